What follows belongs to an exercise in optimizing a design on an open flow for a short achievable clock period and few clock cycles per item; a production flow would make more cautious choices.
At most, simulation tests tie the RTL to the original design; equivalence was not proved.
Runs are listed by start time; runs that overlapped did not see each other's results, and the first one shown may already differ from the original design.
Not every run is shown, and edits may drop behaviour that the tests do not exercise.
Only the layout flow was run in runs 2 and 4; the RTL was not checked for function there.
Power and IR drop assume default switching activity.

## design/flow/config.mk

```make
export PLATFORM = sky130hd
export DESIGN_NAME = trinket_core
export DESIGN_NICKNAME = trinket_core
export VERILOG_FILES = /design/flow/design.v
export SDC_FILE = /design/flow/constraint.sdc
export NUM_CORES = 4
export LEC_CHECK = 0
export CAP_MARGIN = 20
export CORE_MARGIN = 2
export CORE_UTILIZATION = 40
export PLACE_DENSITY = 0.6
export SLEW_MARGIN = 20
```

## design/flow/design.v

```verilog
module trinket_core (
    input  wire        clk,
    input  wire        rst,           
    input  wire        cmd_valid,
    input  wire [2:0]  cmd_op,
    input  wire [15:0] cmd_arg,
    output wire        cmd_ready,
    output wire [15:0] imem_addr,
    input  wire [15:0] imem_rdata,
    output wire [15:0] dmem_addr,
    output wire        dmem_we,
    output wire [15:0] dmem_wdata,
    input  wire [15:0] dmem_rdata,
    input  wire [2:0]  dbg_sel,
    output wire [15:0] dbg_data,
    output wire [15:0] pc_out,
    output wire        bp_hit
);
    localparam CMD_STEP   = 3'd0;
    localparam CMD_RUN    = 3'd1;
    localparam CMD_SETPC  = 3'd2;
    localparam CMD_ADDBP  = 3'd3;
    localparam CMD_DELBP  = 3'd4;
    localparam CMD_CLRREG = 3'd5;
    localparam OP_ADD  = 3'd0;
    localparam OP_ADDI = 3'd1;
    localparam OP_NAND = 3'd2;
    localparam OP_LUI  = 3'd3;
    localparam OP_SW   = 3'd4;
    localparam OP_LW   = 3'd5;
    localparam OP_BEQ  = 3'd6;
    localparam OP_JALR = 3'd7;
    localparam S_IDLE  = 2'd0;
    localparam S_FETCH = 2'd1;
    localparam S_EXEC  = 2'd2;
    localparam S_LOAD  = 2'd3;
    localparam NBP = 4;
    reg  [1:0]  state;
    reg  [15:0] pc;
    reg  [15:0] regs [1:7];
    reg  [15:0] ticks_left;
    reg         use_bp;
    reg         hit;
    reg  [2:0]  ld_rd;
    reg  [15:0] bp_addr  [0:NBP-1];
    reg         bp_valid [0:NBP-1];
    integer i;
    wire [15:0] instr = imem_rdata;
    wire [2:0]  opcode = instr[15:13];
    wire [2:0]  ra     = instr[12:10];
    wire [2:0]  rb     = instr[9:7];
    wire [2:0]  rc     = instr[2:0];
    wire [15:0] imm7   = {9'd0, instr[6:0]};
    wire [15:0] imm10s = {instr[9:0], 6'd0};
    wire [15:0] xa = (ra == 3'd0) ? 16'd0 : regs[ra];
    wire [15:0] xb = (rb == 3'd0) ? 16'd0 : regs[rb];
    wire [15:0] xc = (rc == 3'd0) ? 16'd0 : regs[rc];
    wire [15:0] pc_plus1 = pc + 16'd1;
    wire [15:0] ea       = xb + imm7;
    reg         wr_en;
    reg  [15:0] wr_data;
    reg  [15:0] next_pc;
    always @(*) begin
        wr_en   = 1'b0;
        wr_data = 16'd0;
        next_pc = pc_plus1;
        case (opcode)
            OP_ADD:  begin wr_en = 1'b1; wr_data = xb + xc; end
            OP_ADDI: begin wr_en = 1'b1; wr_data = xb + imm7; end
            OP_NAND: begin wr_en = 1'b1; wr_data = ~(xb & xc); end
            OP_LUI:  begin wr_en = 1'b1; wr_data = imm10s; end
            OP_SW:   ;
            OP_LW:   ;   
            OP_BEQ:  if (xa == xb) next_pc = pc_plus1 + imm7;
            OP_JALR: begin
                wr_en   = 1'b1;
                wr_data = pc_plus1;
                next_pc = (ra == rb && ra != 3'd0) ? pc_plus1 : xb;
            end
        endcase
    end
    function automatic bp_match(input [15:0] a);
        integer k;
        begin
            bp_match = 1'b0;
            for (k = 0; k < NBP; k = k + 1)
                if (bp_valid[k] && bp_addr[k] == a) bp_match = 1'b1;
        end
    endfunction
    wire [15:0] tick_pc  = (state == S_LOAD) ? pc_plus1 : next_pc;
    wire        tick_end = (state == S_LOAD) || (state == S_EXEC && opcode != OP_LW);
    wire        tick_bp  = use_bp && bp_match(tick_pc);
    wire        last     = (ticks_left == 16'd1);
    reg         bp_present;
    reg         bp_free_found;
    reg  [1:0]  bp_free_idx;
    always @(*) begin
        bp_present    = 1'b0;
        bp_free_found = 1'b0;
        bp_free_idx   = 2'd0;
        for (i = 0; i < NBP; i = i + 1) begin
            if (bp_valid[i] && bp_addr[i] == cmd_arg) bp_present = 1'b1;
            if (!bp_valid[i] && !bp_free_found) begin
                bp_free_found = 1'b1;
                bp_free_idx   = i[1:0];
            end
        end
    end
    always @(posedge clk) begin
        if (rst) begin
            state      <= S_IDLE;
            pc         <= 16'd0;
            ticks_left <= 16'd0;
            use_bp     <= 1'b0;
            hit        <= 1'b0;
            ld_rd      <= 3'd0;
            for (i = 1; i < 8; i = i + 1) regs[i] <= 16'd0;
            for (i = 0; i < NBP; i = i + 1) begin
                bp_addr[i]  <= 16'd0;
                bp_valid[i] <= 1'b0;
            end
        end else begin
            case (state)
                S_IDLE: if (cmd_valid) begin
                    case (cmd_op)
                        CMD_STEP, CMD_RUN: begin
                            hit        <= 1'b0;
                            use_bp     <= (cmd_op == CMD_RUN);
                            ticks_left <= cmd_arg;
                            if (cmd_arg != 16'd0) state <= S_FETCH;
                        end
                        CMD_SETPC: pc <= cmd_arg;
                        CMD_ADDBP: if (!bp_present && bp_free_found) begin
                            bp_addr[bp_free_idx]  <= cmd_arg;
                            bp_valid[bp_free_idx] <= 1'b1;
                        end
                        CMD_DELBP: for (i = 0; i < NBP; i = i + 1)
                            if (bp_addr[i] == cmd_arg) bp_valid[i] <= 1'b0;
                        CMD_CLRREG: begin
                            pc <= 16'd0;
                            for (i = 1; i < 8; i = i + 1) regs[i] <= 16'd0;
                        end
                        default: ;
                    endcase
                end
                S_FETCH: state <= S_EXEC;
                S_EXEC: begin
                    if (wr_en && ra != 3'd0) regs[ra] <= wr_data;
                    if (opcode == OP_LW) begin
                        ld_rd <= ra;
                        state <= S_LOAD;
                    end
                end
                S_LOAD: begin
                    if (ld_rd != 3'd0) regs[ld_rd] <= dmem_rdata;
                end
            endcase
            if (tick_end) begin
                pc         <= tick_pc;
                ticks_left <= ticks_left - 16'd1;
                if (tick_bp) begin
                    hit   <= 1'b1;
                    state <= S_IDLE;
                end else if (last) begin
                    state <= S_IDLE;
                end else begin
                    state <= S_FETCH;
                end
            end
        end
    end
    assign cmd_ready  = (state == S_IDLE);
    assign imem_addr  = pc;
    assign dmem_addr  = ea;
    assign dmem_we    = (state == S_EXEC) && (opcode == OP_SW) && (ea[15:13] != 3'b000);
    assign dmem_wdata = xa;
    assign dbg_data   = (dbg_sel == 3'd0) ? 16'd0 : regs[dbg_sel];
    assign pc_out     = pc;
    assign bp_hit     = hit;
endmodule
```

## design/flow/constraint.sdc

```tcl
create_clock -name core_clock -period 8.0 [get_ports {clk}]
set_input_delay 1.6000 -clock core_clock [delete_from_list [all_inputs] [get_ports {clk}]]
set_output_delay 1.6000 -clock core_clock [all_outputs]
set_load 0.01 [all_outputs]
```

## design/flow/run.sh

```bash
#!/bin/bash
# synth_recipe.tcl (not shown) runs the flow's synth.tcl, then flattens the netlist and writes it again
# the make line also repeats each setting of config.mk as NAME=value (left out here)
make -C /OpenROAD-flow-scripts/flow DESIGN_CONFIG=/design/flow/config.mk WORK_HOME=/design/flow/orfs CLKGATE_MAP_FILE= SYNTH_SCRIPT=/design/flow/synth_recipe.tcl finish
```

==> results.json, run 1 <==
{
  "status": "no timing/DRC/antenna violations",
  "rsz0062_at_grt": "no",
  "utilization": 0.468,
  "max_stage_delay_ns": 0.58,
  "gp_congestion": 0.981,
  "end_kind": "output pin",
  "synthCells": 1971,
  "h-tree-depth": 1,
  "fin_ws_ns": 0.375,
  "async_reset_ff_frac": 0,
  "maxCapViolCount": 0,
  "drt-initial-drc-count": 1990,
  "timing.critical_path.buf_inv": 3,
  "post-route-cell-area_um2": 20800,
  "path_common_cell": "o21a_1",
  "place_inst": 2606,
  "die_w_um": 217,
  "multi_input_area_um2": 11000,
  "clock_path_buffers": 3,
  "vias_per_cell": 6.35,
  "coreArea_um2": 44400,
  "dieHeight_um": 217,
  "vias": 16900,
  "std_cell_rows": 77,
  "drive_gt1_frac": 0.102,
  "placed_cell_area_um2": 20000,
  "postCtsSetupRepairBufs": 0,
  "port_buffers": 139,
  "hold_class": "flop to flop",
  "layout_commonest_cell": "nor2_1",
  "synth.yosys.warnings": 1,
  "mostFrequentLayoutCells": "nor2_1, edfxtp_1, clkdlybuf4s50_1",
  "crit_type": "primary input to output pin",
  "dpl_worst_slack_ns": 0.420,
  "start_kind": "primary input",
  "crit_fanout": 5,
  "p_leak_nw": 7.59,
  "setup_viol": 0,
  "power.density_nw_per_um2": 197,
  "cts.sinks": 219,
  "ant_nets": 0,
  "clkLatencyLatePin_ns": 0.57,
  "nets": 2140,
  "max_clock_freq_mhz": 131,
  "grt_overflow": 0,
  "die_area_um2": 46900,
  "path_delay_family": "compound AO/OA/AOI/OAI gates",
  "cts_made_buffers": 26,
  "routedWlPerCell_um": 26.3,
  "start_util": 0.407,
  "fillCellCount": 4201,
  "seq_area_um2": 6150,
  "finalCriticalPeriod_ns": 7.63,
  "drv_slew": 0,
  "clk_pin_slew_ns": 0.06,
  "cts_resized": 0,
  "crit_slowest_cell": "clkdlybuf4s50_1",
  "fin_cells": 2653,
  "antenna_found_initial": 3,
  "relSlewSlack": 0.243,
  "arrival_ns": 6.03,
  "seq_area_frac_synth": 0.340,
  "path_cells": "clkdlybuf4s50_1, and2b_1, a221o_1, and2_1, ha_1, inv_1, fa_1, nor2b_1, o21ai_0, a21boi_1, o21a_1, o21a_1, o21a_1, and2_1, and3_1, xor2_1, nor3_1, nor4_1, clkdlybuf4s50_1",
  "drc": 0,
  "hold_violations": 0,
  "whs_ns": 0.456,
  "synth_seq_cells": 219,
  "ys_types": 88,
  "skew_ns": 0.0223,
  "postSynthAreaPerCell_um2": 9.17,
  "cts_hold_buffers": 0,
  "grt_max_degree": 56,
  "tritoncts": "built",
  "hpwl_um": 51100,
  "syn_to_final_growth_pct": 15.0,
  "grt_pass1_vias": 15800,
  "synth_edf_count": 176,
  "cts.root.buffer_cell": "clkbuf_16",
  "grtUsageTotal": 0.292,
  "netlist_area_um2": 18100,
  "pin_count": 140,
  "first_pass_iters": 8,
  "ys_dominant_reg_cell": "edfxtp_1",
  "ir_worst_vdd_mv": 0.147,
  "cp.required_ns": 6.40,
  "grt_pass1_wl_um": 104000,
  "finalSetupTns_ns": 0,
  "worstMarginPinSlew_ns": 1.13,
  "power_mw": 4.09,
  "period_share": 0.953,
  "finalWirelength_um": 69700
}
-- synthesized netlist by cell type, types with 14 or more instances --
library cell / n / area share
inv_1: 52 / 0.011
a221oi_1: 41 / 0.020
mux2i_1: 97 / 0.054
buf_4: 23 / 0.0096
nand4_1: 40 / 0.014
nor4_1: 22 / 0.0076
mux4_2: 37 / 0.046
edfxtp_1: 176 / 0.29
and2_1: 90 / 0.031
and3_1: 16 / 0.0055
a22oi_1: 21 / 0.0087
xnor2_1: 117 / 0.057
a211oi_1: 20 / 0.0083
nand2_1: 126 / 0.026
ha_1: 38 / 0.026
mux2_2: 35 / 0.022
clkbuf_1: 111 / 0.023
o211ai_1: 23 / 0.0096
o21ai_0: 71 / 0.020
nand3_1: 45 / 0.012
o21ai_1: 14 / 0.0039
nor2_1: 251 / 0.052
a21oi_1: 72 / 0.020
xor2_1: 45 / 0.022
dfxtp_1: 43 / 0.048
nor3_1: 54 / 0.015
a31oi_1: 24 / 0.0083
mux2_1: 17 / 0.011
-- final cells by class --
| class | count | area share |
|---|---|---|
| diodes | 1 | 0.000120 |
| multi-input cells | 1538 | 0.531 |
| flip-flops and latches | 219 | 0.296 |
| clock inverters | 9 | 0.00301 |
| inverters | 53 | 0.00957 |
| well taps | 592 | 0.0356 |
| clock buffers | 37 | 0.0347 |
| repair buffers | 204 | 0.0902 |
-- layer usage --
layer,global-route usage,routed length [um],up-vias
met5,0,29,-
met4,0.0989,2560,4
met2,0.435,29600,969
li1,-,-,7504
met1,0.420,30200,8221
met3,0.0591,7250,153
-- cells by family (layout without fill, tap and decap cells) --
family,after synthesis,in the layout,share of synthesized area
buf+inv,214,303,0.0529
xor+xnor,162,162,0.0785
compound gates,420,420,0.166
simple gates,729,729,0.201
flops,219,219,0.340
fa+ha+maj,41,41,0.0296
mux,186,186,0.132
other cells,0,1,0
-- final timing paths --
path	from	to	slack (ns)	depth (start not counted)
worst max-delay path	imem_rdata[7]	dmem_we	0.37	19
worst min-delay path	use_bp	use_bp	0.46	2
worst max register to register	pc[0]	state[0]	2.26	18
worst min register to register	use_bp	use_bp	0.46	2
-- tightest hold or removal path, cell delays in order (launching register included) --
cell	delay (ns)
dfxtp_1	0.31
nand2_1	0.05
a21oi_1	0.05
-- sequential cells by signal, indices dropped and copies added, names as in the netlist --
signal,count
ticks_left,16
use_bp,1
ld_rd,3
state,2
bp_valid,4
pc,16
hit,1
regs,112
bp_addr,64
-- power by group --
group          internal [mW]  switching, mW  leakage, nW  total [mW]
Combinational          0.597          0.908         5.04        1.50
Sequential              1.34          0.142         2.17        1.48
Clock                  0.627          0.484        0.380        1.11
==> run 2, diff against run 1 <==
==> design/flow/design.v (replaced) <==
module trinket_core (
    input  wire        clk,
    input  wire        rst,           
    input  wire        cmd_valid,
    input  wire [2:0]  cmd_op,
    input  wire [15:0] cmd_arg,
    output wire        cmd_ready,
    output wire [15:0] imem_addr,
    input  wire [15:0] imem_rdata,
    output wire [15:0] dmem_addr,
    output wire        dmem_we,
    output wire [15:0] dmem_wdata,
    input  wire [15:0] dmem_rdata,
    input  wire [2:0]  dbg_sel,
    output wire [15:0] dbg_data,
    output wire [15:0] pc_out,
    output wire        bp_hit
);
    localparam CMD_STEP   = 3'd0;
    localparam CMD_RUN    = 3'd1;
    localparam CMD_SETPC  = 3'd2;
    localparam CMD_ADDBP  = 3'd3;
    localparam CMD_DELBP  = 3'd4;
    localparam CMD_CLRREG = 3'd5;
    localparam OP_ADD  = 3'd0;
    localparam OP_ADDI = 3'd1;
    localparam OP_NAND = 3'd2;
    localparam OP_LUI  = 3'd3;
    localparam OP_SW   = 3'd4;
    localparam OP_LW   = 3'd5;
    localparam OP_BEQ  = 3'd6;
    localparam OP_JALR = 3'd7;
    localparam NBP = 4;
    reg  [15:0] regs [1:7];
    reg  [15:0] xpc;           
    reg  [15:0] fpc;           
    reg         rdy;           
    reg         busy;          
    reg         xv;            
    reg         hold;          
    reg         pchk;          
    reg  [15:0] ir_hold;
    reg  [15:0] ticks_left;
    reg         use_bp;
    reg         hit;
    reg  [15:0] bp_addr  [0:NBP-1];
    reg         bp_valid [0:NBP-1];
    reg  [15:0] m_addr;
    reg  [15:0] m_wdata;
    reg         m_we;
    reg         ld1;           
    reg  [2:0]  rd1;
    reg         ld2;           
    reg  [2:0]  rd2;
    integer i;
    wire [15:0] rf [0:7];
    assign rf[0] = 16'd0;
    genvar g;
    generate
        for (g = 1; g < 8; g = g + 1) begin : g_rf
            assign rf[g] = (ld2 && rd2 == g) ? dmem_rdata : regs[g];
        end
    endgenerate
    wire [15:0] w_in    = imem_rdata;
    wire        jsel_in = xv && !hold && (w_in[15:13] == OP_JALR) &&
                          !(w_in[12:10] == w_in[9:7] && w_in[12:10] != 3'd0);
    wire [15:0] rr [0:7];
    assign rr[0] = 16'd0;
    generate
        for (g = 1; g < 8; g = g + 1) begin : g_rr
            assign rr[g] = regs[g];
        end
    endgenerate
    assign imem_addr = jsel_in ? rr[w_in[9:7]] : fpc;
    wire [15:0] rr1 [0:7];       
    wire [7:0]  rr_smc;          
    generate
        for (g = 0; g < 8; g = g + 1) begin : g_rr1
            assign rr1[g]    = rr[g] + 16'd1;
            assign rr_smc[g] = (m_addr == rr[g]);
        end
    endgenerate
    wire [15:0] w      = hold ? ir_hold : imem_rdata;
    wire [2:0]  opcode = w[15:13];
    wire [2:0]  ra     = w[12:10];
    wire [2:0]  rb     = w[9:7];
    wire [2:0]  rc     = w[2:0];
    wire [15:0] imm7   = {9'd0, w[6:0]};
    wire [15:0] imm10s = {w[9:0], 6'd0};
    wire [15:0] xa = rf[ra];
    wire [15:0] xb = rf[rb];
    wire [15:0] xc = rf[rc];
    wire [15:0] ea = xb + imm7;
    reg         uses_rd1;
    always @(*) begin
        case (opcode)
            OP_ADD, OP_NAND:         uses_rd1 = (rb == rd1) || (rc == rd1);
            OP_ADDI, OP_LW, OP_JALR: uses_rd1 = (rb == rd1);
            OP_SW, OP_BEQ:           uses_rd1 = (ra == rd1) || (rb == rd1);
            default:                 uses_rd1 = 1'b0;
        endcase
    end
    wire stall = ld1 && uses_rd1;
    function automatic bp_match(input [15:0] a);
        integer k;
        begin
            bp_match = 1'b0;
            for (k = 0; k < NBP; k = k + 1)
                if (bp_valid[k] && bp_addr[k] == a) bp_match = 1'b1;
        end
    endfunction
    wire bpc = pchk && use_bp && bp_match(xpc);
    wire smc_self = m_we && (m_addr == xpc);
    wire exec = busy && xv && !stall && !smc_self && !bpc;
    wire        j_nd    = (opcode == OP_JALR) && !(ra == rb && ra != 3'd0);
    wire        j_fast  = j_nd && !hold && !(ld2 && rd2 == rb);
    wire        beq_tk  = (opcode == OP_BEQ) && (xa == xb);
    wire        smc_nxt = m_we && (j_fast ? rr_smc[rb] : (m_addr == fpc));
    wire        redir   = beq_tk || (j_nd && !j_fast) || smc_nxt;
    reg         wr_en;
    reg  [15:0] wr_data;
    reg  [15:0] next_pc;
    always @(*) begin
        wr_en   = 1'b0;
        wr_data = 16'd0;
        next_pc = fpc;
        case (opcode)
            OP_ADD:  begin wr_en = 1'b1; wr_data = xb + xc; end
            OP_ADDI: begin wr_en = 1'b1; wr_data = ea; end
            OP_NAND: begin wr_en = 1'b1; wr_data = ~(xb & xc); end
            OP_LUI:  begin wr_en = 1'b1; wr_data = imm10s; end
            OP_SW:   ;
            OP_LW:   ;
            OP_BEQ:  if (xa == xb) next_pc = fpc + imm7;
            OP_JALR: begin
                wr_en   = 1'b1;
                wr_data = fpc;
                if (!(ra == rb && ra != 3'd0)) next_pc = xb;
            end
        endcase
    end
    wire last = (ticks_left == 16'd1);
    wire is_lw = (opcode == OP_LW);
    wire is_sw = (opcode == OP_SW);
    wire ld_go = exec && is_lw && ra != 3'd0;
    wire st_go = exec && is_sw && ea[15:13] != 3'b000;
    wire kill1 = exec && (wr_en || is_lw) && ra == rd1;
    reg         bp_present;
    reg         bp_free_found;
    reg  [1:0]  bp_free_idx;
    always @(*) begin
        bp_present    = 1'b0;
        bp_free_found = 1'b0;
        bp_free_idx   = 2'd0;
        for (i = 0; i < NBP; i = i + 1) begin
            if (bp_valid[i] && bp_addr[i] == cmd_arg) bp_present = 1'b1;
            if (!bp_valid[i] && !bp_free_found) begin
                bp_free_found = 1'b1;
                bp_free_idx   = i[1:0];
            end
        end
    end
    wire busy_nxt = busy && !(exec && last) && !bpc;
    wire ld2_nxt  = ld1 && !kill1;
    wire accept   = rdy && cmd_valid;
    wire start    = accept && (cmd_op == CMD_STEP || cmd_op == CMD_RUN) &&
                    cmd_arg != 16'd0;
    always @(posedge clk) begin
        if (rst) begin
            xpc        <= 16'd0;
            fpc        <= 16'd0;
            rdy        <= 1'b1;
            busy       <= 1'b0;
            xv         <= 1'b0;
            hold       <= 1'b0;
            ir_hold    <= 16'd0;
            pchk       <= 1'b0;
            ticks_left <= 16'd0;
            use_bp     <= 1'b0;
            hit        <= 1'b0;
            m_addr     <= 16'd0;
            m_wdata    <= 16'd0;
            m_we       <= 1'b0;
            ld1        <= 1'b0;
            rd1        <= 3'd0;
            ld2        <= 1'b0;
            rd2        <= 3'd0;
            for (i = 1; i < 8; i = i + 1) regs[i] <= 16'd0;
            for (i = 0; i < NBP; i = i + 1) begin
                bp_addr[i]  <= 16'd0;
                bp_valid[i] <= 1'b0;
            end
        end else begin
            m_we <= st_go;
            if (exec && (is_lw || is_sw)) begin
                m_addr  <= ea;
                m_wdata <= xa;
            end
            ld1 <= ld_go;
            if (ld_go) rd1 <= ra;
            ld2 <= ld2_nxt;
            rd2 <= rd1;
            if (ld2) regs[rd2] <= dmem_rdata;
            if (exec && wr_en && ra != 3'd0) regs[ra] <= wr_data;
            rdy  <= !busy_nxt && !(exec && (is_sw || is_lw)) && !ld2_nxt && !start;
            pchk <= exec;
            if (!busy && bpc) hit <= 1'b1;
            if (busy) begin
                hold <= 1'b0;
                if (bpc) begin
                    busy <= 1'b0;
                    hit  <= 1'b1;
                    xv   <= 1'b0;
                    fpc  <= xpc;
                end else if (!xv) begin
                    xv  <= 1'b1;
                    fpc <= fpc + 16'd1;
                end else if (stall) begin
                    hold    <= 1'b1;
                    ir_hold <= w;
                end else if (smc_self) begin
                    xv  <= 1'b0;
                    fpc <= xpc;
                end else begin
                    ticks_left <= ticks_left - 16'd1;
                    xpc        <= next_pc;
                    if (last) begin
                        busy <= 1'b0;
                        xv   <= 1'b0;
                        fpc  <= next_pc;
                    end else if (redir) begin
                        xv  <= 1'b0;
                        fpc <= next_pc;
                    end else if (j_fast) begin
                        fpc <= rr1[rb];
                    end else begin
                        fpc <= fpc + 16'd1;
                    end
                end
            end else if (accept) begin
                case (cmd_op)
                    CMD_STEP, CMD_RUN: begin
                        hit        <= 1'b0;
                        use_bp     <= (cmd_op == CMD_RUN);
                        ticks_left <= cmd_arg;
                        if (cmd_arg != 16'd0) begin
                            busy <= 1'b1;
                            xv   <= 1'b1;
                            fpc  <= fpc + 16'd1;
                        end
                    end
                    CMD_SETPC: begin
                        xpc <= cmd_arg;
                        fpc <= cmd_arg;
                    end
                    CMD_ADDBP: if (!bp_present && bp_free_found) begin
                        bp_addr[bp_free_idx]  <= cmd_arg;
                        bp_valid[bp_free_idx] <= 1'b1;
                    end
                    CMD_DELBP: for (i = 0; i < NBP; i = i + 1)
                        if (bp_addr[i] == cmd_arg) bp_valid[i] <= 1'b0;
                    CMD_CLRREG: begin
                        xpc <= 16'd0;
                        fpc <= 16'd0;
                        for (i = 1; i < 8; i = i + 1) regs[i] <= 16'd0;
                    end
                    default: ;
                endcase
            end
        end
    end
    assign cmd_ready  = rdy;
    assign dmem_addr  = m_addr;
    assign dmem_we    = m_we;
    assign dmem_wdata = m_wdata;
    assign dbg_data   = (dbg_sel == 3'd0) ? 16'd0 : regs[dbg_sel];
    assign pc_out     = xpc;
    assign bp_hit     = hit || bpc;
endmodule
--- a/design/flow/config.mk
+++ b/design/flow/config.mk
@@ -9,4 +9,5 @@
 export CORE_MARGIN = 2
 export CORE_UTILIZATION = 40
 export PLACE_DENSITY = 0.6
+export SETUP_SLACK_MARGIN = 4.5
 export SLEW_MARGIN = 20
==> results.json, run 2 <==
{
  "status": "no timing/DRC/antenna violations",
  "end_kind": "flop",
  "clkLatencyLatePin_ns": 0.58,
  "drv_slew": 0,
  "relSlewSlack": 0.155,
  "die_area_um2": 68900,
  "cp.required_ns": 8.33,
  "place_inst": 4148,
  "cts.sinks": 292,
  "synthCells": 3301,
  "synth_top_cells_by_count": "nand2_1, o21ai_0, xnor2_1",
  "power.density_nw_per_um2": 135,
  "power_mw": 5.42,
  "finalSetupTns_ns": 0,
  "synth_area_leaders": "edfxtp_1, dfxtp_1, xnor2_1",
  "cts_made_buffers": 35,
  "vias_per_cell": 7.22,
  "p_leak_nw": 14.7,
  "utilization": 0.607,
  "ys_types": 102,
  "grt_max_degree": 50,
  "finalWirelength_um": 180000,
  "arrival_ns": 5.75,
  "hpwl_um": 115000,
  "fin_cells": 4682,
  "synth_edf_count": 176,
  "yosysTopAreaCellShare": 0.198,
  "port_buffers": 139,
  "clock_path_buffers": 3,
  "start_util": 0.405,
  "routedWlPerCell_um": 38.4,
  "synth_top_area_cell": "edfxtp_1",
  "tritoncts": "built",
  "start_kind": "primary input",
  "crit_fanout": 7,
  "post-route-cell-area_um2": 40100,
  "postSynthAreaPerCell_um2": 8.10,
  "ir_worst_vdd_mv": 0.164,
  "busiest_layer": "met2",
  "grtUsageMet3": 0.217,
  "synth_seq_cells": 292,
  "grt_pass1_vias": 30700,
  "rsz0062_at_grt": "yes",
  "h-tree-depth": 2,
  "drc": 0,
  "std_cell_rows": 94,
  "fillCellCount": 5512,
  "max_clock_freq_mhz": 185,
  "gp_congestion": 1.09,
  "vias": 33800,
  "coreArea_um2": 66000,
  "finalCriticalPeriod_ns": 5.42,
  "setup_viol": 0,
  "placed_cell_area_um2": 30100,
  "cts_hold_buffers": 0,
  "async_reset_ff_frac": 0,
  "hold_class": "flop to flop",
  "cts.root.buffer_cell": "clkbuf_16",
  "crit_type": "primary input to flop",
  "die_w_um": 263,
  "pin_count": 140,
  "layout_commonest_cell": "buf_4",
  "multi_input_area_um2": 21500,
  "dieHeight_um": 263,
  "grtUsageTotal": 0.493,
  "use_met2": 0.686,
  "grt_pass1_wl_um": 242000,
  "use_met1": 0.608,
  "maxCapViolCount": 0,
  "antenna_found_initial": 7,
  "worstMarginPinSlew_ns": 1.27,
  "netlist_area_um2": 26700,
  "ys_dominant_reg_cell": "edfxtp_1",
  "syn_to_final_growth_pct": 49.9,
  "hold_violations": 0,
  "ant_nets": 0,
  "drt-initial-drc-count": 5217,
  "mostFrequentLayoutCells": "buf_4, nand2_1, xnor2_1",
  "seq_area_um2": 7670,
  "drive_gt1_frac": 0.390,
  "synth.yosys.warnings": 1,
  "seq_area_frac_synth": 0.284,
  "grt_overflow": 0,
  "first_pass_iters": 9,
  "clk_pin_slew_ns": 0.06,
  "largest_reg_flops": 112,
  "skew_ns": 0.0402,
  "whs_ns": 0.478,
  "fin_ws_ns": 2.58,
  "dpl_worst_slack_ns": 0.732,
  "period_share": 0.677,
  "nets": 3866,
  "yosysMostFrequentCell": "nand2_1"
}
[run 2: cell types whose count changed in the layout (fill, tap and decap cells not counted), moves of 76 or more]
cell | previous run | this run
buf_4 | 63 | 328
buf_6 | 0 | 146
nand2_1 | 125 | 262
xnor2_1 | 117 | 241
o21ai_2 | 0 | 119
o22ai_1 | 11 | 107
buf_12 | 1 | 85
nand3_1 | 45 | 128
clkdlybuf4s50_1 | 134 | 58
[run 2: final timing paths]
kind	startpoint	to	slack (ns)	depth (start not counted)
max	imem_rdata[2]	regs[4][15]	2.58	25
min	m_addr[11]	m_addr[11]	0.48	2
max reg2reg	rd2[1]	regs[4][15]	2.65	25
min reg2reg	m_addr[11]	m_addr[11]	0.48	2
[run 2: cell families after synthesis]
logic type	after synthesis	synth area share
adder cells (fa/ha/maj)	37	0.0182
XOR/XNOR	360	0.118
AO/OA/AOI/OAI	974	0.233
buffers and inverters	368	0.0611
AND/OR/NAND/NOR	1066	0.192
multiplexers	204	0.0941
flip-flops	292	0.284
[run 2: per-layer routing]
metal,share of wire,vias up
li1,-,13300
met1,0.36,16600
met2,0.39,3039
met3,0.15,925
met4,0.093,17
met5,0.0031,-
[run 2: power by group]
part / internal, mW / switching, mW
logic: 0.800 / 1.12
registers: 1.65 / 0.232
clock network: 0.899 / 0.711
[run 2: worst max-delay path, stage by stage]
cell      delay, ns
buf_8          0.10
mux2i_4        0.21
clkinv_4       0.16
buf_6          0.15
a211oi_4       0.27
a22oi_2        0.09
a21oi_2        0.24
nor4_4         0.05
buf_4          0.16
inv_4          0.06
ha_4           0.18
a21o_1         0.16
a21oi_2        0.19
o21ai_2        0.09
a21oi_2        0.14
o21ai_1        0.07
a21o_1         0.17
a22o_1         0.21
o41a_1         0.42
a211o_1        0.33
a21oi_2        0.18
xnor2_2        0.11
a21oi_4        0.16
buf_12         0.16
o21ai_2        0.07
[run 2: area by class of cell]
cell class / count / share of cell area
diodes: 20 / 0.00125
clock buffers: 45 / 0.0233
clock inverters: 18 / 0.00450
inverters: 59 / 0.00609
multi-input cells: 2650 / 0.537
flip-flops and latches: 292 / 0.191
well taps: 864 / 0.0270
repair buffers: 733 / 0.209
repair inverters: 1 / 0.0000937
[run 2: repair_timing]
action / 4_1_cts / 5_1_grt
setup buffers: 273 / 118
gates resized for setup: 907 / 471
pin swaps: 220 / 233
cloned: 45 / 15
setup endpoints to repair: 515 / 493
==> run 3, diff against run 2 <==
--- a/design/flow/design.v
+++ b/design/flow/design.v
@@ -38,7 +38,6 @@
     reg         busy;          
     reg         xv;            
     reg         hold;          
-    reg         pchk;          
     reg  [15:0] ir_hold;
     reg  [15:0] ticks_left;
     reg         use_bp;
@@ -61,25 +60,15 @@
             assign rf[g] = (ld2 && rd2 == g) ? dmem_rdata : regs[g];
         end
     endgenerate
-    wire [15:0] w_in    = imem_rdata;
-    wire        jsel_in = xv && !hold && (w_in[15:13] == OP_JALR) &&
-                          !(w_in[12:10] == w_in[9:7] && w_in[12:10] != 3'd0);
-    wire [15:0] rr [0:7];
-    assign rr[0] = 16'd0;
-    generate
-        for (g = 1; g < 8; g = g + 1) begin : g_rr
-            assign rr[g] = regs[g];
-        end
-    endgenerate
-    assign imem_addr = jsel_in ? rr[w_in[9:7]] : fpc;
-    wire [15:0] rr1 [0:7];       
-    wire [7:0]  rr_smc;          
-    generate
-        for (g = 0; g < 8; g = g + 1) begin : g_rr1
-            assign rr1[g]    = rr[g] + 16'd1;
-            assign rr_smc[g] = (m_addr == rr[g]);
-        end
-    endgenerate
+    wire [15:0] w_in   = imem_rdata;
+    wire        j_in   = (w_in[15:13] == OP_JALR) &&
+                         !(w_in[12:10] == w_in[9:7] && w_in[12:10] != 3'd0);
+    wire        j_h    = (ir_hold[15:13] == OP_JALR) &&
+                         !(ir_hold[12:10] == ir_hold[9:7] && ir_hold[12:10] != 3'd0);
+    wire        jsel_in = xv && !hold && j_in;
+    wire        jsel_h  = xv && hold && j_h;
+    assign imem_addr = jsel_in ? rf[w_in[9:7]] :
+                       jsel_h  ? rf[ir_hold[9:7]] : fpc;
     wire [15:0] w      = hold ? ir_hold : imem_rdata;
     wire [2:0]  opcode = w[15:13];
     wire [2:0]  ra     = w[12:10];
@@ -94,36 +83,24 @@
     reg         uses_rd1;
     always @(*) begin
         case (opcode)
-            OP_ADD, OP_NAND:         uses_rd1 = (rb == rd1) || (rc == rd1);
+            OP_ADD, OP_NAND:        uses_rd1 = (rb == rd1) || (rc == rd1);
             OP_ADDI, OP_LW, OP_JALR: uses_rd1 = (rb == rd1);
-            OP_SW, OP_BEQ:           uses_rd1 = (ra == rd1) || (rb == rd1);
-            default:                 uses_rd1 = 1'b0;
+            OP_SW, OP_BEQ:          uses_rd1 = (ra == rd1) || (rb == rd1);
+            default:                uses_rd1 = 1'b0;
         endcase
     end
     wire stall = ld1 && uses_rd1;
-    function automatic bp_match(input [15:0] a);
-        integer k;
-        begin
-            bp_match = 1'b0;
-            for (k = 0; k < NBP; k = k + 1)
-                if (bp_valid[k] && bp_addr[k] == a) bp_match = 1'b1;
-        end
-    endfunction
-    wire bpc = pchk && use_bp && bp_match(xpc);
     wire smc_self = m_we && (m_addr == xpc);
-    wire exec = busy && xv && !stall && !smc_self && !bpc;
-    wire        j_nd    = (opcode == OP_JALR) && !(ra == rb && ra != 3'd0);
-    wire        j_fast  = j_nd && !hold && !(ld2 && rd2 == rb);
-    wire        beq_tk  = (opcode == OP_BEQ) && (xa == xb);
-    wire        smc_nxt = m_we && (j_fast ? rr_smc[rb] : (m_addr == fpc));
-    wire        redir   = beq_tk || (j_nd && !j_fast) || smc_nxt;
+    wire exec = busy && xv && !stall && !smc_self;
     reg         wr_en;
     reg  [15:0] wr_data;
     reg  [15:0] next_pc;
+    reg         seq;        
     always @(*) begin
         wr_en   = 1'b0;
         wr_data = 16'd0;
         next_pc = fpc;
+        seq     = 1'b1;
         case (opcode)
             OP_ADD:  begin wr_en = 1'b1; wr_data = xb + xc; end
             OP_ADDI: begin wr_en = 1'b1; wr_data = ea; end
@@ -131,7 +108,7 @@
             OP_LUI:  begin wr_en = 1'b1; wr_data = imm10s; end
             OP_SW:   ;
             OP_LW:   ;
-            OP_BEQ:  if (xa == xb) next_pc = fpc + imm7;
+            OP_BEQ:  if (xa == xb) begin next_pc = fpc + imm7; seq = 1'b0; end
             OP_JALR: begin
                 wr_en   = 1'b1;
                 wr_data = fpc;
@@ -139,7 +116,17 @@
             end
         endcase
     end
-    wire last = (ticks_left == 16'd1);
+    function automatic bp_match(input [15:0] a);
+        integer k;
+        begin
+            bp_match = 1'b0;
+            for (k = 0; k < NBP; k = k + 1)
+                if (bp_valid[k] && bp_addr[k] == a) bp_match = 1'b1;
+        end
+    endfunction
+    wire last    = (ticks_left == 16'd1);
+    wire stop    = last || (use_bp && bp_match(next_pc));
+    wire smc_nxt = m_we && (m_addr == next_pc);
     wire is_lw = (opcode == OP_LW);
     wire is_sw = (opcode == OP_SW);
     wire ld_go = exec && is_lw && ra != 3'd0;
@@ -160,11 +147,9 @@
             end
         end
     end
-    wire busy_nxt = busy && !(exec && last) && !bpc;
+    wire busy_nxt = busy && !(exec && stop);
     wire ld2_nxt  = ld1 && !kill1;
     wire accept   = rdy && cmd_valid;
-    wire start    = accept && (cmd_op == CMD_STEP || cmd_op == CMD_RUN) &&
-                    cmd_arg != 16'd0;
     always @(posedge clk) begin
         if (rst) begin
             xpc        <= 16'd0;
@@ -174,7 +159,6 @@
             xv         <= 1'b0;
             hold       <= 1'b0;
             ir_hold    <= 16'd0;
-            pchk       <= 1'b0;
             ticks_left <= 16'd0;
             use_bp     <= 1'b0;
             hit        <= 1'b0;
@@ -202,17 +186,11 @@
             rd2 <= rd1;
             if (ld2) regs[rd2] <= dmem_rdata;
             if (exec && wr_en && ra != 3'd0) regs[ra] <= wr_data;
-            rdy  <= !busy_nxt && !(exec && (is_sw || is_lw)) && !ld2_nxt && !start;
-            pchk <= exec;
-            if (!busy && bpc) hit <= 1'b1;
+            rdy <= !busy_nxt && !st_go && !ld_go && !ld2_nxt && !(accept &&
+                   (cmd_op == CMD_STEP || cmd_op == CMD_RUN) && cmd_arg != 16'd0);
             if (busy) begin
                 hold <= 1'b0;
-                if (bpc) begin
-                    busy <= 1'b0;
-                    hit  <= 1'b1;
-                    xv   <= 1'b0;
-                    fpc  <= xpc;
-                end else if (!xv) begin
+                if (!xv) begin
                     xv  <= 1'b1;
                     fpc <= fpc + 16'd1;
                 end else if (stall) begin
@@ -224,17 +202,16 @@
                 end else begin
                     ticks_left <= ticks_left - 16'd1;
                     xpc        <= next_pc;
-                    if (last) begin
+                    if (stop) begin
                         busy <= 1'b0;
                         xv   <= 1'b0;
                         fpc  <= next_pc;
-                    end else if (redir) begin
+                        if (use_bp && bp_match(next_pc)) hit <= 1'b1;
+                    end else if (smc_nxt || !seq) begin
                         xv  <= 1'b0;
                         fpc <= next_pc;
-                    end else if (j_fast) begin
-                        fpc <= rr1[rb];
                     end else begin
-                        fpc <= fpc + 16'd1;
+                        fpc <= next_pc + 16'd1;
                     end
                 end
             end else if (accept) begin
@@ -275,5 +252,5 @@
     assign dmem_wdata = m_wdata;
     assign dbg_data   = (dbg_sel == 3'd0) ? 16'd0 : regs[dbg_sel];
     assign pc_out     = xpc;
-    assign bp_hit     = hit || bpc;
+    assign bp_hit     = hit;
 endmodule
==> results.json, run 3 <==
{
  "status": "no timing/DRC/antenna violations",
  "yosysMostFrequentCell": "nand2_1",
  "maxCapViolCount": 0,
  "gp_congestion": 1.02,
  "async_reset_ff_frac": 0,
  "netlist_area_um2": 25900,
  "crit_type": "primary input to flop",
  "fillCellCount": 5403,
  "hpwl_um": 91900,
  "largest_reg_flops": 112,
  "ant_nets": 0,
  "synth_area_leaders": "edfxtp_1, dfxtp_1, nand2_1",
  "pin_count": 140,
  "finalCriticalPeriod_ns": 6.09,
  "synth_seq_cells": 291,
  "crit_slowest_cell": "or4_4",
  "end_kind": "flop",
  "grt_max_degree": 50,
  "grt_pass1_vias": 29000,
  "grtUsageTotal": 0.406,
  "port_buffers": 139,
  "cts_made_buffers": 38,
  "clk_pin_slew_ns": 0.06,
  "nets": 3726,
  "cts.root.buffer_cell": "clkbuf_16",
  "synth_edf_count": 176,
  "path_cells": "buf_4, nor2b_4, a2bb2oi_4, buf_12, buf_12, o22ai_1, a21oi_1, a21oi_2, xnor2_4, nand4_4, or4_4, buf_12, o211ai_1, nand2_2, a2111o_1, nor4_2, and4_1, o41a_1, buf_6, buf_16, nor2_4, or3_1, a31oi_1",
  "coreArea_um2": 64200,
  "skew_ns": 0.0472,
  "routedWlPerCell_um": 31.5,
  "layout_commonest_cell": "nand2_1",
  "rsz0062_at_grt": "yes",
  "tritoncts": "built",
  "p_leak_nw": 14.0,
  "utilization": 0.600,
  "clock_path_buffers": 3,
  "fin_cells": 4516,
  "drv_slew": 0,
  "power.density_nw_per_um2": 141,
  "max_clock_freq_mhz": 164,
  "drive_gt1_frac": 0.376,
  "hold_violations": 0,
  "postSynthAreaPerCell_um2": 8.14,
  "die_area_um2": 66800,
  "placed_cell_area_um2": 29400,
  "cts.sinks": 291,
  "synth_top_cells_by_count": "nand2_1, nor2_1, a21oi_1",
  "path_common_cell": "buf_12",
  "dieHeight_um": 258,
  "hold_class": "flop to flop",
  "grt_pass1_wl_um": 201000,
  "start_kind": "primary input",
  "setup_viol": 0,
  "die_w_um": 258,
  "ys_dominant_reg_cell": "edfxtp_1",
  "seq_area_frac_synth": 0.293,
  "finalWirelength_um": 142000,
  "clkLatencyLatePin_ns": 0.61,
  "antenna_found_initial": 6,
  "arrival_ns": 6.62,
  "drt-initial-drc-count": 4371,
  "max_stage_delay_ns": 0.62,
  "drc": 0,
  "vias": 30800,
  "synthCells": 3180,
  "vias_per_cell": 6.82,
  "period_share": 0.762,
  "synth.yosys.warnings": 1,
  "ir_worst_vdd_mv": 0.124,
  "place_inst": 4045,
  "start_util": 0.403,
  "std_cell_rows": 93,
  "relSlewSlack": 0.258,
  "yosysTopAreaCellShare": 0.204,
  "grt_overflow": 0,
  "worstMarginPinSlew_ns": 1.11,
  "post-route-cell-area_um2": 38600,
  "crit_fanout": 21,
  "h-tree-depth": 2,
  "syn_to_final_growth_pct": 49.0,
  "first_pass_iters": 9,
  "finalSetupTns_ns": 0,
  "synth_top_area_cell": "edfxtp_1",
  "cts_hold_buffers": 0,
  "ys_types": 106,
  "cp.required_ns": 8.52,
  "mostFrequentLayoutCells": "nand2_1, buf_4, nor2_1"
}
[run 3: cell count changes in the layout (fill, tap and decap cells not counted), moves of 36 or more]
cell,delta
xnor2_1,-130
o21ai_2,-85
nand2_1,+83
nor2_1,+76
nand3_1,-62
mux2i_4,+49
xor2_1,-44
a211oi_1,+38
a22o_1,+37
and2_1,-36
[run 3: cell families (layout without fill, tap and decap cells)]
group / count (synthesis) / after routing / synth area share
mux: 237 / 238 / 0.119
buf+inv: 346 / 816 / 0.0571
xor+xnor: 210 / 210 / 0.0722
other cells: 0 / 2 / 0
compound gates: 939 / 940 / 0.236
fa+ha+maj: 37 / 37 / 0.0188
flops: 291 / 291 / 0.293
simple gates: 1120 / 1127 / 0.204
[run 3: cell type report]
cell class | count | area, um2 | area share
tap | 855 | 1070 | 0.0277
clock inverter | 18 | 195 | 0.00506
antenna | 2 | 5.00 | 0.000130
multi-input combinational | 2552 | 21200 | 0.550
clock buffer | 49 | 1030 | 0.0268
sequential | 291 | 7600 | 0.197
timing repair buffer | 668 | 7100 | 0.184
inverter | 80 | 330 | 0.00856
timing repair inverter | 1 | 8.76 | 0.000227
[run 3: critical path: cells and delay by family]
kind	cells	cell delay [ns]
xor gates and xnor gates	1	0.25
buffers and inverters	6	0.91
AOI/OAI and AO/OA	8	1.84
and+or+nand+nor	8	1.97
[run 3: per-stage QoR]
stage	setup slack [ns]	hold WS [ns]	power [mW]
2_1_floorplan	1.87	0.454	2.59
3_3_place_gp	0.439	0.451	3.08
3_5_place_dp	0.375	0.457	3.09
4_1_cts	2.03	0.470	5.20
5_1_grt	1.82	0.492	5.57
6_report	1.91	0.470	5.45
[run 3: power breakdown]
part / internal [mW] / switching, mW
Clock: 1.02 / 0.759
Combinational: 0.817 / 1.13
Sequential: 1.64 / 0.0855
Total: 3.48 / 1.97
[run 3: final timing paths]
kind	startpoint	end	slack [ns]	cells after the start
setup / recovery	imem_rdata[10]	fpc[2]	1.91	23
hold / removal	m_wdata[1]	m_wdata[1]	0.47	2
setup reg to reg	rd2[2]	fpc[2]	2.09	21
hold reg to reg	m_wdata[1]	m_wdata[1]	0.47	2
[run 3: layer usage]
metal / vias to the layer above / share of wire / track usage / wire length [um]
met5: - / 0.00064 / 0 / 91
met4: 10 / 0.058 / 0.204 / 8270
met3: 549 / 0.13 / 0.118 / 19000
met2: 2406 / 0.42 / 0.593 / 59800
met1: 15000 / 0.39 / 0.547 / 55000
li1: 12800 / - / - / -
[run 3: what timing repair did]
action	4_1_cts	5_1_grt
setup endpoints to repair	496	470
pin swaps	162	175
cloned	26	6
endpoints found under the hold margin	0	0
setup buffers	295	75
resized for setup	948	265
Testbench counts for the RTL of run 3, summed over its fixed seeds: cycles 347,055, ticks 326,838.
==> run 4, diff against run 3 <==
==> design/flow/design.v (replaced) <==
module trinket_core (
    input  wire        clk,
    input  wire        rst,           
    input  wire        cmd_valid,
    input  wire [2:0]  cmd_op,
    input  wire [15:0] cmd_arg,
    output wire        cmd_ready,
    output wire [15:0] imem_addr,
    input  wire [15:0] imem_rdata,
    output wire [15:0] dmem_addr,
    output wire        dmem_we,
    output wire [15:0] dmem_wdata,
    input  wire [15:0] dmem_rdata,
    input  wire [2:0]  dbg_sel,
    output wire [15:0] dbg_data,
    output wire [15:0] pc_out,
    output wire        bp_hit
);
    localparam CMD_STEP   = 3'd0;
    localparam CMD_RUN    = 3'd1;
    localparam CMD_SETPC  = 3'd2;
    localparam CMD_ADDBP  = 3'd3;
    localparam CMD_DELBP  = 3'd4;
    localparam CMD_CLRREG = 3'd5;
    localparam OP_ADD  = 3'd0;
    localparam OP_ADDI = 3'd1;
    localparam OP_NAND = 3'd2;
    localparam OP_LUI  = 3'd3;
    localparam OP_SW   = 3'd4;
    localparam OP_LW   = 3'd5;
    localparam OP_BEQ  = 3'd6;
    localparam OP_JALR = 3'd7;
    localparam NBP = 4;
    reg  [15:0] regs [1:7];
    reg  [15:0] xpc;           
    reg  [15:0] bp_addr  [0:NBP-1];
    reg         bp_valid [0:NBP-1];
    reg         hit;
    reg         rdy;           
    reg         busy;          
    reg  [15:0] ticks_left;
    reg         use_bp;
    reg         issued;        
    reg         pchk;          
    reg  [15:0] fpc;           
    reg  [15:0] dpc;           
    reg         dv;            
    reg         hold;          
    reg  [15:0] ir_hold;
    reg         ev;
    reg  [2:0]  e_op;
    reg  [2:0]  e_rd;
    reg         e_wen;         
    reg         e_lw;          
    reg         e_we;          
    reg         e_beq;
    reg         e_jslow;       
    reg         e_jnd;         
    reg  [15:0] e_a, e_b, e_c;
    reg         e_fa, e_fb, e_fc;    
    reg         e_dm;          
    reg  [9:0]  e_imm;
    reg  [15:0] e_pc1;
    reg  [15:0] e_ea;
    reg  [15:0] e_tgt;
    reg  [15:0] e_tgt1;        
    reg         stale;         
    reg  [15:0] e_npc;         
    reg         ld2;
    reg  [2:0]  ld_rd;
    integer i;
    genvar  g;
    wire [15:0] a_op = e_fa ? dmem_rdata : e_a;
    wire [15:0] b_op = e_fb ? dmem_rdata : e_b;
    wire [15:0] c_op = e_fc ? dmem_rdata : e_c;
    wire [15:0] imm7e = {9'd0, e_imm[6:0]};
    wire [15:0] sum_bc, sum_bi, sum_bc_nd, sum_bi_nd;
    tc_add16 u_add  (.a(b_op), .b(c_op),  .s(sum_bc));
    tc_add16 u_addi (.a(b_op), .b(imm7e), .s(sum_bi));
    tc_add16 u_addn (.a(e_b),  .b(e_c),   .s(sum_bc_nd));
    tc_add16 u_adin (.a(e_b),  .b(imm7e), .s(sum_bi_nd));
    reg [15:0] res, res_nd;
    always @(*) begin
        case (e_op)
            OP_ADD:  begin res = sum_bc;           res_nd = sum_bc_nd; end
            OP_ADDI: begin res = sum_bi;           res_nd = sum_bi_nd; end
            OP_NAND: begin res = ~(b_op & c_op);   res_nd = ~(e_b & e_c); end
            OP_LUI:  begin res = {e_imm, 6'd0};    res_nd = {e_imm, 6'd0}; end
            default: begin res = e_pc1;            res_nd = e_pc1; end
        endcase
    end
    wire        e_redir  = ev && ((e_beq && e_a == e_b) || e_jslow);
    wire [15:0] e_target = e_beq ? e_tgt : (e_jnd ? e_b : e_pc1);
    wire [15:0] e_next   = e_redir ? e_target : e_npc;
    wire [15:0] w      = hold ? ir_hold : imem_rdata;
    wire [2:0]  opcode = w[15:13];
    wire [2:0]  ra     = w[12:10];
    wire [2:0]  rb     = w[9:7];
    wire [2:0]  rc     = w[2:0];
    wire [15:0] imm7   = {9'd0, w[6:0]};
    wire [15:0] rr [0:7];
    assign rr[0] = 16'd0;
    generate
        for (g = 1; g < 8; g = g + 1) begin : g_rr
            assign rr[g] = regs[g];
        end
    endgenerate
    wire [127:0] rr_flat = {rr[7], rr[6], rr[5], rr[4], rr[3], rr[2], rr[1], rr[0]};
    wire [15:0] rf [0:7];
    wire [15:0] rfe [0:7];     
    wire [7:0]  rf_dm;         
    wire [7:0]  rf_e;          
    assign rf[0]    = 16'd0;
    assign rfe[0]   = 16'd0;
    assign rf_dm[0] = 1'b0;
    assign rf_e[0]  = 1'b0;
    generate
        for (g = 1; g < 8; g = g + 1) begin : g_rf
            wire e_hit = ev && e_wen && e_rd == g;
            wire l_hit = ld2 && ld_rd == g;
            assign rf[g]    = e_hit ? res_nd : l_hit ? dmem_rdata : regs[g];
            assign rfe[g]   = l_hit ? dmem_rdata : regs[g];
            assign rf_dm[g] = ev && e_lw && e_rd == g;
            assign rf_e[g]  = ev && (e_lw || e_wen) && e_rd == g;
        end
    endgenerate
    wire [127:0] rf_flat  = {rf[7], rf[6], rf[5], rf[4], rf[3], rf[2], rf[1], rf[0]};
    wire [127:0] rfe_flat = {rfe[7], rfe[6], rfe[5], rfe[4], rfe[3], rfe[2], rfe[1], rfe[0]};
    wire [15:0] xa, xb, xc, xbe;
    tc_mux8 u_xa  (.sel(ra), .d(rf_flat),  .y(xa));
    tc_mux8 u_xb  (.sel(rb), .d(rf_flat),  .y(xb));
    tc_mux8 u_xc  (.sel(rc), .d(rf_flat),  .y(xc));
    tc_mux8 u_xbe (.sel(rb), .d(rfe_flat), .y(xbe));
    wire fa = rf_dm[ra];
    wire fb = rf_dm[rb];
    wire fc = rf_dm[rc];
    wire dm = ((opcode == OP_ADD || opcode == OP_NAND) && (fb || fc)) ||
              (opcode == OP_ADDI && fb);
    wire use_a = (opcode == OP_SW || opcode == OP_BEQ);
    wire use_b = (opcode != OP_LUI);
    wire use_c = (opcode == OP_ADD || opcode == OP_NAND);
    wire e_late = ev && e_wen && e_dm &&
                  ((use_a && e_rd == ra) || (use_b && e_rd == rb) || (use_c && e_rd == rc));
    wire [15:0] ea, tgt, tgt1;
    tc_add16 u_tgt1 (.a(fpc + 16'd1), .b(imm7), .s(tgt1));    
    tc_add16 u_ea  (.a(xbe), .b(imm7), .s(ea));
    tc_add16 u_tgt (.a(fpc), .b(imm7), .s(tgt));     
    wire is_lw  = (opcode == OP_LW);
    wire is_sw  = (opcode == OP_SW);
    wire is_beq = (opcode == OP_BEQ);
    wire is_j   = (opcode == OP_JALR);
    wire j_nd   = !(ra == rb && ra != 3'd0);
    wire wen    = (opcode == OP_ADD || opcode == OP_ADDI || opcode == OP_NAND ||
                   opcode == OP_LUI || opcode == OP_JALR) && ra != 3'd0;
    wire stall_c = ((is_lw || is_sw) && rf_e[rb]) || e_late ||
                   (is_beq && (fa || fb)) ||
                   (is_j && j_nd && fb);
    wire [127:0] rr1_flat;       
    wire [7:0]   rr_smc;         
    generate
        for (g = 0; g < 8; g = g + 1) begin : g_rr1
            assign rr1_flat[g*16 +: 16] = rr[g] + 16'd1;
            assign rr_smc[g] = (e_ea == rr[g]);
        end
    endgenerate
    wire        j_en = dv && !hold && !e_redir;
    wire        jsel = j_en && (imem_rdata[15:13] == OP_JALR);
    wire [7:0]  j_oh;
    tc_jdec u_jdec (.en(j_en), .op(imem_rdata[15:13]), .rb(imem_rdata[9:7]), .s(j_oh));
    wire [15:0] f_alt = e_redir ? e_target : fpc;
    tc_aor8 u_imem (.s(j_oh), .d({rr_flat[127:16], f_alt}), .y(imem_addr));
    wire [15:0] jtgt1;
    tc_mux8 u_jt1 (.sel(imem_rdata[9:7]), .d(rr1_flat), .y(jtgt1));
    wire [15:0] e_target1 = e_beq ? e_tgt1 : (e_jnd ? e_b + 16'd1 : e_pc1 + 16'd1);
    wire [15:0] fpc_next  = jsel ? jtgt1 : (e_redir ? e_target1 : fpc + 16'd1);
    wire j_fast = is_j && j_nd && !hold &&
                  !(ev && (e_wen || e_lw) && e_rd == rb) && !(ld2 && ld_rd == rb);
    wire jslow  = is_j && !j_fast && !(!j_nd && hold);
    function automatic bp_match(input [15:0] a);
        integer k;
        begin
            bp_match = 1'b0;
            for (k = 0; k < NBP; k = k + 1)
                if (bp_valid[k] && bp_addr[k] == a) bp_match = 1'b1;
        end
    endfunction
    wire smc_d   = ev && e_we && e_ea == dpc;
    wire smc_f   = ev && e_we && (jsel ? rr_smc[imem_rdata[9:7]] : e_ea == fpc);
    wire refetch = dv && !e_redir && (smc_d || (stale && !hold));
    wire d_ok    = dv && !e_redir && !refetch;
    wire bp_d  = busy && d_ok && use_bp && issued && bp_match(dpc);
    wire stall = busy && d_ok && !bp_d && stall_c;
    wire issue = busy && d_ok && !bp_d && !stall_c;
    wire last  = (ticks_left == 16'd1);
    wire busy_nxt = busy && !bp_d && !(issue && last);
    wire ld2_nxt  = ev && e_lw;
    wire [15:0] xpc_nxt = ev ? e_next : xpc;
    wire bpc = pchk && use_bp && bp_match(xpc);
    reg         bp_present;
    reg         bp_free_found;
    reg  [1:0]  bp_free_idx;
    always @(*) begin
        bp_present    = 1'b0;
        bp_free_found = 1'b0;
        bp_free_idx   = 2'd0;
        for (i = 0; i < NBP; i = i + 1) begin
            if (bp_valid[i] && bp_addr[i] == cmd_arg) bp_present = 1'b1;
            if (!bp_valid[i] && !bp_free_found) begin
                bp_free_found = 1'b1;
                bp_free_idx   = i[1:0];
            end
        end
    end
    wire accept = rdy && cmd_valid;
    wire start  = accept && (cmd_op == CMD_STEP || cmd_op == CMD_RUN) &&
                  cmd_arg != 16'd0;
    always @(posedge clk) begin
        if (rst) begin
            xpc        <= 16'd0;
            hit        <= 1'b0;
            rdy        <= 1'b1;
            busy       <= 1'b0;
            ticks_left <= 16'd0;
            use_bp     <= 1'b0;
            issued     <= 1'b0;
            pchk       <= 1'b0;
            fpc        <= 16'd0;
            dpc        <= 16'd0;
            dv         <= 1'b0;
            hold       <= 1'b0;
            ir_hold    <= 16'd0;
            ev         <= 1'b0;
            e_op       <= 3'd0;
            e_rd       <= 3'd0;
            e_wen      <= 1'b0;
            e_lw       <= 1'b0;
            e_we       <= 1'b0;
            e_beq      <= 1'b0;
            e_jslow    <= 1'b0;
            e_jnd      <= 1'b0;
            e_a        <= 16'd0;
            e_b        <= 16'd0;
            e_c        <= 16'd0;
            e_fa       <= 1'b0;
            e_fb       <= 1'b0;
            e_fc       <= 1'b0;
            e_dm       <= 1'b0;
            e_imm      <= 10'd0;
            e_pc1      <= 16'd0;
            e_ea       <= 16'd0;
            e_tgt      <= 16'd0;
            e_tgt1     <= 16'd0;
            stale      <= 1'b0;
            e_npc      <= 16'd0;
            ld2        <= 1'b0;
            ld_rd      <= 3'd0;
            for (i = 1; i < 8; i = i + 1) regs[i] <= 16'd0;
            for (i = 0; i < NBP; i = i + 1) begin
                bp_addr[i]  <= 16'd0;
                bp_valid[i] <= 1'b0;
            end
        end else begin
            if (ld2) regs[ld_rd] <= dmem_rdata;
            if (ev && e_wen) regs[e_rd] <= res;
            ld2   <= ld2_nxt;
            ld_rd <= e_rd;
            xpc   <= xpc_nxt;
            pchk  <= ev;
            if (bpc) hit <= 1'b1;
            ev    <= issue;
            stale <= smc_f;
            if (issue) begin
                ticks_left <= ticks_left - 16'd1;
                issued     <= 1'b1;
            end
            begin
                e_op    <= opcode;
                e_rd    <= ra;
                e_wen   <= wen;
                e_lw    <= is_lw && ra != 3'd0;
                e_we    <= is_sw && ea[15:13] != 3'b000;
                e_beq   <= is_beq;
                e_jslow <= jslow;
                e_jnd   <= j_nd;
                e_a     <= xa;
                e_b     <= xb;
                e_c     <= xc;
                e_fa    <= fa;
                e_fb    <= fb;
                e_fc    <= fc;
                e_dm    <= dm;
                e_imm   <= w[9:0];
                e_pc1   <= fpc;
                e_ea    <= ea;
                e_tgt   <= tgt;
                e_tgt1  <= tgt1;
                e_npc   <= imem_addr;
            end
            rdy <= !busy_nxt && !issue && !ld2_nxt && !start;
            if (busy) begin
                if (bp_d) begin
                    busy <= 1'b0;
                    hit  <= 1'b1;
                end else if (issue && last) begin
                    busy <= 1'b0;
                end
                if (stall) begin
                    hold    <= 1'b1;
                    ir_hold <= w;
                end else begin
                    hold <= 1'b0;
                    if (refetch) begin
                        dv  <= 1'b0;
                        fpc <= dpc;
                    end else begin
                        dv  <= busy_nxt;
                        dpc <= imem_addr;
                        fpc <= fpc_next;
                    end
                end
                if (!busy_nxt) begin
                    dv   <= 1'b0;
                    hold <= 1'b0;
                    dpc  <= xpc_nxt;
                    fpc  <= xpc_nxt;
                end
            end else begin
                dv   <= 1'b0;
                hold <= 1'b0;
                dpc  <= xpc_nxt;
                fpc  <= xpc_nxt;
                if (accept) begin
                    case (cmd_op)
                        CMD_STEP, CMD_RUN: begin
                            hit        <= 1'b0;
                            use_bp     <= (cmd_op == CMD_RUN);
                            ticks_left <= cmd_arg;
                            issued     <= 1'b0;
                            if (cmd_arg != 16'd0) begin
                                busy <= 1'b1;
                                dv   <= 1'b1;
                                fpc  <= xpc + 16'd1;
                            end
                        end
                        CMD_SETPC: begin
                            xpc <= cmd_arg;
                            dpc <= cmd_arg;
                            fpc <= cmd_arg;
                        end
                        CMD_ADDBP: if (!bp_present && bp_free_found) begin
                            bp_addr[bp_free_idx]  <= cmd_arg;
                            bp_valid[bp_free_idx] <= 1'b1;
                        end
                        CMD_DELBP: for (i = 0; i < NBP; i = i + 1)
                            if (bp_addr[i] == cmd_arg) bp_valid[i] <= 1'b0;
                        CMD_CLRREG: begin
                            xpc <= 16'd0;
                            dpc <= 16'd0;
                            fpc <= 16'd0;
                            for (i = 1; i < 8; i = i + 1) regs[i] <= 16'd0;
                        end
                        default: ;
                    endcase
                end
            end
        end
    end
    assign cmd_ready  = rdy;
    assign dmem_addr  = e_ea;
    assign dmem_we    = ev && e_we;
    assign dmem_wdata = a_op;
    wire [7:0] dbg_oh;
    tc_dec8 u_dbgdec (.sel(dbg_sel), .s(dbg_oh));
    tc_aor8 u_dbg (.s(dbg_oh), .d(rr_flat), .y(dbg_data));
    assign pc_out     = xpc;
    assign bp_hit     = hit || bpc;
endmodule
module tc_add16 (
    input  wire [15:0] a,
    input  wire [15:0] b,
    output wire [15:0] s
);
    reg [15:0] gg, pp;
    integer k, d;
    always @(*) begin
        gg = a & b;
        pp = a | b;
        for (d = 1; d < 16; d = d * 2)
            for (k = 15; k >= d; k = k - 1) begin
                gg[k] = gg[k] | (pp[k] & gg[k - d]);
                pp[k] = pp[k] & pp[k - d];
            end
    end
    assign s = a ^ b ^ {gg[14:0], 1'b0};
endmodule
module tc_mux8 (
    input  wire [2:0]   sel,
    input  wire [127:0] d,
    output wire [15:0]  y
);
    assign y = d[sel*16 +: 16];
endmodule
module tc_dec8 (
    input  wire [2:0] sel,
    output wire [7:0] s
);
    genvar k;
    generate
        for (k = 0; k < 8; k = k + 1) begin : g_s
            assign s[k] = (sel == k);
        end
    endgenerate
endmodule
module tc_jdec (
    input  wire       en,
    input  wire [2:0] op,
    input  wire [2:0] rb,
    output wire [7:0] s
);
    wire j = en && op == 3'd7;
    assign s[0] = !j;
    genvar k;
    generate
        for (k = 1; k < 8; k = k + 1) begin : g_s
            assign s[k] = j && rb == k;
        end
    endgenerate
endmodule
module tc_aor8 (
    input  wire [7:0]   s,
    input  wire [127:0] d,
    output wire [15:0]  y
);
    assign y = ({16{s[0]}} & d[15:0])    | ({16{s[1]}} & d[31:16])  |
               ({16{s[2]}} & d[47:32])   | ({16{s[3]}} & d[63:48])  |
               ({16{s[4]}} & d[79:64])   | ({16{s[5]}} & d[95:80])  |
               ({16{s[6]}} & d[111:96])  | ({16{s[7]}} & d[127:112]);
endmodule
--- a/design/flow/config.mk
+++ b/design/flow/config.mk
@@ -9,5 +9,6 @@
 export CORE_MARGIN = 2
 export CORE_UTILIZATION = 40
 export PLACE_DENSITY = 0.6
-export SETUP_SLACK_MARGIN = 4.5
+export SETUP_SLACK_MARGIN = 4.0
 export SLEW_MARGIN = 20
+export SYNTH_HIERARCHICAL = 1
==> results.json, run 4 <==
{
  "start_kind": "primary input",
  "synth_top_cells_by_count": "nor2_1, xnor2_1, inv_1",
  "fin_ws_ns": 2.95,
  "grtUsageTotal": 0.370,
  "synth-simple-area-share": 0.186,
  "synth_top_area_cell": "edfxtp_1",
  "h-tree-depth": 2,
  "grt_max_degree": 66,
  "cts_made_buffers": 50,
  "drt-initial-drc-count": 6811,
  "port_buffers": 139,
  "grt_overflow": 0,
  "combPwrFrac": 0.339,
  "synth_mux_area_frac": 0.179,
  "busiest_layer": "met2",
  "syn_to_final_growth_pct": 22.9,
  "rsz0062_at_grt": "yes",
  "synth-xor-area-share": 0.111,
  "synth_compound_area_frac": 0.164,
  "largest_reg_flops": 112,
  "finalWirelength_um": 228000,
  "cp.required_ns": 6.40,
  "synth.yosys.warnings": 8,
  "tritoncts": "built",
  "async_reset_ff_frac": 0,
  "use_met1": 0.456,
  "r2r.worst_path.cells": 14,
  "nets": 5843,
  "layout_commonest_cell": "nor2_1",
  "ys_types": 109,
  "period_share": 0.631,
  "gp_congestion": 1.06,
  "seq_power_share": 0.342,
  "power.density_nw_per_um2": 140,
  "maxCapViolCount": 0,
  "grtUsageMet3": 0.128,
  "pin_count": 140,
  "vias": 46200,
  "synth_comb_area_leader": "simple AND/OR/NAND/NOR gates",
  "postSynthAreaPerCell_um2": 8.97,
  "p_leak_nw": 22.2,
  "hpwl_um": 155000,
  "p_sw_mw": 2.91,
  "p_sw_frac": 0.371,
  "finalSetupTns_ns": 0,
  "vias_per_cell": 6.50,
  "max_clock_freq_mhz": 198,
  "synthCells": 5084,
  "setup_viol": 0,
  "dpl_worst_slack_ns": 1.60,
  "status": "no timing/DRC/antenna violations",
  "yosysTopAreaCellShare": 0.116,
  "post-route-cell-area_um2": 56000,
  "grt_pass1_vias": 42200,
  "netlist_area_um2": 45600,
  "seq_area_frac_synth": 0.227,
  "ant_nets": 0,
  "clkLatencyLatePin_ns": 0.66,
  "crit_fanout": 6,
  "arrival_ns": 3.45,
  "synth_area_leaders": "edfxtp_1, dfxtp_1, mux4_1",
  "routedWlPerCell_um": 32.1,
  "die_area_um2": 117000,
  "relSlewSlack": 0.135,
  "synth_edf_count": 176,
  "synthAdderAreaFrac": 0.0659,
  "hold_violations": 0,
  "pwr-share-clk": 0.319,
  "placed_cell_area_um2": 49000,
  "clk_pin_slew_ns": 0.07,
  "worstMarginPinSlew_ns": 1.30,
  "use_met2": 0.535,
  "end_kind": "output pin",
  "std_cell_rows": 123,
  "yosysMostFrequentCell": "nor2_1",
  "drv_slew": 0,
  "first_pass_iters": 10,
  "drive_gt1_frac": 0.249,
  "hold_class": "flop to flop",
  "skew_ns": 0.0226,
  "coreArea_um2": 113000,
  "finalCriticalPeriod_ns": 5.05,
  "mostFrequentLayoutCells": "nor2_1, xnor2_1, buf_4",
  "cts.root.buffer_cell": "clkbuf_16",
  "p_int_mw": 4.94,
  "ir_worst_vdd_mv": 0.189,
  "start_util": 0.404,
  "grt_pass1_wl_um": 311000,
  "cts.sinks": 428,
  "antenna_found_initial": 11,
  "dieHeight_um": 342,
  "drc": 0,
  "ys_dominant_reg_cell": "dfxtp_1",
  "fillCellCount": 10500,
  "hold_depth": 2,
  "crit_type": "primary input to output pin",
  "clock_path_buffers": 3,
  "die_w_um": 342,
  "synth_seq_cells": 428
}
run 4: cell types whose count changed in the layout (fill, tap and decap cells not counted), moves of 126 or more:
cell	before	now
nor2b_1	10	167
conb_1	0	181
ha_1	27	201
mux2_2	31	242
mux4_1	0	126
nor2_1	278	440
inv_1	61	297
xnor2_1	111	391
run 4: final timing paths:
path | start | end | slack (ns)
worst max register to register | ld_rd[1] | e_we | 3.87
worst min register to register | issued | issued | 0.49
worst min-delay path | issued | issued | 0.49
worst max-delay path | imem_rdata[13] | imem_addr[9] | 2.95
run 4: power groups by stage:
| stage | registers, mW | clock network [mW] | logic (mW) |
|---|---|---|---|
| floorplan | 2.54 | 0 | 1.52 |
| global placement | 2.72 | 0 | 2.20 |
| detailed placement | 2.72 | 0 | 2.22 |
| CTS | 2.66 | 2.50 | 2.43 |
| global route | 2.67 | 2.59 | 2.78 |
| finish | 2.68 | 2.51 | 2.66 |
run 4: modules after synthesis (local to each module, per instance):
module        cells inside  copies in the design  flip-flops and latches  cell area (um2)
tc_add16               172                     7                       0             1270
tc_mux8                 57                     5                       0             1070
tc_jdec                 11                     1                       0             95.1
tc_dec8                  8                     1                       0             65.1
tc_aor8                 96                     2                       0              779
trinket_core          3384                     1                     428            29600
run 4: layer usage:
layer,part of all wire,up-vias
met5,0.0015,-
met4,0.093,9
met3,0.13,1023
met2,0.40,3522
met1,0.37,22200
li1,-,19500
run 4: critical path: stages:
cell and delay (ns):
buf_2 0.30, nand4_4 0.17, buf_12 0.20, nor4b_4 0.33, buf_6 0.17, buf_12 0.11
a22oi_2 0.07, nand4_1 0.29, buf_2 0.19
run 4: kinds of logic (layout without fill, tap and decap cells):
logic type | after synthesis | in the layout
simple gates | 1650 | 1653
compound gates | 981 | 981
mux | 523 | 523
buf+inv | 688 | 1013
other cells | 2 | 190
fa+ha+maj | 236 | 236
xor+xnor | 576 | 576
flops | 428 | 428
run 4: final cells by class:
class | instances | area, um2 | share of cell area
Sequential cell | 428 | 10500 | 0.187
Antenna cell | 9 | 22.5 | 0.000402
Tap cell | 1500 | 1880 | 0.0335
Multi-Input combinational cell | 4150 | 34800 | 0.622
Timing Repair inverter | 2 | 17.5 | 0.000313
Clock buffer | 63 | 1380 | 0.0246
Clock inverter | 30 | 358 | 0.00639
Timing Repair Buffer | 593 | 5800 | 0.104
Inverter | 325 | 1270 | 0.0227
run 4: timing repair:
item / 4_1_cts / 5_1_grt
cloned: 14 / 8
endpoints found under the hold margin: 0 / 0
endpoints found under the setup margin: 512 / 314
setup buffers: 177 / 123
hold buffers: 0 / 0
pin swaps: 94 / 125
resized for setup: 727 / 223
run 4: through the flow:
step / hold slack (ns) / power [mW] / util / std cells
6_report: 0.492 / 7.85 / 0.497 / 7100
5_1_grt: 0.504 / 8.04 / 0.497 / 7092
4_1_cts: 0.488 / 7.59 / 0.478 / 6959
3_5_place_dp: 0.475 / 4.94 / 0.435 / 6675
3_3_place_gp: 0.472 / 4.92 / 0.435 / 6675
2_1_floorplan: 0.445 / 4.06 / - / 5263
==> run 5, diff against run 4 <==
--- a/design/flow/design.v
+++ b/design/flow/design.v
@@ -53,19 +53,23 @@
     reg         e_wen;         
     reg         e_lw;          
     reg         e_we;          
-    reg         e_beq;
-    reg         e_jslow;       
-    reg         e_jnd;         
+    reg         e_mis;         
+    reg         e_tk;          
+    reg  [15:0] e_an;          
+    reg  [15:0] e_pc;
     reg  [15:0] e_a, e_b, e_c;
     reg         e_fa, e_fb, e_fc;    
     reg         e_dm;          
     reg  [9:0]  e_imm;
     reg  [15:0] e_pc1;
     reg  [15:0] e_ea;
-    reg  [15:0] e_tgt;
-    reg  [15:0] e_tgt1;        
     reg         stale;         
-    reg  [15:0] e_npc;         
+    localparam NBT = 16;
+    reg         bh_r;
+    reg  [15:0] bt_r;
+    reg         btb_v [0:NBT-1];
+    reg  [11:0] btb_tag [0:NBT-1];
+    reg  [15:0] btb_t [0:NBT-1];
     reg         ld2;
     reg  [2:0]  ld_rd;
     integer i;
@@ -89,9 +93,8 @@
             default: begin res = e_pc1;            res_nd = e_pc1; end
         endcase
     end
-    wire        e_redir  = ev && ((e_beq && e_a == e_b) || e_jslow);
-    wire [15:0] e_target = e_beq ? e_tgt : (e_jnd ? e_b : e_pc1);
-    wire [15:0] e_next   = e_redir ? e_target : e_npc;
+    wire        e_redir = ev && e_mis;
+    wire [15:0] e_an1   = e_an + 16'd1;
     wire [15:0] w      = hold ? ir_hold : imem_rdata;
     wire [2:0]  opcode = w[15:13];
     wire [2:0]  ra     = w[12:10];
@@ -108,6 +111,16 @@
     wire [127:0] rr_flat = {rr[7], rr[6], rr[5], rr[4], rr[3], rr[2], rr[1], rr[0]};
     wire [15:0] rf [0:7];
     wire [15:0] rfe [0:7];     
+    wire [8:0]  rfe_hi1 [0:7];   
+    wire [8:0]  regs_hi1 [0:7];
+    wire [8:0]  dmem_hi1 = dmem_rdata[15:7] + 9'd1;
+    assign rfe_hi1[0] = 9'd1;
+    assign regs_hi1[0] = 9'd1;
+    generate
+        for (g = 1; g < 8; g = g + 1) begin : g_hi1
+            assign regs_hi1[g] = regs[g][15:7] + 9'd1;
+        end
+    endgenerate
     wire [7:0]  rf_dm;         
     wire [7:0]  rf_e;          
     assign rf[0]    = 16'd0;
@@ -120,17 +133,22 @@
             wire l_hit = ld2 && ld_rd == g;
             assign rf[g]    = e_hit ? res_nd : l_hit ? dmem_rdata : regs[g];
             assign rfe[g]   = l_hit ? dmem_rdata : regs[g];
+            assign rfe_hi1[g] = l_hit ? dmem_hi1 : regs_hi1[g];
             assign rf_dm[g] = ev && e_lw && e_rd == g;
             assign rf_e[g]  = ev && (e_lw || e_wen) && e_rd == g;
         end
     endgenerate
     wire [127:0] rf_flat  = {rf[7], rf[6], rf[5], rf[4], rf[3], rf[2], rf[1], rf[0]};
     wire [127:0] rfe_flat = {rfe[7], rfe[6], rfe[5], rfe[4], rfe[3], rfe[2], rfe[1], rfe[0]};
+    wire [127:0] rfe_hi1_flat = {7'd0, rfe_hi1[7], 7'd0, rfe_hi1[6], 7'd0, rfe_hi1[5], 7'd0, rfe_hi1[4],
+                                 7'd0, rfe_hi1[3], 7'd0, rfe_hi1[2], 7'd0, rfe_hi1[1], 7'd0, rfe_hi1[0]};
     wire [15:0] xa, xb, xc, xbe;
     tc_mux8 u_xa  (.sel(ra), .d(rf_flat),  .y(xa));
     tc_mux8 u_xb  (.sel(rb), .d(rf_flat),  .y(xb));
     tc_mux8 u_xc  (.sel(rc), .d(rf_flat),  .y(xc));
     tc_mux8 u_xbe (.sel(rb), .d(rfe_flat), .y(xbe));
+    wire [15:0] xbe_hi1;
+    tc_mux8 u_xbh (.sel(rb), .d(rfe_hi1_flat), .y(xbe_hi1));
     wire fa = rf_dm[ra];
     wire fb = rf_dm[rb];
     wire fc = rf_dm[rc];
@@ -141,10 +159,9 @@
     wire use_c = (opcode == OP_ADD || opcode == OP_NAND);
     wire e_late = ev && e_wen && e_dm &&
                   ((use_a && e_rd == ra) || (use_b && e_rd == rb) || (use_c && e_rd == rc));
-    wire [15:0] ea, tgt, tgt1;
-    tc_add16 u_tgt1 (.a(fpc + 16'd1), .b(imm7), .s(tgt1));    
-    tc_add16 u_ea  (.a(xbe), .b(imm7), .s(ea));
-    tc_add16 u_tgt (.a(fpc), .b(imm7), .s(tgt));     
+    wire [15:0] ea, tgt;
+    tc_addi7 u_ea   (.a(xbe),  .a_hi1(xbe_hi1[8:0]),   .imm(w[6:0]), .s(ea));
+    tc_addi7 u_tgt  (.a(fpc),  .a_hi1(fpc[15:7] + 9'd1),  .imm(w[6:0]), .s(tgt));    
     wire is_lw  = (opcode == OP_LW);
     wire is_sw  = (opcode == OP_SW);
     wire is_beq = (opcode == OP_BEQ);
@@ -163,19 +180,31 @@
             assign rr_smc[g] = (e_ea == rr[g]);
         end
     endgenerate
-    wire        j_en = dv && !hold && !e_redir;
+    wire        bh    = bh_r;
+    wire [15:0] bt    = bt_r;
+    wire [15:0] bt1   = bt + 16'd1;
+    wire        j_en = dv && !hold && !e_redir && !bh;
     wire        jsel = j_en && (imem_rdata[15:13] == OP_JALR);
-    wire [7:0]  j_oh;
-    tc_jdec u_jdec (.en(j_en), .op(imem_rdata[15:13]), .rb(imem_rdata[9:7]), .s(j_oh));
-    wire [15:0] f_alt = e_redir ? e_target : fpc;
-    tc_aor8 u_imem (.s(j_oh), .d({rr_flat[127:16], f_alt}), .y(imem_addr));
+    wire        b_sel = !e_redir && dv && bh;
+    wire [15:0] f_alt = e_redir ? e_an : (b_sel ? bt : fpc);
+    wire [127:0] f_src = {rr_flat[127:16], f_alt};
+    generate
+        for (g = 0; g < 4; g = g + 1) begin : g_imem
+            wire [7:0] j_oh;
+            tc_jdec u_jdec (.en(j_en), .op(imem_rdata[15:13]), .rb(imem_rdata[9:7]), .s(j_oh));
+            tc_aor8x4 u_imem (.s(j_oh), .d({f_src[112+4*g +: 4], f_src[96+4*g +: 4],
+                                            f_src[80+4*g +: 4],  f_src[64+4*g +: 4],
+                                            f_src[48+4*g +: 4],  f_src[32+4*g +: 4],
+                                            f_src[16+4*g +: 4],  f_src[4*g +: 4]}),
+                              .y(imem_addr[4*g +: 4]));
+        end
+    endgenerate
     wire [15:0] jtgt1;
     tc_mux8 u_jt1 (.sel(imem_rdata[9:7]), .d(rr1_flat), .y(jtgt1));
-    wire [15:0] e_target1 = e_beq ? e_tgt1 : (e_jnd ? e_b + 16'd1 : e_pc1 + 16'd1);
-    wire [15:0] fpc_next  = jsel ? jtgt1 : (e_redir ? e_target1 : fpc + 16'd1);
-    wire j_fast = is_j && j_nd && !hold &&
-                  !(ev && (e_wen || e_lw) && e_rd == rb) && !(ld2 && ld_rd == rb);
-    wire jslow  = is_j && !j_fast && !(!j_nd && hold);
+    wire [15:0] fpc_next  = jsel ? jtgt1 : (e_redir ? e_an1 : (b_sel ? bt1 : fpc + 16'd1));
+    wire        d_tk = (is_beq && xa == xb) || (is_j && j_nd);
+    wire [15:0] an   = (is_beq && xa == xb) ? tgt : (is_j && j_nd) ? xb : fpc;
+    wire        mis  = (an != imem_addr);
     function automatic bp_match(input [15:0] a);
         integer k;
         begin
@@ -185,16 +214,16 @@
         end
     endfunction
     wire smc_d   = ev && e_we && e_ea == dpc;
-    wire smc_f   = ev && e_we && (jsel ? rr_smc[imem_rdata[9:7]] : e_ea == fpc);
+    wire smc_f   = ev && e_we && (jsel ? rr_smc[imem_rdata[9:7]] : e_ea == f_alt);
     wire refetch = dv && !e_redir && (smc_d || (stale && !hold));
     wire d_ok    = dv && !e_redir && !refetch;
     wire bp_d  = busy && d_ok && use_bp && issued && bp_match(dpc);
     wire stall = busy && d_ok && !bp_d && stall_c;
     wire issue = busy && d_ok && !bp_d && !stall_c;
-    wire last  = (ticks_left == 16'd1);
+    wire last  = ev ? (ticks_left == 16'd2) : (ticks_left == 16'd1);
     wire busy_nxt = busy && !bp_d && !(issue && last);
     wire ld2_nxt  = ev && e_lw;
-    wire [15:0] xpc_nxt = ev ? e_next : xpc;
+    wire [15:0] xpc_nxt = ev ? e_an : xpc;
     wire bpc = pchk && use_bp && bp_match(xpc);
     reg         bp_present;
     reg         bp_free_found;
@@ -212,9 +241,27 @@
         end
     end
     wire accept = rdy && cmd_valid;
+    wire [3:0]  bi_n = imem_addr[3:0];
+    wire        bh_n = busy_nxt && (stall ? bh_r :
+                       btb_v[bi_n] && btb_tag[bi_n] == imem_addr[15:4]);
     wire start  = accept && (cmd_op == CMD_STEP || cmd_op == CMD_RUN) &&
                   cmd_arg != 16'd0;
     always @(posedge clk) begin
+        e_a   <= xa;
+        e_b   <= xb;
+        e_c   <= xc;
+        e_imm <= w[9:0];
+        e_pc1 <= fpc;
+        e_ea  <= ea;
+        e_an  <= an;
+        e_pc  <= dpc;
+        if (!stall) bt_r <= btb_t[bi_n];
+        if (e_redir) begin
+            btb_tag[e_pc[3:0]] <= e_pc[15:4];
+            btb_t[e_pc[3:0]]   <= e_an;
+        end
+    end
+    always @(posedge clk) begin
         if (rst) begin
             xpc        <= 16'd0;
             hit        <= 1'b0;
@@ -235,23 +282,15 @@
             e_wen      <= 1'b0;
             e_lw       <= 1'b0;
             e_we       <= 1'b0;
-            e_beq      <= 1'b0;
-            e_jslow    <= 1'b0;
-            e_jnd      <= 1'b0;
-            e_a        <= 16'd0;
-            e_b        <= 16'd0;
-            e_c        <= 16'd0;
+            e_mis      <= 1'b0;
+            bh_r       <= 1'b0;
+            e_tk       <= 1'b0;
+            for (i = 0; i < NBT; i = i + 1) btb_v[i] <= 1'b0;
             e_fa       <= 1'b0;
             e_fb       <= 1'b0;
             e_fc       <= 1'b0;
             e_dm       <= 1'b0;
-            e_imm      <= 10'd0;
-            e_pc1      <= 16'd0;
-            e_ea       <= 16'd0;
-            e_tgt      <= 16'd0;
-            e_tgt1     <= 16'd0;
             stale      <= 1'b0;
-            e_npc      <= 16'd0;
             ld2        <= 1'b0;
             ld_rd      <= 3'd0;
             for (i = 1; i < 8; i = i + 1) regs[i] <= 16'd0;
@@ -264,37 +303,27 @@
             if (ev && e_wen) regs[e_rd] <= res;
             ld2   <= ld2_nxt;
             ld_rd <= e_rd;
+            bh_r  <= bh_n;
+            if (e_redir) btb_v[e_pc[3:0]] <= e_tk;
             xpc   <= xpc_nxt;
             pchk  <= ev;
             if (bpc) hit <= 1'b1;
             ev    <= issue;
             stale <= smc_f;
-            if (issue) begin
-                ticks_left <= ticks_left - 16'd1;
-                issued     <= 1'b1;
-            end
+            if (ev) ticks_left <= ticks_left - 16'd1;
+            if (issue) issued <= 1'b1;
             begin
                 e_op    <= opcode;
                 e_rd    <= ra;
                 e_wen   <= wen;
                 e_lw    <= is_lw && ra != 3'd0;
                 e_we    <= is_sw && ea[15:13] != 3'b000;
-                e_beq   <= is_beq;
-                e_jslow <= jslow;
-                e_jnd   <= j_nd;
-                e_a     <= xa;
-                e_b     <= xb;
-                e_c     <= xc;
+                e_mis   <= mis;
+                e_tk    <= d_tk;
                 e_fa    <= fa;
                 e_fb    <= fb;
                 e_fc    <= fc;
                 e_dm    <= dm;
-                e_imm   <= w[9:0];
-                e_pc1   <= fpc;
-                e_ea    <= ea;
-                e_tgt   <= tgt;
-                e_tgt1  <= tgt1;
-                e_npc   <= imem_addr;
             end
             rdy <= !busy_nxt && !issue && !ld2_nxt && !start;
             if (busy) begin
@@ -369,9 +398,17 @@
     assign dmem_addr  = e_ea;
     assign dmem_we    = ev && e_we;
     assign dmem_wdata = a_op;
-    wire [7:0] dbg_oh;
-    tc_dec8 u_dbgdec (.sel(dbg_sel), .s(dbg_oh));
-    tc_aor8 u_dbg (.s(dbg_oh), .d(rr_flat), .y(dbg_data));
+    generate
+        for (g = 0; g < 4; g = g + 1) begin : g_dbg
+            wire [7:0] dbg_oh;
+            tc_dec8 u_dbgdec (.sel(dbg_sel), .s(dbg_oh));
+            tc_aor8x4 u_dbg (.s(dbg_oh), .d({rr_flat[112+4*g +: 4], rr_flat[96+4*g +: 4],
+                                             rr_flat[80+4*g +: 4],  rr_flat[64+4*g +: 4],
+                                             rr_flat[48+4*g +: 4],  rr_flat[32+4*g +: 4],
+                                             rr_flat[16+4*g +: 4],  rr_flat[4*g +: 4]}),
+                             .y(dbg_data[4*g +: 4]));
+        end
+    endgenerate
     assign pc_out     = xpc;
     assign bp_hit     = hit || bpc;
 endmodule
@@ -436,3 +473,22 @@
                ({16{s[4]}} & d[79:64])   | ({16{s[5]}} & d[95:80])  |
                ({16{s[6]}} & d[111:96])  | ({16{s[7]}} & d[127:112]);
 endmodule
+module tc_addi7 (
+    input  wire [15:0] a,
+    input  wire [8:0]  a_hi1,
+    input  wire [6:0]  imm,
+    output wire [15:0] s
+);
+    wire [7:0] lo = {1'b0, a[6:0]} + {1'b0, imm};
+    assign s = {lo[7] ? a_hi1 : a[15:7], lo[6:0]};
+endmodule
+module tc_aor8x4 (
+    input  wire [7:0]  s,
+    input  wire [31:0] d,
+    output wire [3:0]  y
+);
+    assign y = ({4{s[0]}} & d[3:0])    | ({4{s[1]}} & d[7:4])   |
+               ({4{s[2]}} & d[11:8])   | ({4{s[3]}} & d[15:12]) |
+               ({4{s[4]}} & d[19:16])  | ({4{s[5]}} & d[23:20]) |
+               ({4{s[6]}} & d[27:24])  | ({4{s[7]}} & d[31:28]);
+endmodule
==> results.json, run 5 <==
{
  "status": "no timing/DRC/antenna violations",
  "relSlewSlack": 0.277,
  "nets": 6068,
  "routedWlPerCell_um": 32.4,
  "start_kind": "flop",
  "path_cells": "ha_1, o311ai_2, nand2_1, xor2_1, a22o_1, a211oi_4, a21oi_1, mux4_1, mux2_2, xor2_1, nor4_2, and4_4, buf_12, nand2_8, o211ai_1, o21a_1, xor2_2, nor4_2, a31oi_1",
  "crit_slowest_cell": "mux4_1",
  "grt_max_degree": 58,
  "hpwl_um": 172000,
  "startpoint": "e_b[2]",
  "dieHeight_um": 395,
  "max_clock_freq_mhz": 183,
  "clock_path_buffers": 3,
  "syn_to_final_growth_pct": 20.5,
  "die_area_um2": 156000,
  "mostFrequentLayoutCells": "edfxtp_1, xnor2_1, nor2_1",
  "rsz0062_at_grt": "yes",
  "finalWirelength_um": 258000,
  "cts_made_buffers": 97,
  "place_inst": 7534,
  "grtUsageTotal": 0.318,
  "setup_viol": 0,
  "worstMarginPinSlew_ns": 1.07,
  "power_mw": 13.2,
  "cp-endpoint": "e_mis",
  "h-tree-depth": 3,
  "fin_cells": 7963,
  "busiest_layer": "met2",
  "synth.yosys.warnings": 8,
  "drv_slew": 0,
  "die_w_um": 395,
  "grt_pass1_wl_um": 360000,
  "port_buffers": 139,
  "p_leak_nw": 27.1,
  "whs_ns": 0.453,
  "drt-initial-drc-count": 6878,
  "grtUsageMet3": 0.0901,
  "tritoncts": "built",
  "antenna_found_initial": 13,
  "drive_gt1_frac": 0.259,
  "hold_violations": 0,
  "crit_type": "flop to flop",
  "hold_class": "flop to flop",
  "gp_congestion": 1.02,
  "end_kind": "flop",
  "finalCriticalPeriod_ns": 5.45,
  "first_pass_iters": 8,
  "use_met1": 0.395,
  "coreArea_um2": 152000,
  "arrival_ns": 6.03,
  "r2r.worst_path.cells": 19,
  "largest_reg_flops": 256,
  "synthCells": 5439,
  "period_share": 0.682,
  "cts.sinks": 892,
  "ir_worst_vdd_mv": 0.167,
  "netlist_area_um2": 61300,
  "start_util": 0.403,
  "ant_nets": 0,
  "vias": 51000,
  "grt_overflow": 0,
  "postSynthAreaPerCell_um2": 11.3,
  "post-route-cell-area_um2": 73800,
  "power.density_nw_per_um2": 178,
  "cts_hold_buffers": 0,
  "max_stage_delay_ns": 0.53,
  "use_met2": 0.489,
  "clkLatencyLatePin_ns": 0.77,
  "grt_pass1_vias": 48800,
  "drc": 0,
  "rrSetupSlack_ns": 2.55,
  "finalSetupTns_ns": 0,
  "timing.critical_path.buf_inv": 1,
  "r2r_end": "e_mis",
  "r2r_start": "e_b[2]",
  "std_cell_rows": 143,
  "cp.required_ns": 8.57,
  "vias_per_cell": 6.41,
  "layout_commonest_cell": "edfxtp_1",
  "pin_count": 140,
  "placed_cell_area_um2": 66100,
  "skew_ns": 0.0810,
  "cts.root.buffer_cell": "clkbuf_16",
  "crit_cells": 19,
  "hold_depth": 2,
  "crit_fanout": 7,
  "path_delay_family": "compound AO/OA/AOI/OAI gates",
  "maxCapViolCount": 0,
  "clk_pin_slew_ns": 0.06
}
==> run 5: per-layer routing <==
| layer | part of all wire | wire [um] |
|---|---|---|
| met4 | 0.077 | 19800 |
| met1 | 0.37 | 94500 |
| met3 | 0.12 | 29900 |
| met5 | 0.00014 | 37 |
| met2 | 0.44 | 114000 |
==> run 5: report_power, final <==
group	switching (mW)	internal [mW]	total [mW]
Combinational	1.80	1.30	3.10
Sequential	0.276	5.09	5.37
Clock	2.07	2.62	4.69
Total	4.15	9.01	13.2
==> run 5: per-stage QoR <==
step                worst slack [ns]   util
finish                          2.55  0.486
global route                    2.36  0.485
CTS                             2.66  0.479
detailed placement              1.14  0.435
global placement                1.09  0.434
floorplan                       3.09      -
==> run 5: worst register-to-register path: stages, from the launching register on <==
cell and delay, ns:
dfxtp_1 0.38, ha_1 0.28, o311ai_2 0.48, nand2_1 0.22, xor2_1 0.19, a22o_1 0.25
a211oi_4 0.37, a21oi_1 0.21, mux4_1 0.53, mux2_2 0.39, xor2_1 0.19, nor4_2 0.32
and4_4 0.39, buf_12 0.17, nand2_8 0.06, o211ai_1 0.08, o21a_1 0.21, xor2_2 0.10
nor4_2 0.34, a31oi_1 0.12
==> run 5: worst min path at each step <==
stage / slack [ns] / to / startpoint
floorplan: 0.33 / e_pc[0] / dpc[0]
global placement: 0.44 / ir_hold[3] / ir_hold[3]
detailed placement: 0.44 / ir_hold[3] / ir_hold[3]
CTS: 0.45 / ir_hold[3] / ir_hold[3]
global route: 0.47 / ir_hold[3] / ir_hold[3]
finish: 0.45 / ir_hold[3] / ir_hold[3]
==> run 5: what timing repair did <==
item	in CTS	in global routing
gates resized for setup	651	111
setup endpoints to repair	494	230
gates cloned	23	6
setup buffers	168	46
pin swaps	108	67
==> run 5: area by class of cell <==
type | count | area (um2)
Clock inverter | 59 | 731
Fill cell | 13600 | 78200
Inverter | 227 | 917
Clock buffer | 119 | 2550
Timing Repair Buffer | 561 | 5750
Timing Repair inverter | 3 | 33.8
Tap cell | 2030 | 2540
Multi-Input combinational cell | 4064 | 36800
Antenna cell | 8 | 20.0
Sequential cell | 892 | 24500
Testbench counts for the RTL of run 5, summed over its fixed seeds: cycles 348,139, ticks 326,838.
==> run 6, diff against run 5 <==
--- a/design/flow/design.v
+++ b/design/flow/design.v
@@ -185,20 +185,11 @@
     wire [15:0] bt1   = bt + 16'd1;
     wire        j_en = dv && !hold && !e_redir && !bh;
     wire        jsel = j_en && (imem_rdata[15:13] == OP_JALR);
+    wire [7:0]  j_oh;
+    tc_jdec u_jdec (.en(j_en), .op(imem_rdata[15:13]), .rb(imem_rdata[9:7]), .s(j_oh));
     wire        b_sel = !e_redir && dv && bh;
     wire [15:0] f_alt = e_redir ? e_an : (b_sel ? bt : fpc);
-    wire [127:0] f_src = {rr_flat[127:16], f_alt};
-    generate
-        for (g = 0; g < 4; g = g + 1) begin : g_imem
-            wire [7:0] j_oh;
-            tc_jdec u_jdec (.en(j_en), .op(imem_rdata[15:13]), .rb(imem_rdata[9:7]), .s(j_oh));
-            tc_aor8x4 u_imem (.s(j_oh), .d({f_src[112+4*g +: 4], f_src[96+4*g +: 4],
-                                            f_src[80+4*g +: 4],  f_src[64+4*g +: 4],
-                                            f_src[48+4*g +: 4],  f_src[32+4*g +: 4],
-                                            f_src[16+4*g +: 4],  f_src[4*g +: 4]}),
-                              .y(imem_addr[4*g +: 4]));
-        end
-    endgenerate
+    tc_aor8 u_imem (.s(j_oh), .d({rr_flat[127:16], f_alt}), .y(imem_addr));
     wire [15:0] jtgt1;
     tc_mux8 u_jt1 (.sel(imem_rdata[9:7]), .d(rr1_flat), .y(jtgt1));
     wire [15:0] fpc_next  = jsel ? jtgt1 : (e_redir ? e_an1 : (b_sel ? bt1 : fpc + 16'd1));
@@ -398,17 +389,9 @@
     assign dmem_addr  = e_ea;
     assign dmem_we    = ev && e_we;
     assign dmem_wdata = a_op;
-    generate
-        for (g = 0; g < 4; g = g + 1) begin : g_dbg
-            wire [7:0] dbg_oh;
-            tc_dec8 u_dbgdec (.sel(dbg_sel), .s(dbg_oh));
-            tc_aor8x4 u_dbg (.s(dbg_oh), .d({rr_flat[112+4*g +: 4], rr_flat[96+4*g +: 4],
-                                             rr_flat[80+4*g +: 4],  rr_flat[64+4*g +: 4],
-                                             rr_flat[48+4*g +: 4],  rr_flat[32+4*g +: 4],
-                                             rr_flat[16+4*g +: 4],  rr_flat[4*g +: 4]}),
-                             .y(dbg_data[4*g +: 4]));
-        end
-    endgenerate
+    wire [7:0] dbg_oh;
+    tc_dec8 u_dbgdec (.sel(dbg_sel), .s(dbg_oh));
+    tc_aor8 u_dbg (.s(dbg_oh), .d(rr_flat), .y(dbg_data));
     assign pc_out     = xpc;
     assign bp_hit     = hit || bpc;
 endmodule
@@ -482,13 +465,3 @@
     wire [7:0] lo = {1'b0, a[6:0]} + {1'b0, imm};
     assign s = {lo[7] ? a_hi1 : a[15:7], lo[6:0]};
 endmodule
-module tc_aor8x4 (
-    input  wire [7:0]  s,
-    input  wire [31:0] d,
-    output wire [3:0]  y
-);
-    assign y = ({4{s[0]}} & d[3:0])    | ({4{s[1]}} & d[7:4])   |
-               ({4{s[2]}} & d[11:8])   | ({4{s[3]}} & d[15:12]) |
-               ({4{s[4]}} & d[19:16])  | ({4{s[5]}} & d[23:20]) |
-               ({4{s[6]}} & d[27:24])  | ({4{s[7]}} & d[31:28]);
-endmodule
==> results.json, run 6 <==
{
  "grt_pass1_vias": 47900,
  "std_cell_rows": 143,
  "antenna_found_initial": 9,
  "layout_commonest_cell": "edfxtp_1",
  "status": "no timing/DRC/antenna violations",
  "fillCellCount": 13600,
  "r2r_end": "e_mis",
  "whs_ns": 0.462,
  "timing.critical_path.buf_inv": 4,
  "fin_cells": 7931,
  "postSynthAreaPerCell_um2": 11.4,
  "clkLatencyLatePin_ns": 0.75,
  "synthCells": 5339,
  "syn_to_final_growth_pct": 21.5,
  "cts_hold_buffers": 0,
  "min-delay-start": "fpc[12]",
  "cp.required_ns": 8.54,
  "crit_type": "flop to flop",
  "path_delay_family": "compound AO/OA/AOI/OAI gates",
  "finalCriticalPeriod_ns": 5.58,
  "start_util": 0.401,
  "crit_slowest_cell": "mux4_2",
  "place_inst": 7425,
  "r2r_start": "e_b[0]",
  "synth.yosys.warnings": 8,
  "gp_congestion": 1.02,
  "setup_viol": 0,
  "mostFrequentLayoutCells": "edfxtp_1, xnor2_1, buf_4",
  "relSlewSlack": 0.153,
  "hold_violations": 0,
  "first_pass_iters": 9,
  "grt_overflow": 0,
  "rsz0062_at_grt": "yes",
  "seq_power_share": 0.420,
  "drc": 0,
  "largest_reg_flops": 256,
  "maxCapViolCount": 0,
  "drv_slew": 0,
  "p_int_mw": 8.87,
  "finalWirelength_um": 259000,
  "ant_nets": 0,
  "clk_pin_slew_ns": 0.06,
  "coreArea_um2": 151000,
  "r2r.worst_path.cells": 26,
  "seq_area_um2": 24500,
  "port_buffers": 139,
  "crit_fanout": 8,
  "drive_gt1_frac": 0.284,
  "grt_pass1_wl_um": 356000,
  "hold_class": "flop to flop",
  "p_sw_frac": 0.318,
  "combPwrFrac": 0.238,
  "drt-initial-drc-count": 7849,
  "finalSetupTns_ns": 0,
  "netlist_area_um2": 60700,
  "hold_depth": 0,
  "routedWlPerCell_um": 32.6,
  "hpwl_um": 172000,
  "die_w_um": 394,
  "skew_ns": 0.0811,
  "multi_input_area_um2": 36200,
  "rrSetupSlack_ns": 2.42,
  "p_leak_nw": 26.6,
  "pwr-share-clk": 0.342,
  "nets": 6043,
  "cts_made_buffers": 95,
  "max_clock_freq_mhz": 179,
  "fin_ws_ns": 2.42,
  "cts.sinks": 892,
  "vias_per_cell": 6.46,
  "grt_max_degree": 53,
  "pin_count": 140,
  "holdPathEnd": "e_pc1[12]",
  "worstMarginPinSlew_ns": 1.27,
  "cts.root.buffer_cell": "clkbuf_16",
  "tritoncts": "built",
  "dieHeight_um": 394,
  "dpl_worst_slack_ns": 1.05,
  "die_area_um2": 155000,
  "ir_worst_vdd_mv": 0.159,
  "clock_path_buffers": 3,
  "max_stage_delay_ns": 0.47,
  "h-tree-depth": 3,
  "arrival_ns": 6.12,
  "end_kind": "flop",
  "p_sw_mw": 4.14,
  "grtUsageTotal": 0.317,
  "power.density_nw_per_um2": 176,
  "period_share": 0.697,
  "start_kind": "flop",
  "vias": 51300
}
[run 6: power groups by stage]
stage	combinational [mW]	sequential, mW	clock (mW)
after floorplan	1.81	5.30	0
after global placement	2.57	5.54	0
after detailed placement	2.59	5.54	0
after CTS	2.78	5.44	4.49
after global routing	3.22	5.45	4.67
final	3.10	5.46	4.45
[run 6: final cells by class]
type | count | share of cell area
sequential | 892 | 0.332
multi-input combinational | 3937 | 0.490
timing repair inverter | 3 | 0.000390
inverter | 230 | 0.0122
tap | 2030 | 0.0344
timing repair buffer | 662 | 0.0879
clock inverter | 52 | 0.00697
antenna | 1 | 0.0000339
clock buffer | 124 | 0.0355
[run 6: routing by layer]
| metal | up-vias | track usage | wire, um |
|---|---|---|---|
| met2 | 3839 | 0.453 | 106000 |
| met3 | 867 | 0.109 | 37300 |
| li1 | 21100 | - | - |
| met1 | 25500 | 0.428 | 99500 |
| met4 | 6 | 0.151 | 15800 |
| met5 | - | 0.00616 | 34 |
[run 6: what timing repair did]
action	CTS	global route
gates cloned	14	18
pin swaps	77	82
setup buffers	142	155
setup endpoints to repair	403	254
gates resized for setup	590	330
[run 6: how the worst max path moves through the flow]
stage | slack (ns) | cells after the start | start | endpoint
4_1_cts | 2.47 | 25 | e_b[0] | e_mis
6_report | 2.42 | 26 | e_b[0] | e_mis
3_5_place_dp | 1.05 | 15 | imem_rdata[10] | e_mis
5_1_grt | 2.26 | 24 | e_b[0] | e_mis
3_3_place_gp | 1.03 | 15 | imem_rdata[10] | e_mis
2_1_floorplan | 2.94 | 18 | imem_rdata[7] | e_mis
[run 6: stage by stage]
stage | total power, mW | cell area [um2] | util
6_report | 13.0 | 73800 | 0.488
5_1_grt | 13.3 | 73800 | 0.488
4_1_cts | 12.7 | 71200 | 0.470
3_5_place_dp | 8.12 | 65300 | 0.431
3_3_place_gp | 8.10 | 65300 | 0.431
2_1_floorplan | 7.11 | 62000 | -
Testbench counts for the RTL of run 6, summed over its fixed seeds: cycles 348,139, ticks 326,838.
==> run 7, diff against run 6 <==
--- a/design/flow/design.v
+++ b/design/flow/design.v
@@ -55,7 +55,9 @@
     reg         e_we;          
     reg         e_mis;         
     reg         e_tk;          
-    reg  [15:0] e_an;          
+    reg         e_sel_tgt;     
+    reg         e_sel_b;       
+    reg  [15:0] e_tgt;
     reg  [15:0] e_pc;
     reg  [15:0] e_a, e_b, e_c;
     reg         e_fa, e_fb, e_fc;    
@@ -94,6 +96,7 @@
         endcase
     end
     wire        e_redir = ev && e_mis;
+    wire [15:0] e_an    = e_sel_tgt ? e_tgt : e_sel_b ? e_b : e_pc1;
     wire [15:0] e_an1   = e_an + 16'd1;
     wire [15:0] w      = hold ? ir_hold : imem_rdata;
     wire [2:0]  opcode = w[15:13];
@@ -160,7 +163,11 @@
     wire e_late = ev && e_wen && e_dm &&
                   ((use_a && e_rd == ra) || (use_b && e_rd == rb) || (use_c && e_rd == rc));
     wire [15:0] ea, tgt;
-    tc_addi7 u_ea   (.a(xbe),  .a_hi1(xbe_hi1[8:0]),   .imm(w[6:0]), .s(ea));
+    wire [15:0] ea_r, ea_e;
+    tc_addi7 u_ea   (.a(xbe),  .a_hi1(xbe_hi1[8:0]),   .imm(w[6:0]), .s(ea_r));
+    tc_addi7 u_eae  (.a(res_nd), .a_hi1(res_nd[15:7] + 9'd1), .imm(w[6:0]), .s(ea_e));
+    wire        b_from_e = ev && e_wen && e_rd == rb;
+    assign ea = b_from_e ? ea_e : ea_r;
     tc_addi7 u_tgt  (.a(fpc),  .a_hi1(fpc[15:7] + 9'd1),  .imm(w[6:0]), .s(tgt));    
     wire is_lw  = (opcode == OP_LW);
     wire is_sw  = (opcode == OP_SW);
@@ -169,8 +176,8 @@
     wire j_nd   = !(ra == rb && ra != 3'd0);
     wire wen    = (opcode == OP_ADD || opcode == OP_ADDI || opcode == OP_NAND ||
                    opcode == OP_LUI || opcode == OP_JALR) && ra != 3'd0;
-    wire stall_c = ((is_lw || is_sw) && rf_e[rb]) || e_late ||
-                   (is_beq && (fa || fb)) ||
+    wire stall_c = ((is_lw || is_sw) && (fb || (b_from_e && e_dm))) || e_late ||
+                   (is_beq && (fa || fb) && ra != rb) ||
                    (is_j && j_nd && fb);
     wire [127:0] rr1_flat;       
     wire [7:0]   rr_smc;         
@@ -185,17 +192,32 @@
     wire [15:0] bt1   = bt + 16'd1;
     wire        j_en = dv && !hold && !e_redir && !bh;
     wire        jsel = j_en && (imem_rdata[15:13] == OP_JALR);
-    wire [7:0]  j_oh;
-    tc_jdec u_jdec (.en(j_en), .op(imem_rdata[15:13]), .rb(imem_rdata[9:7]), .s(j_oh));
     wire        b_sel = !e_redir && dv && bh;
     wire [15:0] f_alt = e_redir ? e_an : (b_sel ? bt : fpc);
-    tc_aor8 u_imem (.s(j_oh), .d({rr_flat[127:16], f_alt}), .y(imem_addr));
+    wire [127:0] f_src = {rr_flat[127:16], f_alt};
+    wire [15:0] f_ad;
+    generate
+        for (g = 0; g < 4; g = g + 1) begin : g_imem
+            wire [7:0] j_oh, j_oh2;
+            wire [31:0] src = {f_src[112+4*g +: 4], f_src[96+4*g +: 4],
+                               f_src[80+4*g +: 4],  f_src[64+4*g +: 4],
+                               f_src[48+4*g +: 4],  f_src[32+4*g +: 4],
+                               f_src[16+4*g +: 4],  f_src[4*g +: 4]};
+            tc_jdec u_jdec (.en(j_en), .op(imem_rdata[15:13]), .rb(imem_rdata[9:7]), .s(j_oh));
+            tc_aor8x4 u_imem (.s(j_oh), .d(src), .y(imem_addr[4*g +: 4]));
+            tc_jdec u_jdec2 (.en(j_en), .op(imem_rdata[15:13]), .rb(imem_rdata[9:7]), .s(j_oh2));
+            tc_aor8x4 u_fa (.s(j_oh2), .d(src), .y(f_ad[4*g +: 4]));
+        end
+    endgenerate
     wire [15:0] jtgt1;
     tc_mux8 u_jt1 (.sel(imem_rdata[9:7]), .d(rr1_flat), .y(jtgt1));
     wire [15:0] fpc_next  = jsel ? jtgt1 : (e_redir ? e_an1 : (b_sel ? bt1 : fpc + 16'd1));
     wire        d_tk = (is_beq && xa == xb) || (is_j && j_nd);
-    wire [15:0] an   = (is_beq && xa == xb) ? tgt : (is_j && j_nd) ? xb : fpc;
-    wire        mis  = (an != imem_addr);
+    wire        beq_tk = is_beq && xa == xb;
+    wire        j_hz   = rf_e[rb] || (ld2 && ld_rd == rb);
+    wire        mis_b  = beq_tk ? (tgt != bt) : (is_j && j_nd) ? (xb != bt) : 1'b1;
+    wire        mis    = jsel  ? (j_hz || !j_nd) :
+                         b_sel ? mis_b : d_tk;
     function automatic bp_match(input [15:0] a);
         integer k;
         begin
@@ -232,9 +254,9 @@
         end
     end
     wire accept = rdy && cmd_valid;
-    wire [3:0]  bi_n = imem_addr[3:0];
+    wire [3:0]  bi_n = f_ad[3:0];
     wire        bh_n = busy_nxt && (stall ? bh_r :
-                       btb_v[bi_n] && btb_tag[bi_n] == imem_addr[15:4]);
+                       btb_v[bi_n] && btb_tag[bi_n] == f_ad[15:4]);
     wire start  = accept && (cmd_op == CMD_STEP || cmd_op == CMD_RUN) &&
                   cmd_arg != 16'd0;
     always @(posedge clk) begin
@@ -244,7 +266,7 @@
         e_imm <= w[9:0];
         e_pc1 <= fpc;
         e_ea  <= ea;
-        e_an  <= an;
+        e_tgt <= tgt;
         e_pc  <= dpc;
         if (!stall) bt_r <= btb_t[bi_n];
         if (e_redir) begin
@@ -274,6 +296,8 @@
             e_lw       <= 1'b0;
             e_we       <= 1'b0;
             e_mis      <= 1'b0;
+            e_sel_tgt  <= 1'b0;
+            e_sel_b    <= 1'b0;
             bh_r       <= 1'b0;
             e_tk       <= 1'b0;
             for (i = 0; i < NBT; i = i + 1) btb_v[i] <= 1'b0;
@@ -310,6 +334,8 @@
                 e_lw    <= is_lw && ra != 3'd0;
                 e_we    <= is_sw && ea[15:13] != 3'b000;
                 e_mis   <= mis;
+                e_sel_tgt <= beq_tk;
+                e_sel_b   <= is_j && j_nd;
                 e_tk    <= d_tk;
                 e_fa    <= fa;
                 e_fb    <= fb;
@@ -334,7 +360,7 @@
                         fpc <= dpc;
                     end else begin
                         dv  <= busy_nxt;
-                        dpc <= imem_addr;
+                        dpc <= f_ad;
                         fpc <= fpc_next;
                     end
                 end
@@ -389,9 +415,17 @@
     assign dmem_addr  = e_ea;
     assign dmem_we    = ev && e_we;
     assign dmem_wdata = a_op;
-    wire [7:0] dbg_oh;
-    tc_dec8 u_dbgdec (.sel(dbg_sel), .s(dbg_oh));
-    tc_aor8 u_dbg (.s(dbg_oh), .d(rr_flat), .y(dbg_data));
+    generate
+        for (g = 0; g < 4; g = g + 1) begin : g_dbg
+            wire [7:0] dbg_oh;
+            tc_dec8 u_dbgdec (.sel(dbg_sel), .s(dbg_oh));
+            tc_aor8x4 u_dbg (.s(dbg_oh), .d({rr_flat[112+4*g +: 4], rr_flat[96+4*g +: 4],
+                                             rr_flat[80+4*g +: 4],  rr_flat[64+4*g +: 4],
+                                             rr_flat[48+4*g +: 4],  rr_flat[32+4*g +: 4],
+                                             rr_flat[16+4*g +: 4],  rr_flat[4*g +: 4]}),
+                             .y(dbg_data[4*g +: 4]));
+        end
+    endgenerate
     assign pc_out     = xpc;
     assign bp_hit     = hit || bpc;
 endmodule
@@ -465,3 +499,13 @@
     wire [7:0] lo = {1'b0, a[6:0]} + {1'b0, imm};
     assign s = {lo[7] ? a_hi1 : a[15:7], lo[6:0]};
 endmodule
+module tc_aor8x4 (
+    input  wire [7:0]  s,
+    input  wire [31:0] d,
+    output wire [3:0]  y
+);
+    assign y = ({4{s[0]}} & d[3:0])    | ({4{s[1]}} & d[7:4])   |
+               ({4{s[2]}} & d[11:8])   | ({4{s[3]}} & d[15:12]) |
+               ({4{s[4]}} & d[19:16])  | ({4{s[5]}} & d[23:20]) |
+               ({4{s[6]}} & d[27:24])  | ({4{s[7]}} & d[31:28]);
+endmodule
==> results.json, run 7 <==
{
  "cts_made_buffers": 92,
  "finalWirelength_um": 273000,
  "layout_commonest_cell": "edfxtp_1",
  "hold_class": "flop to flop",
  "setup_viol": 0,
  "grtUsageTotal": 0.326,
  "largest_reg_flops": 256,
  "crit_slowest_cell": "mux4_1",
  "drc": 0,
  "synth.yosys.warnings": 8,
  "dieHeight_um": 402,
  "post-route-cell-area_um2": 77200,
  "power.density_nw_per_um2": 175,
  "nets": 6331,
  "first_pass_iters": 9,
  "grt_pass1_wl_um": 380000,
  "rsz0062_at_grt": "yes",
  "p_int_mw": 9.21,
  "gp_congestion": 0.980,
  "cts.sinks": 894,
  "clkLatencyLatePin_ns": 0.74,
  "max_stage_delay_ns": 0.48,
  "die_area_um2": 161000,
  "whs_ns": 0.458,
  "port_buffers": 139,
  "mostFrequentLayoutCells": "edfxtp_1, xnor2_1, nor2_1",
  "p_leak_nw": 28.3,
  "finalSetupTns_ns": 0,
  "hold_violations": 0,
  "vias_per_cell": 6.52,
  "die_w_um": 402,
  "path_cells": "buf_4, inv_1, ha_1, nor2_4, nand3_1, nor2_2, a21oi_1, xnor2_1, a22oi_1, and3_2, inv_1, mux2_2, mux4_1, mux2_2, xnor2_2, nand4_1, nor4_2, buf_4, nand2_4, o221a_2, o21ai_1, a21oi_1",
  "routedWlPerCell_um": 33.2,
  "placed_cell_area_um2": 68100,
  "h-tree-depth": 3,
  "antenna_found_initial": 13,
  "crit_type": "flop to flop",
  "r2r.worst_path.cells": 22,
  "std_cell_rows": 145,
  "combPwrFrac": 0.263,
  "cp.required_ns": 8.57,
  "status": "no timing/DRC/antenna violations",
  "ant_nets": 0,
  "max_clock_freq_mhz": 190,
  "vias": 53700,
  "pwr-share-clk": 0.336,
  "crit_fanout": 7,
  "netlist_area_um2": 63200,
  "syn_to_final_growth_pct": 22.1,
  "fin_cells": 8238,
  "postSynthAreaPerCell_um2": 11.3,
  "synthCells": 5605,
  "grt_pass1_vias": 51100,
  "place_inst": 7736,
  "end_kind": "flop",
  "skew_ns": 0.0512,
  "power_mw": 13.5,
  "period_share": 0.657,
  "hold_depth": 2,
  "coreArea_um2": 157000,
  "maxCapViolCount": 0,
  "clk_pin_slew_ns": 0.07,
  "relSlewSlack": 0.260,
  "p_sw_frac": 0.319,
  "hpwl_um": 179000,
  "start_util": 0.404,
  "drive_gt1_frac": 0.286,
  "path_delay_family": "simple AND/OR/NAND/NOR gates",
  "seq_power_share": 0.401,
  "clock_path_buffers": 3,
  "fillCellCount": 13900,
  "tritoncts": "built",
  "pin_count": 140,
  "crit_cells": 22,
  "p_sw_mw": 4.32,
  "cts.root.buffer_cell": "clkbuf_16",
  "ir_worst_vdd_mv": 0.202,
  "worstMarginPinSlew_ns": 1.10,
  "finalCriticalPeriod_ns": 5.26,
  "cts_hold_buffers": 0,
  "drv_slew": 0,
  "start_kind": "flop",
  "drt-initial-drc-count": 7450,
  "grt_max_degree": 56,
  "timing.critical_path.buf_inv": 4,
  "grt_overflow": 0,
  "arrival_ns": 5.82
}
==> run 7: repair_timing <==
item | in CTS | in global routing
gates cloned | 34 | 6
pin swaps | 141 | 115
gates resized for setup | 736 | 222
endpoints found under the setup margin | 455 | 366
setup buffers | 177 | 111
==> run 7: metrics by stage <==
| stage | setup slack [ns] | utilization |
|---|---|---|
| floorplan | 3.21 | - |
| global placement | 1.15 | 0.435 |
| detailed placement | 1.29 | 0.435 |
| CTS | 2.80 | 0.481 |
| global route | 2.63 | 0.493 |
| finish | 2.74 | 0.493 |
==> run 7: worst reg2reg max path, stage by stage, from the launching register on <==
cell and delay [ns]:
dfxtp_1 0.31, buf_4 0.21, inv_1 0.08, ha_1 0.27, nor2_4 0.14, nand3_1 0.18
nor2_2 0.20, a21oi_1 0.12, xnor2_1 0.24, a22oi_1 0.21, and3_2 0.31, inv_1 0.17
mux2_2 0.32, mux4_1 0.48, mux2_2 0.41, xnor2_2 0.26, nand4_1 0.13, nor4_2 0.36
buf_4 0.22, nand2_4 0.06, o221a_2 0.24, o21ai_1 0.12, a21oi_1 0.07
==> run 7: cell type report <==
| class | instances | area [um2] | share of cell area |
|---|---|---|---|
| antenna | 3 | 7.51 | 0.0000973 |
| clock buffer | 114 | 2470 | 0.0320 |
| clock inverter | 57 | 668 | 0.00866 |
| inverter | 224 | 875 | 0.0113 |
| multi-input combinational | 4246 | 39300 | 0.509 |
| sequential | 894 | 24500 | 0.318 |
| tap | 2058 | 2570 | 0.0334 |
| timing repair buffer | 638 | 6670 | 0.0865 |
| timing repair inverter | 4 | 41.3 | 0.000535 |
==> run 7: final timing paths <==
check / from / to / slack [ns]
setup / recovery: e_b[8] / e_mis / 2.74
hold / removal: ir_hold[4] / ir_hold[4] / 0.46
setup reg to reg: e_b[8] / e_mis / 2.74
hold reg to reg: ir_hold[4] / ir_hold[4] / 0.46
==> run 7: power groups by stage <==
stage,Sequential (mW),Clock [mW],Combinational (mW)
after CTS,5.41,4.58,3.27
after global placement,5.51,0,2.90
final,5.42,4.55,3.56
after floorplan,5.32,0,2.01
after global routing,5.42,4.78,3.72
after detailed placement,5.51,0,2.93
==> run 7: layer usage <==
metal  GRT usage  part of all wire  vias up
met5           0           0.00036        -
met4       0.193             0.070       14
met3      0.0920              0.12     1011
met2       0.492              0.43     3751
met1       0.415              0.37    26700
li1            -                 -    22300
Testbench counts for the RTL of run 7, summed over its fixed seeds: cycles 342,253, ticks 326,838.
==> run 8, diff against run 7 <==
--- a/design/flow/config.mk
+++ b/design/flow/config.mk
@@ -7,8 +7,8 @@
 export LEC_CHECK = 0
 export CAP_MARGIN = 20
 export CORE_MARGIN = 2
-export CORE_UTILIZATION = 40
-export PLACE_DENSITY = 0.6
+export CORE_UTILIZATION = 55
+export PLACE_DENSITY = 0.7
 export SETUP_SLACK_MARGIN = 4.0
 export SLEW_MARGIN = 20
 export SYNTH_HIERARCHICAL = 1
==> results.json, run 8 <==
{
  "arrival_ns": 5.84,
  "port_buffers": 139,
  "min-delay-start": "fpc[2]",
  "r2r_end": "e_mis",
  "largest_reg_flops": 256,
  "drt-initial-drc-count": 8566,
  "tritoncts": "built",
  "finalSetupTns_ns": 0,
  "gp_congestion": 1.05,
  "synth.yosys.warnings": 8,
  "ant_nets": 0,
  "crit_fanout": 4,
  "crit_slowest_cell": "mux4_1",
  "die_area_um2": 118000,
  "cts_hold_buffers": 0,
  "antenna_found_initial": 17,
  "postSynthAreaPerCell_um2": 11.3,
  "ir_worst_vdd_mv": 0.275,
  "cts.root.buffer_cell": "clkbuf_16",
  "drc": 0,
  "die_w_um": 343,
  "cp.required_ns": 8.66,
  "rrSetupSlack_ns": 2.82,
  "utilization": 0.677,
  "power.density_nw_per_um2": 177,
  "syn_to_final_growth_pct": 22.3,
  "hold_class": "flop to flop",
  "start_kind": "flop",
  "cts.sinks": 894,
  "finalWirelength_um": 267000,
  "hpwl_um": 167000,
  "synthCells": 5605,
  "crit_type": "flop to flop",
  "setup_viol": 0,
  "clk_pin_slew_ns": 0.06,
  "hold_depth": 0,
  "end_kind": "flop",
  "r2r_start": "e_b[0]",
  "mostFrequentLayoutCells": "edfxtp_1, xnor2_1, buf_4",
  "holdPathEnd": "e_pc1[2]",
  "h-tree-depth": 3,
  "netlist_area_um2": 63200,
  "pin_count": 140,
  "first_pass_iters": 12,
  "hold_violations": 0,
  "start_util": 0.554,
  "period_share": 0.648,
  "coreArea_um2": 114000,
  "std_cell_rows": 124,
  "maxCapViolCount": 0,
  "p_leak_nw": 28.8,
  "max_clock_freq_mhz": 193,
  "finalCriticalPeriod_ns": 5.18,
  "grt_pass1_vias": 51300,
  "grtUsageTotal": 0.433,
  "status": "no timing/DRC/antenna violations",
  "grt_pass1_wl_um": 366000,
  "vias_per_cell": 7.10,
  "relSlewSlack": 0.276,
  "r2r.worst_path.cells": 24,
  "nets": 6393,
  "clock_path_buffers": 3,
  "seq_area_um2": 24600,
  "drive_gt1_frac": 0.295,
  "max_stage_delay_ns": 0.48,
  "drv_slew": 0,
  "grt_overflow": 0,
  "routedWlPerCell_um": 34.4,
  "grt_max_degree": 69,
  "multi_input_area_um2": 39300,
  "cts_made_buffers": 94,
  "vias": 55100,
  "fillCellCount": 8374,
  "path_cells": "ha_4, inv_2, fa_2, o21bai_4, a2111oi_4, buf_4, buf_4, nor3_2, o211ai_1, a22oi_1, nand2_1, a21oi_4, inv_1, mux2_2, mux4_1, mux2_2, xnor2_2, nand4_1, nor4_4, nand2_2, buf_6, a21oi_2, o21ai_2, a21oi_1",
  "worstMarginPinSlew_ns": 1.09,
  "clkLatencyLatePin_ns": 0.75,
  "rsz0062_at_grt": "yes",
  "layout_commonest_cell": "edfxtp_1",
  "skew_ns": 0.0928,
  "dieHeight_um": 343
}
-- run 8: changes by cell type in the layout (fill, tap and decap cells not counted), moves of 5 or more --
| cell | delta |
|---|---|
| buf_12 | -9 |
| mux2_2 | +8 |
| nor3b_2 | -5 |
| clkbuf_1 | -8 |
| dfxtp_1 | -16 |
| clkinv_16 | +5 |
| mux2_4 | -8 |
| buf_4 | +41 |
| clkbuf_16 | +14 |
| dfxtp_2 | +13 |
-- run 8: what timing repair did --
item,4_1_cts,5_1_grt
gates resized for setup,680,266
cloned,37,22
setup endpoints to repair,468,247
pin swaps,135,149
setup buffers,164,207
-- run 8: final cells by class --
type | instances | area share
Timing Repair inverter | 3 | 0.000340
Sequential cell | 894 | 0.318
Multi-Input combinational cell | 4249 | 0.508
Timing Repair Buffer | 696 | 0.0952
Clock inverter | 68 | 0.0111
Antenna cell | 5 | 0.000162
Clock buffer | 109 | 0.0319
Tap cell | 1512 | 0.0245
Inverter | 224 | 0.0114
-- run 8: metrics by stage --
step / area (um2) / hold WS, ns / setup WS [ns] / total power, mW / std cells
after floorplan: 64500 / 0.326 / 3.21 / 7.33 / 5742
after global placement: 67000 / 0.414 / 1.60 / 8.29 / 7144
after detailed placement: 67000 / 0.416 / 1.60 / 8.34 / 7145
after CTS: 74200 / 0.422 / 3.11 / 13.2 / 7523
after global routing: 77300 / 0.430 / 2.75 / 14.0 / 7755
final: 77300 / 0.427 / 2.82 / 13.7 / 7760
-- run 8: critical path, delay by kind of cell (launching register included) --
kind	cells	cell delay, ns
mux	3	1.13
flops	1	0.38
buf+inv	5	0.58
fa+ha+maj	2	0.52
xor+xnor	1	0.19
compound gates	8	1.26
simple gates	5	1.01
-- run 8: worst max path at each step --
stage                    from    end  slack (ns)
2_1_floorplan  imem_rdata[13]   bh_r        3.21
3_3_place_gp   imem_rdata[15]   bh_r        1.60
3_5_place_dp   imem_rdata[15]   bh_r        1.60
4_1_cts                e_b[0]  e_mis        3.11
5_1_grt                e_b[0]  e_mis        2.75
6_report               e_b[0]  e_mis        2.82
-- run 8: layer usage --
metal	up-vias	GRT usage	share of wire
met5	-	0	0.00064
met3	1461	0.144	0.14
met4	18	0.340	0.10
li1	22500	-	-
met2	4606	0.644	0.43
met1	26500	0.517	0.33
-- run 8: power by group --
| group | switching [mW] | total, mW | internal (mW) |
|---|---|---|---|
| Clock | 2.06 | 4.73 | 2.67 |
| Combinational | 1.91 | 3.44 | 1.53 |
| Sequential | 0.399 | 5.50 | 5.10 |

-- what the ideal ports hide --
How much do the figures lean on ideal ports? The routed layouts below were timed once more, with nothing changed but the port constraints. Step 1: set_driving_cell puts a clkbuf_16 on clk and a buf_2 on each other input, an assumption about the parent block. Step 2, shift: input delay + t, output delay - t, t = (earliest + latest rising clock arrival at the registers) / 2. This alone moves slack from input paths to output paths. a / b / c = ideal / step 1 / step 2; a / b = the first two.
run | t (ns) | slack for setup (ns) | hold WS [ns] | worst setup path at the end | worst register clock-pin slew, ns
run 1 | 0.615 | 0.375 / 0.319 / 0.319 | 0.456 / 0.456 / 0.456 | input to output | 0.07 / 0.07
run 2 | 0.628 | 2.584 / 2.536 / 1.979 | 0.478 / 0.478 / 0.478 | input to register | 0.07 / 0.07
run 3 | 0.650 | 1.907 / 1.916 / 1.266 | 0.470 / 0.470 / 0.470 | input to register | 0.07 / 0.07
run 4 | 0.718 | 2.951 / 2.890 / 2.930 | 0.492 / 0.492 / 0.492 | input to output | 0.07 / 0.07
run 5 | 0.811 | 2.547 / 2.546 / 2.305 | 0.453 / 0.453 / 0.453 | input to register | 0.09 / 0.09
run 6 | 0.789 | 2.420 / 2.420 / 1.959 | 0.462 / 0.462 / 0.462 | input to register | 0.07 / 0.07
run 7 | 0.787 | 2.744 / 2.744 / 2.434 | 0.458 / 0.458 / 0.458 | input to register | 0.08 / 0.08
run 8 | 0.787 | 2.815 / 2.815 / 2.358 | 0.427 / 0.427 / 0.427 | input to register | 0.08 / 0.08
After both steps every run listed still meets setup and hold. The setup slack of run 3, which loses most, moves by +0.009 ns with the drivers and by -0.641 ns with both steps.
